This design comes from an exercise in tuning for small area, a short achievable clock period and few clock cycles on the open sky130 flow, not from production work. RTL that was checked went through simulation tests only; none was proved equivalent to the original. Runs are listed by start time; runs that overlapped did not see each other's results, and the first one shown may already differ from the original design. The series may have gaps, and a smaller design here may also do less where the tests do not look. The RTL of runs 2 and 5 was laid out without a check of its function. Power and IR drop assume default switching activity.

<file path="flow/run.sh">
#!/bin/bash
# synth_recipe.tcl (not shown) runs the flow's synth.tcl, then flattens the netlist and writes it again
# the make line also repeats each setting of config.mk as NAME=value (left out here)
make -C /OpenROAD-flow-scripts/flow DESIGN_CONFIG=/design/flow/config.mk WORK_HOME=/design/flow/orfs CLKGATE_MAP_FILE= SYNTH_SCRIPT=/design/flow/synth_recipe.tcl finish
</file>
<file path="flow/config.mk">
export PLATFORM = sky130hd
export DESIGN_NAME = vit_dec
export DESIGN_NICKNAME = vit_dec
export VERILOG_FILES = /design/flow/design.v
export SDC_FILE = /design/flow/constraint.sdc
export NUM_CORES = 8
export LEC_CHECK = 0
export CAP_MARGIN = 20
export CORE_MARGIN = 2
export CORE_UTILIZATION = 30
export PLACE_DENSITY = 0.45
export SLEW_MARGIN = 20
</file>
<file path="flow/constraint.sdc">
create_clock -name core_clock -period 14.0 [get_ports {clk}]
set_input_delay 2.8000 -clock core_clock [delete_from_list [all_inputs] [get_ports {clk}]]
set_output_delay 2.8000 -clock core_clock [all_outputs]
set_load 0.01 [all_outputs]
</file>
<file path="flow/design.v">
module vit_dec (
    input  wire        clk,
    input  wire        rst,           
    output wire        ready,
    input  wire        start,
    input  wire [3:0]  cfg_k,         
    input  wire [3:0]  cfg_n,         
    input  wire        cfg_order,     
    input  wire [31:0] cfg_poly,      
    input  wire [7:0]  cfg_ss,        
    input  wire [7:0]  cfg_nb,        
    output wire        sym_ready,
    input  wire        sym_valid,
    input  wire [3:0]  sym,
    output reg         done,
    output reg  [2:0]  err,
    output reg  [5:0]  final_state,
    output reg  [7:0]  metric,
    output reg  [31:0] bits
);
    localparam NS_MAX = 64;    
    localparam NB_MAX = 32;
    localparam ERR_OK       = 3'd0;
    localparam ERR_BADCFG   = 3'd3;
    localparam ERR_BADSTATE = 3'd4;
    localparam ERR_RANGE    = 3'd5;
    localparam S_IDLE  = 3'd0;
    localparam S_RUN   = 3'd1;
    localparam S_FINAL = 3'd2;
    localparam S_TRACE = 3'd3;
    localparam S_DONE  = 3'd4;
    reg [2:0]  state;
    reg [2:0]  m;                  
    reg [2:0]  n;
    reg        order;
    reg [6:0]  poly [0:3];
    reg [5:0]  nb;
    reg [5:0]  t;
    reg [7:0]  pm   [0:NS_MAX-1];
    reg        pm_v [0:NS_MAX-1];
    reg [NS_MAX-1:0] tb_mem [0:NB_MAX-1];
    reg [5:0]  tb_s;               
    assign ready     = (state == S_IDLE);
    assign sym_ready = (state == S_RUN);
    wire [3:0] k_in = cfg_k;
    reg        cfg_ok;
    integer    j;
    always @* begin
        cfg_ok = (cfg_k >= 4'd1) && (cfg_k <= 4'd7) && (cfg_n >= 4'd1) && (cfg_n <= 4'd4);
        for (j = 0; j < 4; j = j + 1)
            if (j < cfg_n && (cfg_poly[8*j +: 8] >> cfg_k) != 8'd0)
                cfg_ok = 1'b0;
    end
    wire [7:0] ns_in    = 8'd1 << (k_in - 4'd1);
    wire       ss_ok    = cfg_ss < ns_in;
    wire       nb_ok    = cfg_nb <= NB_MAX;
    function [3:0] branch_code;
        input [6:0] e;
        integer p;
        begin
            branch_code = 4'd0;
            for (p = 0; p < 4; p = p + 1)
                if (p < n) begin
                    if (order)
                        branch_code[p] = ^(e & poly[p]);
                    else
                        branch_code[n - 1 - p] = ^(e & poly[p]);
                end
        end
    endfunction
    function [2:0] popcount4;
        input [3:0] x;
        begin
            popcount4 = x[0] + x[1] + x[2] + x[3];
        end
    endfunction
    wire [3:0] sym_mask = (4'd1 << n) - 4'd1;
    wire [3:0] y        = sym & sym_mask;
    reg [7:0]        new_pm   [0:NS_MAX-1];
    reg              new_pm_v [0:NS_MAX-1];
    reg [NS_MAX-1:0] dec;
    integer s, mm;
    reg [5:0] pa, pb;
    reg [2:0] bm_a, bm_b;
    reg [8:0] m_a, m_b;
    reg       v_a, v_b;
    reg       take_b;
    always @* begin
        for (s = 0; s < NS_MAX; s = s + 1) begin
            pa = 6'd0;
            pb = 6'd0;
            for (mm = 0; mm <= 6; mm = mm + 1)
                if (m == mm) begin
                    if (mm == 0) begin
                        pa = 6'd0;
                        pb = 6'd0;
                    end else begin
                        pa = 2 * (s % (1 << (mm - 1)));
                        pb = 2 * (s % (1 << (mm - 1))) + 1;
                    end
                end
            bm_a = popcount4(branch_code(2 * s)     ^ y);
            bm_b = popcount4(branch_code(2 * s + 1) ^ y);
            m_a  = pm[pa] + bm_a;
            m_b  = pm[pb] + bm_b;
            v_a  = pm_v[pa];
            v_b  = pm_v[pb];
            if (!v_a && !v_b)
                take_b = 1'b0;
            else if (!v_a || !v_b)
                take_b = !v_a;
            else if (m_a != m_b)
                take_b = m_b < m_a;
            else
                take_b = bm_b < bm_a;
            new_pm[s]   = take_b ? m_b[7:0] : m_a[7:0];
            new_pm_v[s] = (v_a || v_b) && (s < (1 << m));
            dec[s]      = take_b;
        end
    end
    reg [7:0] red_pm [0:2*NS_MAX-2];
    reg       red_v  [0:2*NS_MAX-2];
    reg [5:0] red_s  [0:2*NS_MAX-2];
    integer   r;
    always @* begin
        for (r = 0; r < NS_MAX; r = r + 1) begin
            red_pm[NS_MAX - 1 + r] = pm[r];
            red_v [NS_MAX - 1 + r] = pm_v[r];
            red_s [NS_MAX - 1 + r] = r;
        end
        for (r = NS_MAX - 2; r >= 0; r = r - 1) begin
            if (red_v[2*r+1] && (!red_v[2*r+2] || red_pm[2*r+1] <= red_pm[2*r+2])) begin
                red_pm[r] = red_pm[2*r+1];
                red_v [r] = red_v [2*r+1];
                red_s [r] = red_s [2*r+1];
            end else begin
                red_pm[r] = red_pm[2*r+2];
                red_v [r] = red_v [2*r+2];
                red_s [r] = red_s [2*r+2];
            end
        end
    end
    wire [NS_MAX-1:0] tb_row = tb_mem[t[4:0]];
    wire              tb_d   = tb_row[tb_s];
    wire [5:0]        m_mask = (6'd1 << m) - 6'd1;
    wire              tb_bit = (m == 3'd0) ? tb_d : tb_s[m - 3'd1];
    wire [5:0]        tb_prev = ((tb_s << 1) & m_mask) | {5'd0, tb_d & (m != 3'd0)};
    integer i;
    always @(posedge clk) begin
        if (rst) begin
            state <= S_IDLE;
            done  <= 1'b0;
            err   <= ERR_OK;
            final_state <= 6'd0;
            metric <= 8'd0;
            bits  <= 32'd0;
        end else begin
            done <= 1'b0;
            case (state)
                S_IDLE: if (start) begin
                    m     <= cfg_k[2:0] - 3'd1;
                    n     <= cfg_n[2:0];
                    order <= cfg_order;
                    for (i = 0; i < 4; i = i + 1)
                        poly[i] <= cfg_poly[8*i +: 7];
                    nb    <= cfg_nb[5:0];
                    t     <= 6'd0;
                    bits  <= 32'd0;
                    for (i = 0; i < NS_MAX; i = i + 1) begin
                        pm[i]   <= 8'd0;
                        pm_v[i] <= (i == cfg_ss);
                    end
                    final_state <= cfg_ss[5:0];
                    metric      <= 8'd0;
                    if (!cfg_ok) begin
                        err   <= ERR_BADCFG;
                        state <= S_DONE;
                    end else if (!ss_ok) begin
                        err   <= ERR_BADSTATE;
                        state <= S_DONE;
                    end else if (!nb_ok) begin
                        err   <= ERR_RANGE;
                        state <= S_DONE;
                    end else begin
                        err   <= ERR_OK;
                        state <= (cfg_nb == 8'd0) ? S_DONE : S_RUN;
                    end
                end
                S_RUN: if (sym_valid) begin
                    for (i = 0; i < NS_MAX; i = i + 1) begin
                        pm[i]   <= new_pm[i];
                        pm_v[i] <= new_pm_v[i];
                    end
                    tb_mem[t[4:0]] <= dec;
                    if (t == nb - 6'd1)
                        state <= S_FINAL;
                    else
                        t <= t + 6'd1;
                end
                S_FINAL: begin
                    final_state <= red_s[0];
                    metric      <= red_pm[0];
                    tb_s        <= red_s[0];
                    state       <= S_TRACE;
                end
                S_TRACE: begin
                    bits[t[4:0]] <= tb_bit;
                    tb_s         <= tb_prev;
                    if (t == 6'd0)
                        state <= S_DONE;
                    else
                        t <= t - 6'd1;
                end
                S_DONE: begin
                    done  <= 1'b1;
                    state <= S_IDLE;
                end
                default: state <= S_IDLE;
            endcase
        end
    end
endmodule
</file>
==> flow_summary.toml, run 1 <==
[timing]
fin_hold_ws_ns = 0.4685
setup_viol = 0
final_max_slew_viol_count = 0
period_share_pct = 96.23
rsz0062_at_grt = "no"
final.min_clock_period_ns = 13.47
tightest_slew_ns = 1.373
clock.fmax_mhz = 74.22
hold_viol_final = 0
slew_headroom_pct = 5.815
skew_ns = 0.1311

[worst_setup_path]
crit_arrival_ns = 14.20
path_delay_family = "compound AO/OA/AOI/OAI gates"
path_max_fanout = 10
crit_top_cell = "buf_4"
required_ns = 14.73
crit_path_end_kind = "register"
slowest_stage = "mux2i_1"
crit_path_start_kind = "register"
crit_type = "register to register"
critPathBufInv = 9
cpPeakStageDelay_ns = 0.68

[grt]
grt_pass1_vias = 172100
antenna_found_initial = 131
grt_usage_pct = 33.62
grt_pass1_wl_um = 1615000
grt_max_degree = 127
grt-ovfl-total = 0

[clock_tree]
cts_root_buf = "clkbuf_16"
clk_pin_slew_ns = 0.06
postCtsSetupBuffers = 0
cts_buffers = 324
cts.sinks = 2735
holdBufCountCts = 0
ctsResizeCount = 0
cts.path.max_buffers = 4
clk_latency_ns = 1.07
cts_tree = "built"
ctsHtreeMaxLevel = 5

[route]
vias_per_cell = 6.117
drcViolationCount = 0
drt_wl_total_um = 1231000
drtPass1Iterations = 12
drt-initial-drc-count = 24760
drtAntennaViolNets = 0
via_count = 182200
wl_per_cell_um = 41.31

[die]
ios = 117
core_um2 = 697900
start_util_pct = 30.06
die_area_um2 = 706000
die_height_um = 840.2
die_w_um = 840.2
num_rows = 307

[min_path]
min_path_type = "register to register"

[logic_synthesis]
ys_seq_area_share_pct = 38.87
synth.most_common_cell = "edfxtp_1"
ys_types = 138
synth_commonest_cells = "2,677 x edfxtp_1, 1,828 x ha_1, 1,394 x nand2_1"
synth_flop_cell = "edfxtp_1"
synth_area_um2 = 209800
ys_top_cells_by_area = "edfxtp_1 38%, ha_1 11%, mux4_2 5.5%"
synthCells = 19900
synth_top_area_cell = "edfxtp_1"
synth_edf_count = 2677
synthArstFlopShare_pct = 0
synth_top_cell_area_share_pct = 38.32
yosysWarningCount = 9
ys_ff_latch = 2735
synth_nets = 22020
syn_avg_cell_area_um2 = 10.54

[finish]
syn2layout_area_growth_pct = 13.57
final_util_pct = 34.14
nets = 22310
layoutNonFillerInstCount = 29790
drive_above_1_share_pct = 12.71
fin_area_um2 = 238300

[flow_run]
drv_cap = 0

[placed_design]
placedCellCount = 29130
placed_area_um2 = 227700
dpl.hpwl_um = 927300
portBuffers = 116
globalplace.congestion = 1.072

[outcome]
status = "finished clean"
-- registers in the layout, indices dropped and copies added (netlist names), 6 cells and up, named ones only --
register	cells
pm_v	64
pm	512
t	6
metric	8
nb	6
bits	32
tb_s	6
poly	28
tb_mem	2048
final_state	6
-- worst paths after layout --
kind / slack, ns / cells after the start / start / end
max reg2reg: 0.53 / 55 / pm[34][6]$_SDFFCE_PN0P_ / tb_s[0]$_DFFE_PP_
min: 0.47 / 2 / bits[8]$_SDFFE_PP0P_ / bits[8]$_SDFFE_PP0P_
min reg2reg: 0.47 / 2 / bits[8]$_SDFFE_PP0P_ / bits[8]$_SDFFE_PP0P_
max: 0.53 / 55 / pm[34][6]$_SDFFCE_PN0P_ / tb_s[0]$_DFFE_PP_
-- placed cells by master (no fill, tap or decap), types with 84 or more instances in the layout --
| master | n |
|---|---|
| a211oi_1 | 221 |
| a21o_1 | 460 |
| a21oi_1 | 1329 |
| a221oi_1 | 180 |
| a222oi_1 | 93 |
| a22oi_1 | 241 |
| a31oi_1 | 139 |
| and2_1 | 84 |
| buf_4 | 992 |
| clkbuf_1 | 90 |
| clkbuf_16 | 325 |
| clkdlybuf4s50_1 | 115 |
| edfxtp_1 | 2677 |
| fa_1 | 226 |
| ha_1 | 1824 |
| inv_1 | 989 |
| mux2i_1 | 571 |
| mux4_2 | 515 |
| nand2_1 | 1383 |
| nand2b_1 | 209 |
| nand3_1 | 526 |
| nand4_1 | 202 |
| nor2_1 | 1155 |
| nor2b_1 | 238 |
| nor3_1 | 172 |
| o211ai_1 | 89 |
| o21a_1 | 163 |
| o21ai_0 | 563 |
| o21ai_1 | 123 |
| o22ai_1 | 729 |
| o31ai_1 | 268 |
| or2_2 | 94 |
| xnor2_1 | 1282 |
| xor2_1 | 617 |
-- stage by stage --
step                setup TNS [ns]  setup WS, ns
floorplan                 -4446.62        -10.01
global placement                 0        0.5579
CTS                              0        0.7014
detailed placement               0        0.8159
finish                           0        0.5274
global route                     0       0.01255
-- per-layer routing --
layer / GRT usage, % / share of wire (%) / up-vias / routed length [µm]
met5: 0.2710 / 0.046 / - / 568
met4: 23.27 / 8.7 / 82 / 107300
met3: 8.735 / 9.7 / 3165 / 119500
met2: 50.88 / 43 / 10980 / 525200
met1: 41.89 / 39 / 92480 / 478200
li1: - / - / 75540 / -
-- worst min-delay path: stages, from the launching register on --
cell and delay, ns:
dfxtp_1 0.31, nand3_1 0.06, o31ai_1 0.06
-- kinds of logic (layout without fill, tap and decap cells) --
logic type / Yosys count / count (layout) / share of synthesized area (%)
AOI/OAI and AO/OA: 5207 / 5207 / 16.44
and+or+nand+nor: 4527 / 4527 / 10.20
DFF: 2735 / 2735 / 38.87
buffers and inverters: 2207 / 2753 / 4.285
adders and majority gates: 2106 / 2106 / 13.31
xor gates and xnor gates: 1962 / 1962 / 8.263
muxes: 1156 / 1156 / 8.634
other: 0 / 77 / 0
-- layout make-up --
class                      count  area [µm²]
antenna                       77       192.7
clock buffer                 417        8498
sequential                  2735       81570
timing repair buffer        1160        9583
tap                         9270       11600
multi-input combinational  14960      121200
inverter                    1012        3817
clock inverter               164        1754
fill                       70400      459700
Testbench counts, summed over its fixed seeds: cycles 32,168.
Power of run 1 is not shown: the default activity estimate is doubtful for this run.
==> run 2, diff against run 1 <==
==> flow/design.v (replaced) <==
module vit_dec (
    input  wire        clk,
    input  wire        rst,           
    output wire        ready,
    input  wire        start,
    input  wire [3:0]  cfg_k,
    input  wire [3:0]  cfg_n,
    input  wire        cfg_order,
    input  wire [31:0] cfg_poly,
    input  wire [7:0]  cfg_ss,
    input  wire [7:0]  cfg_nb,
    output wire        sym_ready,
    input  wire        sym_valid,
    input  wire [3:0]  sym,
    output reg         done,
    output reg  [2:0]  err,
    output wire [5:0]  final_state,
    output wire [7:0]  metric,
    output wire [31:0] bits
);
    localparam NS = 64;
    localparam [6:0] UNREACH = 7'd32;     
    reg        busy;                 
    reg [2:0]  m;                    
    reg [5:0]  nb;
    reg        nb32;
    reg [5:0]  taken;                
    reg [5:0]  step;                 
    reg        en;                   
    reg        zph;                  
    reg [5:0]  fcap;                 
    reg        hi128;                
    reg [6:0]  polyr [0:3];          
    reg [1:0]  yidx  [0:3];          
    reg [3:0]  yen;                  
    assign ready     = ~busy;
    assign sym_ready = busy & (taken != nb);
    wire   take      = sym_valid & sym_ready;
    reg cfg_ok;
    integer j;
    always @* begin
        cfg_ok = (cfg_k >= 4'd1) && (cfg_k <= 4'd7) && (cfg_n >= 4'd1) && (cfg_n <= 4'd4);
        for (j = 0; j < 4; j = j + 1)
            if (j < cfg_n && (cfg_poly[8*j +: 8] >> cfg_k) != 8'd0)
                cfg_ok = 1'b0;
    end
    wire [7:0] ns_in = 8'd1 << (cfg_k - 4'd1);
    wire       ss_ok = cfg_ss < ns_in;
    wire       nb_ok = cfg_nb <= 8'd32;
    wire [5:0] step_nx   = step + {5'd0, en};
    wire [6:0] last_step = 7'd31 + {4'd0, m};
    wire       fin       = en && ({1'b0, step} == last_step);
    integer i;
    always @(posedge clk) begin
        if (rst) begin
            busy <= 1'b0;
            done <= 1'b0;
            en   <= 1'b0;
            err  <= 3'd0;
        end else begin
            done <= 1'b0;
            if (!busy) begin
                en <= 1'b0;
                if (start) begin
                    m    <= cfg_k[2:0] - 3'd1;
                    nb   <= cfg_nb[5:0];
                    nb32 <= cfg_nb[5];
                    for (i = 0; i < 4; i = i + 1) begin
                        polyr[i] <= (i < cfg_n) ? cfg_poly[8*i +: 7] : 7'd0;
                        yidx[i]  <= cfg_order ? i[1:0] : (cfg_n[1:0] - 2'd1 - i[1:0]);
                        yen[i]   <= (i < cfg_n);
                    end
                    taken <= 6'd0;
                    step  <= 6'd0;
                    zph   <= (cfg_nb == 8'd0);
                    if (!cfg_ok) begin
                        err <= 3'd3; done <= 1'b1;
                    end else if (!ss_ok) begin
                        err <= 3'd4; done <= 1'b1;
                    end else if (!nb_ok) begin
                        err <= 3'd5; done <= 1'b1;
                    end else begin
                        err  <= 3'd0;
                        busy <= 1'b1;
                        en   <= (cfg_nb == 8'd0);
                    end
                end
            end else begin
                if (take) taken <= taken + 6'd1;
                step <= step_nx;
                if (en && step == nb - 6'd1) zph <= 1'b1;
                if (step == nb + {3'd0, m}) fcap <= p0[5:0];
                if (step == 6'd16) hi128 <= pm[0][6];
                if (fin) begin
                    done <= 1'b1;
                    busy <= 1'b0;
                    en   <= 1'b0;
                end else begin
                    en <= take | zph | (en && step == nb - 6'd1);
                end
            end
        end
    end
    reg [3:0] ysel;
    always @* begin
        for (j = 0; j < 4; j = j + 1)
            ysel[j] = yen[j] & sym[yidx[j]];
    end
    reg [3:0] lo [0:7];
    reg [3:0] hi [0:7];
    reg [3:0] g0;
    integer q;
    always @* begin
        for (q = 0; q < 8; q = q + 1)
            for (j = 0; j < 4; j = j + 1) begin
                lo[q][j] = ^(q[2:0] & polyr[j][3:1]) ^ ysel[j];
                hi[q][j] = ^(q[2:0] & polyr[j][6:4]);
            end
        for (j = 0; j < 4; j = j + 1)
            g0[j] = polyr[j][0];
    end
    wire [2:0] bma [0:NS-1];
    wire [2:0] bmb [0:NS-1];
    genvar s;
    generate
        for (s = 0; s < NS; s = s + 1) begin : g_bm
            wire [3:0] va = hi[s / 8] ^ lo[s % 8];
            wire [3:0] vb = va ^ g0;
            wire [2:0] pa_ = va[0] + va[1] + va[2] + va[3];
            wire [2:0] pb_ = vb[0] + vb[1] + vb[2] + vb[3];
            reg  [2:0] ra, rb;
            always @(posedge clk) begin
                ra <= take ? pa_ : 3'd0;
                rb <= take ? pb_ : 3'd0;
            end
            assign bma[s] = ra;
            assign bmb[s] = rb;
        end
    endgenerate
    wire [6:0]  pm [0:NS-1];
    wire [31:0] pp [0:NS-1];       
    wire [31:0] p0 = pp[0];
    wire [6:0] ss_mask = (7'd1 << (cfg_k[2:0] - 3'd1)) - 7'd1;    
    generate
        for (s = 0; s < NS; s = s + 1) begin : g_acs
            localparam integer KK = (s >= 32) ? 6 : (s >= 16) ? 5 : (s >= 8) ? 4 :
                                    (s >= 4) ? 3 : (s >= 2) ? 2 : (s >= 1) ? 1 : 0;
            localparam integer L  = 32 - KK;       
            localparam integer PA = (2 * s) % 64;
            wire [6:0]  pma = pm[PA];
            wire [6:0]  pmb = pm[PA + 1];
            wire [31:0] ppa = pp[PA];
            wire [31:0] ppb = pp[PA + 1];
            wire [2:0] ba = bma[s];
            wire [2:0] bb = bmb[s];
            wire [6:0] th  = {4'd0, bb} - {4'd0, ba} + {6'd0, (ba <= bb)};
            wire [6:0] d   = pma - pmb - th;
            wire       tb_ = ~d[6];
            wire [6:0] npm = tb_ ? (pmb + {4'd0, bb}) : (pma + {4'd0, ba});
            localparam [5:0] SID = s;
            reg [6:0]   pmr;
            reg [L-1:0] ppr;
            always @(posedge clk) begin
                if (!busy) begin
                    pmr <= ((SID & ss_mask[5:0]) == (cfg_ss[5:0] & ss_mask[5:0])) ? 7'd0 : UNREACH;
                end else if (en) begin
                    pmr <= npm;
                    ppr <= {(tb_ ? ppb[L-2:0] : ppa[L-2:0]), tb_};
                end
            end
            assign pm[s] = pmr;
            assign pp[s] = {{(32-L){1'b0}}, ppr};
        end
    endgenerate
    genvar t;
    generate
        for (t = 0; t < 32; t = t + 1) begin : g_bits
            assign bits[t] = p0[31 - t];
        end
    endgenerate
    assign metric = {hi128 & (pm[0] == 7'd0), pm[0]};
    wire [5:0] fraw = nb32 ? p0[5:0] : fcap;
    reg  [5:0] fs;
    integer kx;
    always @* begin
        fs = 6'd0;
        for (kx = 0; kx < 6; kx = kx + 1)
            if (kx < m) fs[kx] = fraw[m - 1 - kx];
    end
    assign final_state = fs;
endmodule
==> run 2 against run 1 <==
Against the previous run:
- count of clock-buffer cells in the layout fell by 8
- non-clock buffer count fell by 839
- clock skew fell by 0.059 ns
- first-iteration DRC count fell by 67%
- final area fell by 22%
- still clean
- worst hold slack improved by 0.033 ns
- sequential share of layout area rose by 6.0 points
- largest cell class unchanged
- fmax rose by 73%
==> flow_summary.toml, run 2 <==
[worst_setup_path]
crit_path_end_kind = "output pin"
crit_top_cell = "ha_1"
slowest_stage = "clkdlybuf4s50_1"
path_max_fanout = 17
crit_type = "register to output pin"
required_ns = 11.20
crit_path_cell_trace = "buf_4 > clkinv_1 > ha_1 > ha_1 > ha_1 > inv_1 > o21ai_0 > xnor2_1 > o32ai_1 > a21oi_1 > a2111oi_0 > clkdlybuf4s50_1"
crit_path_start_kind = "register"
path_delay_family = "buffers and inverters"
critPathBufInv = 4
cpPeakStageDelay_ns = 0.64
crit_arrival_ns = 4.99

[logic_synthesis]
synth_nets = 15690
syn_avg_cell_area_um2 = 12.05
synth_flop_cell = "edfxtp_1"
synth_area_um2 = 165900
synthCells = 13760
ys_ff_latch = 2632
synthArstFlopShare_pct = 0
synth_edf_count = 2242
synth_top_cell_area_share_pct = 40.59
synth_top_area_cell = "edfxtp_1"
yosysWarningCount = 6
ys_top_cells_by_area = "edfxtp_1 41%, mux2_2 11%, ha_1 11%"
synth_commonest_cells = "2,242 x edfxtp_1, 1,693 x mux2_2, 1,442 x ha_1"
ys_seq_area_share_pct = 45.29
synth.most_common_cell = "edfxtp_1"
ys_types = 69

[timing]
period_share_pct = 55.61
final_max_slew_viol_count = 0
tightest_slew_ns = 1.195
hold_viol_final = 0
fin_tns_setup_ns = 0
slew_headroom_pct = 19.82
skew_ns = 0.07200
clock.fmax_mhz = 128.4
rsz0062_at_grt = "no"
final.min_clock_period_ns = 7.785
setup_viol = 0

[grt]
use_met1_pct = 25.11
grt_pass1_wl_um = 810500
grt_usage_pct = 20.18
antenna_found_initial = 39
busiest_layer = "met2"
grt_max_degree = 185
grt_pass1_vias = 106900
use_met2_pct = 36.12
grt_use_met3_pct = 2.020
grt-ovfl-total = 0

[route]
drt_wl_total_um = 576600
drcViolationCount = 0
via_count = 105100
wl_per_cell_um = 26.85
drtAntennaViolNets = 0
drtPass1Iterations = 7
drt-initial-drc-count = 8293
vias_per_cell = 4.894

[placed_design]
globalplace.congestion = 0.9132
dpl.hpwl_um = 444000
portBuffers = 116

[clock_tree]
ctsHtreeMaxLevel = 5
cts.path.max_buffers = 4
clk_latency_ns = 0.99
cts.sinks = 2632
clk_pin_slew_ns = 0.06
cts_tree = "built"
postCtsSetupBuffers = 0
ctsResizeCount = 0
cts_root_buf = "clkbuf_16"
holdBufCountCts = 0
cts_buffers = 311

[die]
num_rows = 273
die_w_um = 747.6
start_util_pct = 30.07
ios = 117
core_um2 = 551600
die_height_um = 747.6
die_area_um2 = 558900

[min_path]
min_path_type = "register to register"

[pwr]
ir_worst_vdd_v = 0.00009820
power_density_nw_per_um2 = 120.7
p_leak_nw = 71.58

[finish]
drive_above_1_share_pct = 17.89
syn2layout_area_growth_pct = 12.68
final_common_cell = "edfxtp_1"
most-common-layout-cells = "2,242 x edfxtp_1, 1,693 x mux2_2, 1,442 x ha_1"
final_util_pct = 33.88
nets = 15840
largest_register_ffs = 1727

[outcome]
status = "finished clean"

[flow_run]
drv_cap = 0
-- run 2: through the flow --
step	hold WS, ns	setup slack [ns]	std cells	power [mW]	instance area [µm²]
after floorplan	0.5094	0.4910	13760	12.32	165900
after global placement	0.4994	6.485	20890	14.68	176900
after detailed placement	0.4905	6.376	20890	14.69	177100
after CTS	0.5095	6.115	21450	22.79	186900
after global routing	0.5348	5.834	21460	23.49	186900
final	0.5019	6.215	21480	22.56	186900
-- run 2: final cells by class --
cell class | count | area, µm²
Fill cell | 54770 | 364700
Multi-Input combinational cell | 9321 | 84990
Sequential cell | 2632 | 75140
Tap cell | 7287 | 9117
Clock buffer | 409 | 8596
Inverter | 1332 | 5009
Timing Repair Buffer | 321 | 2809
Clock inverter | 152 | 1204
Antenna cell | 22 | 55.05
-- run 2: routing by layer --
metal,vias to the layer above,wire [µm]
met5,-,58
li1,49530,-
met4,8,24160
met2,2262,290500
met3,724,21700
met1,52570,240200
-- run 2: report_power, final --
group	internal, mW	switching [mW]	total (mW)
Combinational	2.22	3.60	5.82
Sequential	8.66	0.0462	8.71
Clock	4.56	3.48	8.04
-- run 2: kinds of logic (layout without fill, tap and decap cells) --
logic type / Yosys count / after routing / share of synthesized area, %
mux: 1804 / 1804 / 12.21
xor+xnor: 1511 / 1511 / 8.211
compound gates: 1582 / 1582 / 6.227
fa+ha+maj: 1859 / 1859 / 15.91
flops: 2632 / 2632 / 45.29
other cells: 0 / 22 / 0
buf+inv: 1810 / 2214 / 4.247
simple gates: 2565 / 2565 / 7.902
-- run 2: final timing paths --
check,startpoint,to,slack (ns),cells past startpoint
max reg2reg,g_bm[28].ra[0]$_SDFF_PN0_,g_acs[28].pmr[1]$_SDFFCE_PN0P_,8.19,18
min reg2reg,err[2]$_SDFFE_PP0P_,err[2]$_SDFFE_PP0P_,0.50,2
min,err[2]$_SDFFE_PP0P_,err[2]$_SDFFE_PP0P_,0.50,2
max,m[0]$_DFFE_PP_,final_state[1],6.21,12
-- run 2: tightest hold or removal path, cell delays in order, from the launching register on --
cell      delay [ns]
dfxtp_1         0.31
nand2b_1        0.06
o32ai_1         0.07
==> run 3, diff against run 2 <==
==> flow/design.v (replaced) <==
module vit_dec (
    input  wire        clk,
    input  wire        rst,           
    output wire        ready,
    input  wire        start,
    input  wire [3:0]  cfg_k,
    input  wire [3:0]  cfg_n,
    input  wire        cfg_order,
    input  wire [31:0] cfg_poly,
    input  wire [7:0]  cfg_ss,
    input  wire [7:0]  cfg_nb,
    output wire        sym_ready,
    input  wire        sym_valid,
    input  wire [3:0]  sym,
    output reg         done,
    output reg  [2:0]  err,
    output wire [5:0]  final_state,
    output wire [7:0]  metric,
    output wire [31:0] bits
);
    localparam NS = 64;
    reg        busy;                 
    reg        rdy;                  
    reg        symr;                 
    reg        bad;                  
    reg [2:0]  m;                    
    reg [5:0]  nb;
    reg [5:0]  taken;                
    reg [5:0]  step;                 
    reg        en;                   
    reg        zph;                  
    reg [2:0]  fcnt;                 
    reg        force_;               
    reg [5:0]  ssh;                  
    reg [2:0]  polyr [0:3];          
    reg [1:0]  yidx  [0:3];          
    reg [3:0]  yen;                  
    reg [3:0]  lo_r  [0:7];          
    reg [3:0]  hi_r  [0:7];          
    reg [3:0]  g0;                   
    reg [4:0]  c1h;                  
    reg [5:0]  fs_r;                 
    reg [7:0]  metric_r;             
    reg        pol;                  
    assign ready     = rdy;
    assign sym_ready = symr;
    wire   take      = sym_valid & symr;
    assign final_state = fs_r;
    assign metric      = metric_r;
    reg cfg_ok;
    integer j;
    always @* begin
        cfg_ok = (cfg_k >= 4'd1) && (cfg_k <= 4'd7) && (cfg_n >= 4'd1) && (cfg_n <= 4'd4);
        for (j = 0; j < 4; j = j + 1)
            if (j < cfg_n && (cfg_poly[8*j +: 8] >> cfg_k) != 8'd0)
                cfg_ok = 1'b0;
    end
    wire [7:0] ns_in = 8'd1 << (cfg_k - 4'd1);
    wire       ss_ok = cfg_ss < ns_in;
    wire       nb_ok = cfg_nb <= 8'd32;
    wire       go    = start & cfg_ok & ss_ok & nb_ok;
    wire [6:0] last_step = 7'd31 + {4'd0, m};
    wire       fin       = en && ({1'b0, step} == last_step);
    wire       last_sym  = en && (step == nb - 6'd1);         
    wire       route_end = en && (m != 3'd0) && ({1'b0, step} == {1'b0, nb} + {4'd0, m} - 7'd1);
    wire       tb0;                  
    wire [5:0] pm0, pm1;
    wire [2:0] ba0, bb0;
    wire [31:0] p0;
    wire [30:0] p1_true;
    reg  [5:0] fs_a, fs_b;
    always @* begin
        for (j = 0; j < 6; j = j + 1) begin
            fs_a[j] = (j < m - 3'd1) ? p0[m - 3'd2 - j] : 1'b0;
            fs_b[j] = (j < m - 3'd1) ? p1_true[m - 3'd2 - j] : 1'b0;
        end
    end
    integer i, q;
    always @(posedge clk) begin
        pol <= ~pol & ~rst;
        if (rst) begin
            busy <= 1'b0;
            rdy  <= 1'b1;
            bad  <= 1'b0;
            symr <= 1'b0;
            done <= 1'b0;
            en   <= 1'b0;
            err  <= 3'd0;
        end else begin
            done <= 1'b0;
            if (!busy) begin
                en <= 1'b0;
                if (start) begin
                    m    <= cfg_k[2:0] - 3'd1;
                    nb   <= cfg_nb[5:0];
                    for (q = 0; q < 8; q = q + 1)
                        hi_r[q] <= (cfg_nb != 8'd0) ? hi_in[q] : 4'd0;
                    g0 <= (cfg_nb != 8'd0) ? g0_in : 4'd0;
                    for (i = 0; i < 5; i = i + 1)
                        c1h[i] <= (cfg_nb != 8'd0) ? (pop4(g0_in) == i) : (i == 0);
                    for (i = 0; i < 4; i = i + 1) begin
                        polyr[i] <= (i < cfg_n) ? cfg_poly[8*i+1 +: 3] : 3'd0;
                        yidx[i]  <= cfg_order ? i[1:0] : (cfg_n[1:0] - 2'd1 - i[1:0]);
                        yen[i]   <= (i < cfg_n);
                    end
                    taken  <= 6'd0;
                    step   <= 6'd0;
                    zph    <= (cfg_nb == 8'd0);
                    fcnt   <= cfg_k[2:0] - 3'd1;
                    force_ <= (cfg_k[2:0] != 3'd1);
                    ssh    <= cfg_ss[5:0];
                    fs_r   <= 6'd0;
                    metric_r <= 8'd0;
                    if (!cfg_ok)
                        err <= 3'd3;
                    else if (!ss_ok)
                        err <= 3'd4;
                    else if (!nb_ok)
                        err <= 3'd5;
                    else
                        err <= 3'd0;
                    bad  <= ~(cfg_ok & ss_ok & nb_ok);
                    busy <= 1'b1;
                    rdy  <= 1'b0;
                    symr <= go & (cfg_nb != 8'd0);
                    en   <= 1'b0;
                end
            end else if (bad) begin
                done <= 1'b1;
                busy <= 1'b0;
                rdy  <= 1'b1;
            end else begin
                if (take) begin
                    taken <= taken + 6'd1;
                    symr  <= (taken + 6'd1 != nb);
                end
                if (en) begin
                    step   <= step + 6'd1;
                    ssh    <= ssh >> 1;
                    fcnt   <= fcnt - {2'd0, force_};
                    force_ <= force_ && (fcnt != 3'd1);
                    metric_r <= tb0 ? metric_r + {{2{dpm[5]}}, dpm} + {5'd0, bb0}
                                    : metric_r + {5'd0, ba0};
                end
                if (last_sym) begin
                    zph <= 1'b1;
                    for (q = 0; q < 8; q = q + 1)
                        hi_r[q] <= 4'd0;
                    g0 <= 4'd0;
                    c1h <= 5'b00001;
                end
                if (route_end)
                    for (i = 0; i < 6; i = i + 1)
                        fs_r[i] <= (i == m - 3'd1) ? tb0 : (tb0 ? fs_b[i] : fs_a[i]);
                if (fin) begin
                    done <= 1'b1;
                    busy <= 1'b0;
                    rdy  <= 1'b1;
                    en   <= 1'b0;
                end else begin
                    en <= take | zph | last_sym;
                end
            end
        end
    end
    wire [5:0] dpm = -xd[0];
    reg [3:0] ysel;
    reg [3:0] lo_nx [0:7];
    reg [3:0] hi_in [0:7];          
    reg [3:0] g0_in;
    always @* begin
        for (j = 0; j < 4; j = j + 1)
            ysel[j] = yen[j] & sym[yidx[j]];
        for (q = 0; q < 8; q = q + 1)
            for (j = 0; j < 4; j = j + 1) begin
                lo_nx[q][j] = ^(q[2:0] & polyr[j]) ^ ysel[j];
                hi_in[q][j] = (j < cfg_n) & ^(q[2:0] & cfg_poly[8*j+4 +: 3]);
            end
        for (j = 0; j < 4; j = j + 1)
            g0_in[j] = (j < cfg_n) & cfg_poly[8*j];
    end
    always @(posedge clk)
        for (q = 0; q < 8; q = q + 1)
            lo_r[q] <= take ? lo_nx[q] : 4'd0;
    function [2:0] pop4;
        input [3:0] v;
        case (v)
            4'b0000: pop4 = 3'd0;
            4'b0001, 4'b0010, 4'b0100, 4'b1000: pop4 = 3'd1;
            4'b0111, 4'b1011, 4'b1101, 4'b1110: pop4 = 3'd3;
            4'b1111: pop4 = 3'd4;
            default: pop4 = 3'd2;
        endcase
    endfunction
    function [4:0] yfun;
        input [5:0] x;         
        input [4:0] c;         
        reg signed [5:0] xs;
        reg [9:0] z;           
        integer v;
        begin
            xs = x;
            for (v = -4; v <= 5; v = v + 1)
                z[v + 4] = (xs >= v);
            yfun[0] = (c[0] & z[1 + 4]) | (c[1] & z[2 + 4]) | (c[2] & z[3 + 4]) |
                      (c[3] & z[4 + 4]) | (c[4] & z[5 + 4]);
            yfun[1] = (c[1] & z[-1 + 4]) | (c[2] & z[1 + 4]) | (c[3] & z[2 + 4]) |
                      (c[4] & z[3 + 4]);
            yfun[2] = (c[2] & z[-2 + 4]) | (c[3] & z[-1 + 4]) | (c[4] & z[1 + 4]);
            yfun[3] = (c[3] & z[-3 + 4]) | (c[4] & z[-2 + 4]);
            yfun[4] = (c[4] & z[-4 + 4]);
        end
    endfunction
    function pick;
        input [3:0] u;
        input [4:0] y;
        begin
            case (u)
                4'b0000: pick = y[0];
                4'b0001, 4'b0010, 4'b0100, 4'b1000: pick = y[1];
                4'b0111, 4'b1011, 4'b1101, 4'b1110: pick = y[3];
                4'b1111: pick = y[4];
                default: pick = y[2];
            endcase
        end
    endfunction
    wire [5:0]  pm [0:NS-1];
    wire [31:0] pp [0:NS-1];       
    wire [5:0]  xd [0:NS/2-1];     
    wire [4:0]  yd [0:NS/2-1];
    genvar s;
    generate
        for (s = 0; s < NS / 2; s = s + 1) begin : g_x
            assign xd[s] = pm[2 * s] - pm[2 * s + 1];
            assign yd[s] = yfun(xd[s], c1h);
        end
    endgenerate
    generate
        for (s = 0; s < NS; s = s + 1) begin : g_acs
            localparam integer KK = (s >= 32) ? 6 : (s >= 16) ? 5 : (s >= 8) ? 4 :
                                    (s >= 4) ? 3 : (s >= 2) ? 2 : (s >= 1) ? 1 : 0;
            localparam integer L  = 32 - KK;       
            localparam integer PA = (2 * s) % 64;
            wire [3:0] va = hi_r[s / 8] ^ lo_r[s % 8];
            wire [3:0] vb = va ^ g0;
            wire [2:0] ba = pop4(va);
            wire [2:0] bb = pop4(vb);
            wire [3:0] u  = va & g0;
            wire [5:0] pma = pm[PA];
            wire [5:0] pmb = pm[PA + 1];
            wire       tb_ = force_ ? ssh[0] : pick(u, yd[PA / 2]);
            wire [5:0] npm = tb_ ? (pmb + {3'd0, bb}) : (pma + {3'd0, ba});
            reg [5:0] pmr;
            always @(posedge clk) begin
                if (!busy)
                    pmr <= 6'd0;
                else if (en)
                    pmr <= npm;
            end
            assign pm[s] = pmr;
            reg [L-1:0] ppr;
            if (s == 0) begin : g_p0
                wire [30:0] pb_true = pp[1][30:0] ^ {31{pol}};
                always @(posedge clk)
                    if (en)
                        ppr <= {(tb_ ? pb_true : ppr[30:0]), tb_};
                assign tb0 = tb_;
                assign ba0 = ba;
                assign bb0 = bb;
                assign p0  = ppr;
                assign p1_true = pb_true;
            end else begin : g_pn
                wire [L-2:0] sa_v = (PA == 0) ? (pp[0][L-2:0] ^ {(L-1){pol}}) : pp[PA][L-2:0];
                wire [L-2:0] sb_v = pp[PA + 1][L-2:0];
                wire hold = ~en;
                wire sa   = en & ~tb_;
                wire sb   = en & tb_;
                wire [L-1:0] nx = ~(({L{hold}} & ppr) |
                                    ({L{sa}} & {sa_v, pol}) |
                                    ({L{sb}} & {sb_v, ~pol}));
                always @(posedge clk)
                    ppr <= nx;
            end
            assign pp[s] = {{(32-L){1'b0}}, ppr};
        end
    endgenerate
    assign pm0 = pm[0];
    assign pm1 = pm[1];
    genvar t;
    generate
        for (t = 0; t < 32; t = t + 1) begin : g_bits
            assign bits[t] = p0[31 - t];
        end
    endgenerate
endmodule
==> flow/flow/run.sh (new file) <==
#!/bin/bash
set -euo pipefail
export SETUP_SLACK_MARGIN=10
bash standard.sh > standard.log 2>&1
==> flow/standard.sh (new file) <==
#!/bin/bash
# synth_recipe.tcl (not shown) runs the flow's synth.tcl, then flattens the netlist and writes it again
# the make line also repeats each setting of config.mk as NAME=value (left out here)
make -C /OpenROAD-flow-scripts/flow DESIGN_CONFIG=/design/flow/config.mk WORK_HOME=/design/flow/orfs CLKGATE_MAP_FILE= SYNTH_SCRIPT=/design/flow/synth_recipe.tcl "${@:-finish}"
--- a/flow/config.mk
+++ b/flow/config.mk
@@ -7,6 +7,6 @@
 export LEC_CHECK = 0
 export CAP_MARGIN = 20
 export CORE_MARGIN = 2
-export CORE_UTILIZATION = 30
-export PLACE_DENSITY = 0.45
+export CORE_UTILIZATION = 40
+export PLACE_DENSITY = 0.55
 export SLEW_MARGIN = 20
removed: flow/run.sh
==> run 3 against run 2 <==
Against the previous run:
- still clean on timing, DRC and antenna
- critical path depth fell by 11
- worst hold slack got worse by 0.069 ns
- sequential power increased by 35%
- area after synthesis shrank 6.9%
- first-iteration DRC count rose by 92%
- clock skew increased by 0.0023 ns
- utilization grew 13 points
- global-route usage rose by 9.9 points
- die area decreased by 30%
- clock power fell by 8.3%
- wire length increased by 14%
- sequential cell count fell by 374
- critical path type unchanged
- highest routed layer unchanged
==> flow_summary.toml, run 3 <==
[outcome]
status = "finished clean"

[route]
drt_wl_total_um = 656500
drtAntennaViolNets = 0
drtPass1Iterations = 8
vias_per_cell = 5.986
drt-initial-drc-count = 15960
wl_per_cell_um = 28.72
drcViolationCount = 0
via_count = 136900

[timing]
period_share_pct = 31.43
setup_ws_ns = 9.600
final.min_clock_period_ns = 4.400
slew_headroom_pct = 22.73
rsz0062_at_grt = "yes"
fin_tns_setup_ns = 0
tightest_slew_ns = 1.158
clock.fmax_mhz = 227.3
setup_viol = 0
hold_viol_final = 0
final_max_slew_viol_count = 0
skew_ns = 0.07426

[pwr]
p_leak_nw = 73.93
combPwrFrac_pct = 34.0
ir_worst_vdd_v = 0.0001177
total_power_mw = 29.07
pwr-share-seq_pct = 40.7
p_int_mw = 17.88
power_density_nw_per_um2 = 159.4
p_clk_share_pct = 25.3
p_sw_mw = 11.19
p_sw_share_pct = 38.49

[worst_setup_path]
crit_path_cell_trace = "buf_2"
slowest_stage = "edfxtp_1"
ff2ff_path_depth = 12
crit_type = "register to output pin"
reg2reg_to = "g_acs[46].pmr[5]$_SDFFE_PN0P_"
crit_path_end_kind = "output pin"
cpPeakStageDelay_ns = 0.47
path_delay_family = "flip-flops"
path_max_fanout = 2
required_ns = 11.20
r2r-start = "g_acs[28].pmr[4]$_SDFFE_PN0P_"
crit_arrival_ns = 1.60
rrSetupSlack_ns = 9.84
crit_path_start_kind = "register"
critPathBufInv = 1

[logic_synthesis]
synth_top_cell_area_share_pct = 27.50
synth.most_common_cell = "dfxtp_1"
synth_commonest_cells = "2,121 x dfxtp_1, 1,657 x mux2i_1, 1,543 x o21ai_0"
synth_top_area_cell = "dfxtp_1"
ys_seq_area_share_pct = 30.16
synth_nets = 18870
ys_types = 119
synthArstFlopShare_pct = 0
yosysWarningCount = 7
ys_top_cells_by_area = "dfxtp_1 27%, mux2i_1 11%, ha_1 9.6%"
synthCells = 17450
synth_flop_cell = "dfxtp_1"
syn_avg_cell_area_um2 = 8.848
synth_edf_count = 137
synth_area_um2 = 154400
ys_ff_latch = 2258

[finish]
num-fill-cells = 36710
syn2layout_area_growth_pct = 18.08
final_common_cell = "dfxtp_1"
drive_above_1_share_pct = 16.78
largest_register_ffs = 1727
fin_area_um2 = 182300
most-common-layout-cells = "1,978 x dfxtp_1, 1,600 x mux2i_1, 1,460 x o21ai_0"
nets = 18990

[clock_tree]
cts.sinks = 2258
cts_buffers = 268
holdBufCountCts = 0
cts.path.max_buffers = 4
cts_tree = "built"
cts_root_buf = "clkbuf_16"
clk_pin_slew_ns = 0.06
ctsHtreeMaxLevel = 5
clk_latency_ns = 0.94

[die]
die_area_um2 = 391000
num_rows = 228
ios = 117
core_um2 = 385100
start_util_pct = 40.09
die_w_um = 625.3
die_height_um = 625.3

[placed_design]
portBuffers = 116
placed_area_um2 = 160600
globalplace.congestion = 0.9548
post-place-ws_ns = 7.832
dpl.hpwl_um = 414400

[min_path]
min_to = "g_acs[14].ppr[25]$_DFF_P_"
min_path_type = "register to register"
hp-start = "g_acs[14].ppr[25]$_DFF_P_"
min_path_cells = 1

[grt]
grt_pass1_wl_um = 874800
antenna_found_initial = 43
grt_usage_pct = 30.12
grt_max_degree = 174
grt-ovfl-total = 0
grt_pass1_vias = 123400

[flow_run]
drv_cap = 0
run 3: routing by layer:
metal  routed length, µm  GRT usage [%]  share of wire (%)  up-vias
met3               67320          5.959                 10     1249
met4               36420          9.937                5.5       22
met1              279900          43.20                 43    66580
li1                    -              -                  -    62860
met5                 463         0.3581              0.071        -
met2              272400          44.78                 41     6146
run 3: worst max-delay path by stage:
stage / startpoint / to / slack, ns / cells past startpoint
finish: g_acs[0].ppr[17]$_DFFE_PP_ / bits[14] / 9.60 / 1
global placement: cfg_k[0] / symr$_SDFFE_PP0P_ / 7.74 / 16
detailed placement: cfg_k[0] / symr$_SDFFE_PP0P_ / 7.83 / 15
global route: g_acs[0].ppr[2]$_DFFE_PP_ / bits[29] / 9.56 / 1
floorplan: cfg_k[1] / symr$_SDFFE_PP0P_ / 9.05 / 16
CTS: g_acs[0].ppr[16]$_DFFE_PP_ / bits[15] / 9.53 / 1
run 3: stage by stage:
step	std cells	hold WS [ns]	util (%)
2_1_floorplan	17450	0.3982	-
3_3_place_gp	21860	0.4184	41.71
3_5_place_dp	21860	0.4237	41.71
4_1_cts	22540	0.4347	45.39
5_1_grt	22850	0.4477	47.34
6_report	22860	0.4331	47.34
run 3: power groups by stage:
stage | Sequential (mW) | Clock [mW] | Combinational, mW
2_1_floorplan | 10.4 | 0 | 5.98
3_3_place_gp | 11.7 | 0 | 8.05
3_5_place_dp | 11.7 | 0 | 8.14
4_1_cts | 11.6 | 7.41 | 8.80
5_1_grt | 12.0 | 7.67 | 10.5
6_report | 11.8 | 7.37 | 9.87
run 3: area by class of cell:
cell class	count	area, µm²	share of cell area [%]
Inverter	761	2910	1.596
Clock buffer	377	7766	4.259
Sequential cell	2258	46870	25.70
Antenna cell	12	30.03	0.01647
Multi-Input combinational cell	13400	105800	58.03
Tap cell	5060	6331	3.472
Clock inverter	106	1297	0.7116
Timing Repair Buffer	892	11330	6.212
run 3: logic make-up (layout without fill, tap and decap cells):
logic type / count (synthesis) / count (layout) / synth area share [%]
other cells: 0 / 12 / 0
buf+inv: 1805 / 2136 / 4.677
fa+ha+maj: 1372 / 1372 / 11.90
xor+xnor: 1392 / 1394 / 7.901
flops: 2258 / 2258 / 30.16
mux: 2464 / 2464 / 16.80
simple gates: 3930 / 3934 / 11.61
compound gates: 4231 / 4232 / 16.94
run 3: worst register-to-register path: stages (launching register included):
cell and delay (ns):
dfxtp_1 0.58, ha_2 0.44, a21oi_1 0.41, a21oi_4 0.19, or2_2 0.37, a31o_2 0.24
a21oi_1 0.25, o21ai_0 0.15, o211ai_1 0.18, buf_4 0.28, buf_6 0.38, mux2i_4 0.41
o21ai_0 0.11
run 3: repair_timing:
item / in CTS / in global routing
pin swaps: 94 / 217
gates cloned: 39 / 86
resized for setup: 979 / 919
setup buffers: 164 / 221
endpoints found under the setup margin: 2188 / 2079
hold endpoints to repair: 0 / 0
Testbench counts for the RTL of run 3, summed over its fixed seeds: cycles 18,947.
==> run 4, diff against run 3 <==
==> flow/design.v (replaced) <==
module vit_dec (
    input  wire        clk,
    input  wire        rst,           
    output wire        ready,
    input  wire        start,
    input  wire [3:0]  cfg_k,
    input  wire [3:0]  cfg_n,
    input  wire        cfg_order,
    input  wire [31:0] cfg_poly,
    input  wire [7:0]  cfg_ss,
    input  wire [7:0]  cfg_nb,
    output wire        sym_ready,
    input  wire        sym_valid,
    input  wire [3:0]  sym,
    output wire        done,
    output wire [2:0]  err,
    output wire [5:0]  final_state,
    output wire [7:0]  metric,
    output wire [31:0] bits
);
    localparam NS = 64;
    integer i, j, q;
    function [2:0] pop4;
        input [3:0] v;
        reg s0, c0;
        begin
            s0 = v[0] ^ v[1] ^ v[2];
            c0 = (v[0] & v[1]) | (v[0] & v[2]) | (v[1] & v[2]);
            pop4[0] = s0 ^ v[3];
            pop4[1] = c0 ^ (s0 & v[3]);
            pop4[2] = c0 & s0 & v[3];
        end
    endfunction
    function [5:0] addpop;
        input [5:0] a;
        input [3:0] v;
        reg s, c, k;
        integer i;
        begin
            s = v[0] ^ v[1] ^ v[2];
            c = (v[0] & v[1]) | (v[0] & v[2]) | (v[1] & v[2]);
            addpop[0] = a[0] ^ s ^ v[3];
            k = (a[0] & s) | (a[0] & v[3]) | (s & v[3]);
            addpop[1] = a[1] ^ c ^ k;
            k = (a[1] & c) | (a[1] & k) | (c & k);
            for (i = 2; i < 6; i = i + 1) begin
                addpop[i] = a[i] ^ k;
                k = a[i] & k;
            end
        end
    endfunction
    reg        busy;                 
    reg        bad;                  
    reg [2:0]  err_r;
    reg [2:0]  m;                    
    reg [5:0]  nb;
    reg [5:0]  taken;                
    reg [5:0]  step;                 
    reg        en;                   
    reg        zph;                  
    reg [2:0]  fcnt;                 
    reg        force_;               
    reg [5:0]  ssh;                  
    reg [2:0]  polyr [0:3];          
    reg [1:0]  yidx  [0:3];          
    reg [3:0]  yen;                  
    reg [3:0]  lo_r  [0:7];          
    reg [3:0]  hi_r  [0:7];          
    reg [3:0]  g0;                   
    reg [4:0]  c1h;                  
    reg [5:0]  fs_r;                 
    reg [7:0]  metric_r;             
    reg        pol;                  
    reg        rdy, symr, done_o;
    reg [2:0]  err_o;
    reg [5:0]  fs_o;
    reg [7:0]  metric_o;
    reg [31:0] bits_o;
    assign ready       = rdy;
    assign sym_ready   = symr;
    assign done        = done_o;
    assign err         = err_o;
    assign final_state = fs_o;
    assign metric      = metric_o;
    assign bits        = bits_o;
    wire [8:0] kt;
    wire [3:0] nt;
    genvar gi;
    generate
        for (gi = 0; gi < 9; gi = gi + 1) begin : g_kt
            assign kt[gi] = (cfg_k > gi);
        end
        for (gi = 0; gi < 4; gi = gi + 1) begin : g_nt
            assign nt[gi] = (cfg_n > gi);
        end
    endgenerate
    reg poly_bad, ss_bad;
    always @* begin
        poly_bad = 1'b0;
        for (j = 0; j < 4; j = j + 1)
            for (q = 0; q < 8; q = q + 1)
                poly_bad = poly_bad | (nt[j] & cfg_poly[8*j + q] & ~kt[q]);
        ss_bad = 1'b0;
        for (q = 0; q < 8; q = q + 1)
            ss_bad = ss_bad | (cfg_ss[q] & ~kt[q + 1]);
    end
    wire cfg_ok = kt[0] & ~kt[7] & nt[0] & ~cfg_n[3] & ~(cfg_n[2] & (cfg_n[1] | cfg_n[0])) & ~poly_bad;
    wire ss_ok  = ~ss_bad;
    wire nb_ok  = ~cfg_nb[7] & ~cfg_nb[6] & ~(cfg_nb[5] & (|cfg_nb[4:0]));
    wire       go    = cfg_ok & ss_ok & nb_ok;
    wire       nb_in0 = (cfg_nb == 8'd0);
    reg [3:0] hi_in [0:7];
    reg [3:0] g0_in;
    always @* begin
        for (q = 0; q < 8; q = q + 1)
            for (j = 0; j < 4; j = j + 1)
                hi_in[q][j] = (j < cfg_n) & ^(q[2:0] & cfg_poly[8*j+4 +: 3]);
        for (j = 0; j < 4; j = j + 1)
            g0_in[j] = (j < cfg_n) & cfg_poly[8*j];
    end
    wire       take      = sym_valid & symr;
    wire       start_ok  = ~busy & start;
    wire [6:0] last_step = 7'd31 + {4'd0, m};
    wire       fin       = busy & ~bad & en & ({1'b0, step} == last_step);
    wire       err_done  = busy & bad;
    wire       last_sym  = en && (step == nb - 6'd1);         
    wire       route_end = en && (m != 3'd0) && ({1'b0, step} == {1'b0, nb} + {4'd0, m} - 7'd1);
    wire [5:0] taken_nx  = taken + {5'd0, take};
    wire       busy_nx   = ~rst & (start_ok | (busy & ~fin & ~err_done));
    wire        tb0;                 
    wire [5:0]  pm0, pm1;
    wire [2:0]  ba0, bb0;
    wire [31:0] p0;                  
    wire [30:0] p1_true = pp[1][30:0] ^ {31{pol}};
    wire [31:0] p0_new  = {(tb0 ? p1_true : p0[30:0]), tb0};
    reg  [5:0] fs_a, fs_b, fs_new;
    always @* begin
        for (j = 0; j < 6; j = j + 1) begin
            fs_a[j] = (j < m - 3'd1) ? p0[m - 3'd2 - j] : 1'b0;
            fs_b[j] = (j < m - 3'd1) ? p1_true[m - 3'd2 - j] : 1'b0;
            fs_new[j] = (j == m - 3'd1) ? tb0 : (tb0 ? fs_b[j] : fs_a[j]);
        end
    end
    wire [5:0] fs_val = route_end ? fs_new : fs_r;
    wire [5:0] dpm = pm1 - pm0;      
    wire [7:0] metric_nx = tb0 ? metric_r + {{2{dpm[5]}}, dpm} + {5'd0, bb0}
                               : metric_r + {5'd0, ba0};
    integer t;
    always @(posedge clk) begin
        pol <= ~pol & ~rst;
        rdy      <= ~busy_nx;
        symr     <= ~rst & (start_ok ? (go & ~nb_in0) : (busy & ~bad & (taken_nx != nb)));
        done_o   <= ~rst & (fin | err_done);
        err_o    <= (fin | err_done) ? err_r : 3'd0;
        fs_o     <= fin ? fs_val : 6'd0;
        metric_o <= fin ? metric_nx : 8'd0;
        for (t = 0; t < 32; t = t + 1)
            bits_o[t] <= fin & p0_new[31 - t];
        busy <= busy_nx;
        if (rst) begin
            bad <= 1'b0;
            en  <= 1'b0;
        end else if (start_ok) begin
            m    <= cfg_k[2:0] - 3'd1;
            nb   <= cfg_nb[5:0];
            for (q = 0; q < 8; q = q + 1)
                hi_r[q] <= nb_in0 ? 4'd0 : hi_in[q];
            g0 <= nb_in0 ? 4'd0 : g0_in;
            for (i = 0; i < 5; i = i + 1)
                c1h[i] <= nb_in0 ? (i == 0) : (pop4(g0_in) == i);
            for (i = 0; i < 4; i = i + 1) begin
                polyr[i] <= (i < cfg_n) ? cfg_poly[8*i+1 +: 3] : 3'd0;
                yidx[i]  <= cfg_order ? i[1:0] : (cfg_n[1:0] - 2'd1 - i[1:0]);
                yen[i]   <= (i < cfg_n);
            end
            taken  <= 6'd0;
            step   <= 6'd0;
            zph    <= nb_in0;
            fcnt   <= cfg_k[2:0] - 3'd1;
            force_ <= (cfg_k[2:0] != 3'd1);
            ssh    <= cfg_ss[5:0];
            fs_r   <= 6'd0;
            metric_r <= 8'd0;
            if (!cfg_ok)
                err_r <= 3'd3;
            else if (!ss_ok)
                err_r <= 3'd4;
            else if (!nb_ok)
                err_r <= 3'd5;
            else
                err_r <= 3'd0;
            bad <= ~go;
            en  <= 1'b0;
        end else if (busy && !bad) begin
            taken <= taken_nx;
            if (en) begin
                step     <= step + 6'd1;
                ssh      <= ssh >> 1;
                fcnt     <= fcnt - {2'd0, force_};
                force_   <= force_ && (fcnt != 3'd1);
                metric_r <= metric_nx;
            end
            if (last_sym) begin
                zph <= 1'b1;
                for (q = 0; q < 8; q = q + 1)
                    hi_r[q] <= 4'd0;
                g0  <= 4'd0;
                c1h <= 5'b00001;
            end
            fs_r <= fs_val;
            en   <= ~fin & (take | zph | last_sym);
        end else begin
            en <= 1'b0;
        end
    end
    reg [3:0] ysel;
    reg [3:0] lo_nx [0:7];
    always @* begin
        for (j = 0; j < 4; j = j + 1)
            ysel[j] = yen[j] & sym[yidx[j]];
        for (q = 0; q < 8; q = q + 1)
            for (j = 0; j < 4; j = j + 1)
                lo_nx[q][j] = ^(q[2:0] & polyr[j]) ^ ysel[j];
    end
    always @(posedge clk)
        for (q = 0; q < 8; q = q + 1)
            lo_r[q] <= take ? lo_nx[q] : 4'd0;
    function pick;
        input [3:0] u;
        input [4:0] y;
        begin
            case (u)
                4'b0000: pick = y[0];
                4'b0001, 4'b0010, 4'b0100, 4'b1000: pick = y[1];
                4'b0111, 4'b1011, 4'b1101, 4'b1110: pick = y[3];
                4'b1111: pick = y[4];
                default: pick = y[2];
            endcase
        end
    endfunction
    wire [5:0]  pm [0:NS-1];
    wire [31:0] pp [0:NS-1];       
    wire [4:0]  yd [0:NS/2-1];
    wire        pm_hold = busy & ~en;    
    genvar s;
    generate
        for (s = 0; s < NS / 2; s = s + 1) begin : g_x
            vit_dec_bfly u_bfly (.pma(pm[2 * s]), .pmb(pm[2 * s + 1]), .c(c1h), .y(yd[s]));
        end
    endgenerate
    generate
        for (s = 0; s < NS; s = s + 1) begin : g_acs
            localparam integer KK = (s >= 32) ? 6 : (s >= 16) ? 5 : (s >= 8) ? 4 :
                                    (s >= 4) ? 3 : (s >= 2) ? 2 : (s >= 1) ? 1 : 0;
            localparam integer L  = 32 - KK;       
            localparam integer PA = (2 * s) % 64;
            wire [3:0] va = hi_r[s / 8] ^ lo_r[s % 8];
            wire [3:0] vb = va ^ g0;
            wire [3:0] u  = va & g0;
            wire [5:0] pma = pm[PA];
            wire [5:0] pmb = pm[PA + 1];
            reg  [4:0] e;
            always @* begin
                e = 5'd0;
                case (u)
                    4'b0000: e[0] = 1'b1;
                    4'b0001, 4'b0010, 4'b0100, 4'b1000: e[1] = 1'b1;
                    4'b0111, 4'b1011, 4'b1101, 4'b1110: e[3] = 1'b1;
                    4'b1111: e[4] = 1'b1;
                    default: e[2] = 1'b1;
                endcase
            end
            wire sa, sb;
            vit_dec_sel u_sel (
                .e(e & {5{en & ~force_}}), .y(yd[PA / 2]),
                .fa(en & force_ & ~ssh[0]), .fb(en & force_ & ssh[0]), .sa(sa), .sb(sb));
            vit_dec_pm u_pm (
                .clk(clk), .hold(pm_hold), .sa(sa), .sb(sb),
                .a(addpop(pma, va)), .b(addpop(pmb, vb)), .q(pm[s]));
            if (s == 0) begin : g_p0
                assign tb0 = force_ ? ssh[0] : pick(u, yd[PA / 2]);
                assign ba0 = pop4(va);
                assign bb0 = pop4(vb);
            end
            if (s == 0) begin : g_pt
                reg [31:0] ppr;
                always @(posedge clk)
                    if (en)
                        ppr <= p0_new;
                assign pp[s] = ppr;
            end else begin : g_pn
                wire [L-2:0] sa_v = (PA == 0) ? (pp[0][L-2:0] ^ {(L-1){pol}}) : pp[PA][L-2:0];
                wire [L-2:0] sb_v = pp[PA + 1][L-2:0];
                wire [L-1:0] q;
                vit_dec_path #(.L(L)) u_path (
                    .clk(clk), .hold(~en), .sa(sa), .sb(sb),
                    .a({sa_v, pol}), .b({sb_v, ~pol}), .q(q));
                assign pp[s] = {{(32-L){1'b0}}, q};
            end
        end
    endgenerate
    assign pm0 = pm[0];
    assign pm1 = pm[1];
    assign p0  = pp[0];
endmodule
module vit_dec_path #(
    parameter L = 26
) (
    input  wire         clk,
    input  wire         hold,
    input  wire         sa,
    input  wire         sb,
    input  wire [L-1:0] a,
    input  wire [L-1:0] b,
    output reg  [L-1:0] q
);
    always @(posedge clk)
        q <= ~(({L{hold}} & q) | ({L{sa}} & a) | ({L{sb}} & b));
endmodule
module vit_dec_pm (
    input  wire       clk,
    input  wire       hold,
    input  wire       sa,
    input  wire       sb,
    input  wire [5:0] a,
    input  wire [5:0] b,
    output reg  [5:0] q
);
    always @(posedge clk)
        q <= ({6{hold}} & q) | ({6{sa}} & a) | ({6{sb}} & b);
endmodule
module vit_dec_bfly (
    input  wire [5:0] pma,
    input  wire [5:0] pmb,
    input  wire [4:0] c,           
    output wire [4:0] y
);
    wire signed [5:0] xs = pma - pmb;    
    wire [9:0] z;                        
    genvar v;
    generate
        for (v = -4; v <= 5; v = v + 1) begin : g_z
            assign z[v + 4] = (xs >= v);
        end
    endgenerate
    assign y[0] = (c[0] & z[5]) | (c[1] & z[6]) | (c[2] & z[7]) | (c[3] & z[8]) | (c[4] & z[9]);
    assign y[1] = (c[1] & z[3]) | (c[2] & z[5]) | (c[3] & z[6]) | (c[4] & z[7]);
    assign y[2] = (c[2] & z[2]) | (c[3] & z[3]) | (c[4] & z[5]);
    assign y[3] = (c[3] & z[1]) | (c[4] & z[2]);
    assign y[4] = (c[4] & z[0]);
endmodule
module vit_dec_sel (
    input  wire [4:0] e,
    input  wire [4:0] y,
    input  wire       fa,
    input  wire       fb,
    output wire       sa,
    output wire       sb
);
    assign sb = |(e & y) | fb;
    assign sa = |(e & ~y) | fa;
endmodule
==> flow/flow/run.sh (replaced) <==
#!/bin/bash
set -euo pipefail
export SETUP_SLACK_MARGIN=9.75
bash standard.sh > standard.log 2>&1
--- a/flow/config.mk
+++ b/flow/config.mk
@@ -7,6 +7,9 @@
 export LEC_CHECK = 0
 export CAP_MARGIN = 20
 export CORE_MARGIN = 2
-export CORE_UTILIZATION = 40
-export PLACE_DENSITY = 0.55
+export CORE_UTILIZATION = 45
+export CTS_CLUSTER_DIAMETER = 100
+export CTS_CLUSTER_SIZE = 30
+export PLACE_DENSITY = 0.6
 export SLEW_MARGIN = 20
+export SYNTH_HIERARCHICAL = 1
==> run 4 against run 3 <==
Against the previous run:
- wire length is 24% lower
- highest routed layer unchanged
- utilization up 0.79 points
- sequential cell count increased by 48
- sequential power is about 10% higher
- non-clock buffer count down 490
- area after synthesis is 16% lower
- die area is 25% lower
- critical endpoint is now metric_r[7]$_SDFFCE_PP0P_
==> flow_summary.toml, run 4 <==
[outcome]
status = "finished clean"

[clock_tree]
clk_latency_ns = 0.88
cts.path.max_buffers = 3
cts_root_buf = "clkbuf_16"
clk_pin_slew_ns = 0.12
holdBufCountCts = 0
ctsHtreeMaxLevel = 3
cts_buffers = 105
cts_tree = "built"
cts.sinks = 2306

[logic_synthesis]
synth_edf_count = 139
synth_flop_cell = "dfxtp_1"
synth_top_area_cell = "dfxtp_1"
synth_nets = 13990
synth_top_cell_area_share_pct = 33.35
ys_ff_latch = 2306
ys_types = 93
synth.most_common_cell = "dfxtp_1"
synthArstFlopShare_pct = 0
syn_avg_cell_area_um2 = 10.40
synth_area_um2 = 130100
ys_seq_area_share_pct = 36.56
ys_top_cells_by_area = "dfxtp_1 33%, a222oi_1 16%, ha_1 9.5%"
synthCells = 12510
yosysWarningCount = 26
synth_commonest_cells = "2,167 x dfxtp_1, 2,080 x a222oi_1, 2,074 x inv_1"

[finish]
multi_input_area_um2 = 71240
largest_register_ffs = 1695
syn2layout_area_growth_pct = 6.534
num-fill-cells = 26240
final_common_cell = "dfxtp_1"
drive_above_1_share_pct = 8.395
ff_latch_area_um2 = 47630
most-common-layout-cells = "2,119 x dfxtp_1, 2,080 x a222oi_1, 2,063 x inv_1"
nets = 13790

[worst_setup_path]
crit_top_cell = "inv_2"
rrSetupSlack_ns = 9.73
cpPeakStageDelay_ns = 0.60
reg2reg_to = "metric_r[7]$_SDFFCE_PP0P_"
crit_path_cell_trace = "buf_12 > ha_4 > inv_2 > fa_2 > inv_2 > ha_4 > xor2_2 > fa_1 > inv_1 > ha_2 > inv_2 > fa_2 > nand2b_4 > a21oi_4 > nor4_2 > a311oi_1 > xor2_1 > o211ai_1 > a21oi_1"
path_max_fanout = 2
crit_arrival_ns = 4.86
required_ns = 14.59
crit_type = "register to register"
crit_path_start_kind = "register"
slowest_stage = "fa_2"
ff2ff_path_depth = 19
r2r-start = "g0[2]$_SDFFCE_PP0P_"
crit_path_end_kind = "register"

[die]
die_height_um = 541.7
ios = 117
num_rows = 197
die_w_um = 541.7
start_util_pct = 45.18
die_area_um2 = 293400
core_um2 = 287900

[timing]
skew_ns = 0.1033
fin_hold_ws_ns = 0.4179
final.min_clock_period_ns = 4.268
slew_headroom_pct = 18.30
clock.fmax_mhz = 234.3
tightest_slew_ns = 1.225
hold_viol_final = 0
final_max_slew_viol_count = 0
fin_tns_setup_ns = 0
setup_viol = 0
rsz0062_at_grt = "yes"
period_share_pct = 30.49

[pwr]
p_leak_nw = 61.03
power_density_nw_per_um2 = 174.2
p_int_mw = 14.56
p_clk_share_pct = 16.3
p_sw_share_pct = 39.71
p_sw_mw = 9.589
pwr-share-seq_pct = 54.0
ir_worst_vdd_v = 0.0001432
combPwrFrac_pct = 29.7

[min_path]
min_to = "g_acs[16].g_pn.u_path.q[26]$_DFF_P_"
min_path_cells = 1
min_path_type = "register to register"
hp-start = "g_acs[33].g_pn.u_path.q[25]$_DFF_P_"

[placed_design]
dpl.hpwl_um = 350000
portBuffers = 116
globalplace.congestion = 0.9463

[grt]
grt_usage_pct = 32.40
antenna_found_initial = 14
grt_pass1_vias = 105100
grt-ovfl-total = 0
grt_max_degree = 254
grt_pass1_wl_um = 713700

[route]
vias_per_cell = 6.842
drtPass1Iterations = 22
drt-initial-drc-count = 24490
drtAntennaViolNets = 0
drt_wl_total_um = 500400
via_count = 110500
wl_per_cell_um = 30.99
drcViolationCount = 0

[flow_run]
drv_cap = 0
-- run 4: worst max path at each step --
stage,slack [ns],end,from,cells after the start
floorplan,8.85,metric_r[7]$_SDFFCE_PP0P_,g0[2]$_SDFFCE_PP0P_,18
global route,9.62,metric_r[7]$_SDFFCE_PP0P_,g0[0]$_SDFFCE_PP0P_,19
CTS,9.67,metric_r[7]$_SDFFCE_PP0P_,g0[1]$_SDFFCE_PP0P_,19
detailed placement,8.12,c1h[3]$_SDFFCE_PP0P_,cfg_n[2],12
finish,9.73,metric_r[7]$_SDFFCE_PP0P_,g0[2]$_SDFFCE_PP0P_,19
global placement,7.99,c1h[3]$_SDFFCE_PP0P_,cfg_n[2],12
-- run 4: critical path: cells and delay by family, from the launching register on --
family / cells / cell delay (ns)
DFF: 1 / 0.45
AOI/OAI and AO/OA: 4 / 0.81
and+or+nand+nor: 2 / 0.21
buffers and inverters: 5 / 0.36
xor gates and xnor gates: 2 / 0.28
adders and majority gates: 6 / 1.94
-- run 4: per-stage QoR --
step / worst slack, ns / utilization [%] / cell area [µm²] / power (mW) / std cells
2_1_floorplan: 8.850 / - / 130200 / 16.52 / 12510
3_3_place_gp: 7.994 / 46.31 / 133300 / 19.35 / 15920
3_5_place_dp: 8.118 / 46.32 / 133400 / 19.69 / 15920
4_1_cts: 9.669 / 47.70 / 137300 / 23.58 / 16110
5_1_grt: 9.623 / 48.13 / 138600 / 25.16 / 16140
6_report: 9.732 / 48.14 / 138600 / 24.14 / 16140
-- run 4: area by class of cell --
type	instances	share of cell area [%]
Multi-Input combinational cell	7412	51.40
Sequential cell	2306	34.37
Inverter	2076	5.645
Tap cell	3781	3.414
Timing Repair Buffer	402	2.625
Clock buffer	114	1.943
Clock inverter	41	0.5778
Antenna cell	10	0.01806
Timing Repair inverter	2	0.007223
-- run 4: timing repair --
action | CTS | global route
pin swaps | 18 | 44
endpoints found under the hold margin | 0 | 0
endpoints found under the setup margin | 2190 | 1589
gates cloned | 5 | 5
resized for setup | 317 | 174
setup buffers | 27 | 23
-- run 4: per-module statistics from Yosys (local to each module, per instance), excerpt --
module	flip-flops and latches	times used	cell area, µm²
vit_dec	227	1	42930
vit_dec_bfly	0	32	419.2
vit_dec_pm	6	64	202.7
vit_dec_sel	0	64	73.82
-- run 4: logic make-up (layout without fill, tap and decap cells) --
group	after synthesis	in the layout	share of synthesized area (%)
xor gates and xnor gates	687	687	4.810
adders and majority gates	1416	1416	16.08
buffers and inverters	2791	2635	10.41
AOI/OAI and AO/OA	3520	3522	24.21
and+or+nand+nor	1670	1670	6.906
DFF	2306	2306	36.56
muxes	117	117	1.026
other	0	10	0
-- run 4: power groups by stage --
stage | registers (mW) | clock network [mW] | logic (mW)
5_1_grt | 13.1 | 4.18 | 7.87
3_3_place_gp | 12.8 | 0 | 6.59
3_5_place_dp | 12.8 | 0 | 6.87
2_1_floorplan | 11.0 | 0 | 5.55
6_report | 13.0 | 3.93 | 7.18
4_1_cts | 12.7 | 3.97 | 6.94
-- run 4: layer usage --
layer	vias up	part of all wire, %	global-route usage, %
met1	55180	39	44.02
met5	-	0.012	0
met3	967	14	9.503
li1	47310	-	-
met2	6994	42	48.31
met4	8	4.3	12.29
Testbench counts for the RTL of run 4, summed over its fixed seeds: cycles 18,947.
==> run 5, diff against run 4 <==
--- a/flow/design.v
+++ b/flow/design.v
@@ -34,19 +34,20 @@
     function [5:0] addpop;
         input [5:0] a;
         input [3:0] v;
-        reg s, c, k;
-        integer i;
+        reg s, c, k0, k1, a23, a234;
         begin
-            s = v[0] ^ v[1] ^ v[2];
-            c = (v[0] & v[1]) | (v[0] & v[2]) | (v[1] & v[2]);
+            s  = v[0] ^ v[1] ^ v[2];
+            c  = (v[0] & v[1]) | (v[0] & v[2]) | (v[1] & v[2]);
             addpop[0] = a[0] ^ s ^ v[3];
-            k = (a[0] & s) | (a[0] & v[3]) | (s & v[3]);
-            addpop[1] = a[1] ^ c ^ k;
-            k = (a[1] & c) | (a[1] & k) | (c & k);
-            for (i = 2; i < 6; i = i + 1) begin
-                addpop[i] = a[i] ^ k;
-                k = a[i] & k;
-            end
+            k0 = (a[0] & s) | (a[0] & v[3]) | (s & v[3]);
+            addpop[1] = a[1] ^ c ^ k0;
+            k1 = (a[1] & c) | (a[1] & k0) | (c & k0);
+            a23  = a[2] & a[3];
+            a234 = a23 & a[4];
+            addpop[2] = a[2] ^ k1;
+            addpop[3] = a[3] ^ (k1 & a[2]);
+            addpop[4] = a[4] ^ (k1 & a23);
+            addpop[5] = a[5] ^ (k1 & a234);
         end
     endfunction
     reg        busy;                 
@@ -242,6 +243,16 @@
     wire [31:0] pp [0:NS-1];       
     wire [4:0]  yd [0:NS/2-1];
     wire        pm_hold = busy & ~en;    
+    reg [3:0] lob [0:7];
+    reg [3:0] lom [0:7];
+    reg [3:0] him [0:7];
+    always @* begin
+        for (q = 0; q < 8; q = q + 1) begin
+            lob[q] = lo_r[q] ^ g0;
+            lom[q] = lo_r[q] & g0;
+            him[q] = hi_r[q] & g0;
+        end
+    end
     genvar s;
     generate
         for (s = 0; s < NS / 2; s = s + 1) begin : g_x
@@ -255,8 +266,8 @@
             localparam integer L  = 32 - KK;       
             localparam integer PA = (2 * s) % 64;
             wire [3:0] va = hi_r[s / 8] ^ lo_r[s % 8];
-            wire [3:0] vb = va ^ g0;
-            wire [3:0] u  = va & g0;
+            wire [3:0] vb = hi_r[s / 8] ^ lob[s % 8];
+            wire [3:0] u  = him[s / 8] ^ lom[s % 8];
             wire [5:0] pma = pm[PA];
             wire [5:0] pmb = pm[PA + 1];
             reg  [4:0] e;
--- a/flow/config.mk
+++ b/flow/config.mk
@@ -7,9 +7,9 @@
 export LEC_CHECK = 0
 export CAP_MARGIN = 20
 export CORE_MARGIN = 2
-export CORE_UTILIZATION = 45
+export CORE_UTILIZATION = 38
 export CTS_CLUSTER_DIAMETER = 100
 export CTS_CLUSTER_SIZE = 30
-export PLACE_DENSITY = 0.6
+export PLACE_DENSITY = 0.52
 export SLEW_MARGIN = 20
 export SYNTH_HIERARCHICAL = 1
==> run 5 against run 4 <==
Against the previous run:
- final area up 1.2%
- sequential share of layout area fell by 0.36 points
- critical path depth fell by 12
- die area rose by 18%
- wire length is 18% higher
- critical endpoint is now bad$_SDFFE_PP0P_
==> flow_summary.toml, run 5 <==
[outcome]
status = "finished clean"

[die]
core_um2 = 339200
num_rows = 214
die_area_um2 = 344800
die_height_um = 587.2
start_util_pct = 38.09
die_w_um = 587.2
ios = 117

[worst_setup_path]
crit_start = "cfg_ss[4]"
crit_path_start_kind = "primary input"
path_max_fanout = 3
rrSetupSlack_ns = 9.65
crit_type = "primary input to register"
crit_path_end_kind = "register"
required_ns = 14.72
reg2reg_to = "metric_r[7]$_SDFFCE_PP0P_"
crit_arrival_ns = 5.10
r2r-start = "g0[0]$_SDFFCE_PP0P_"
ff2ff_path_depth = 19

[timing]
period_share_pct = 31.33
tightest_slew_ns = 1.173
fin_tns_setup_ns = 0
clock.fmax_mhz = 228.0
rsz0062_at_grt = "yes"
fin_hold_ws_ns = 0.4327
skew_ns = 0.07750
hold_viol_final = 0
final_max_slew_viol_count = 0
setup_viol = 0
slew_headroom_pct = 21.80
final.min_clock_period_ns = 4.386

[route]
drcViolationCount = 0
wl_per_cell_um = 34.78
drtPass1Iterations = 20
vias_per_cell = 6.651
drt_wl_total_um = 590500
via_count = 112900
drt-initial-drc-count = 25040
drtAntennaViolNets = 0

[finish]
layoutNonFillerInstCount = 16980
drive_above_1_share_pct = 10.27
final_common_cell = "a222oi_1"
nets = 13370
most-common-layout-cells = "2,137 x a222oi_1, 2,083 x dfxtp_1, 1,561 x inv_1"
largest_register_ffs = 1695
syn2layout_area_growth_pct = 8.498
final_util_pct = 41.33

[logic_synthesis]
synth_area_um2 = 129200
synthCells = 12580
synth_nets = 13580
synth_top_area_cell = "dfxtp_1"
synth_top_cell_area_share_pct = 33.57
synth_commonest_cells = "2,167 x dfxtp_1, 2,137 x a222oi_1, 1,574 x inv_1"
ys_ff_latch = 2306
synth_edf_count = 139
ys_types = 81
synth_flop_cell = "dfxtp_1"
synth.most_common_cell = "dfxtp_1"
ys_top_cells_by_area = "dfxtp_1 34%, a222oi_1 17%, fa_1 6.6%"
syn_avg_cell_area_um2 = 10.27
ys_seq_area_share_pct = 36.80
yosysWarningCount = 32
synthArstFlopShare_pct = 0

[clock_tree]
cts_root_buf = "clkbuf_16"
holdBufCountCts = 0
cts.path.max_buffers = 3
clk_latency_ns = 0.87
cts_tree = "built"
ctsHtreeMaxLevel = 3
clk_pin_slew_ns = 0.11
cts.sinks = 2306
cts_buffers = 101

[placed_design]
globalplace.congestion = 0.9842
dpl.hpwl_um = 424800
portBuffers = 116
placedCellCount = 16700

[grt]
grt_pass1_wl_um = 814000
grt-ovfl-total = 0
grt_usage_pct = 32.55
grt_max_degree = 237
antenna_found_initial = 20
grt_pass1_vias = 106300

[pwr]
combPwrFrac_pct = 29.6
total_power_mw = 24.02
p_sw_mw = 9.577
power_density_nw_per_um2 = 171.3
pwr-share-seq_pct = 54.2
p_leak_nw = 56.41
p_sw_share_pct = 39.88
ir_worst_vdd_v = 0.0001244
p_int_mw = 14.44
p_clk_share_pct = 16.1

[min_path]
min_path_type = "register to register"
min_path_cells = 1
min_to = "g_acs[1].g_pn.u_path.q[29]$_DFF_P_"
hp-start = "g_acs[2].g_pn.u_path.q[28]$_DFF_P_"

[flow_run]
drv_cap = 0
==> run 5: repair_timing <==
action | in CTS | in global routing
setup buffers | 52 | 39
setup endpoints to repair | 2259 | 1857
gates cloned | 7 | 2
pin swaps | 43 | 65
gates resized for setup | 475 | 283
==> run 5: per-module statistics from Yosys, one instance, submodules excluded, excerpt <==
module,copies in the design,cell area [µm²],flip-flops and latches
vit_dec,1,42080,227
vit_dec_bfly,32,419.2,0
vit_dec_pm,64,202.7,6
vit_dec_sel,64,73.82,0
==> run 5: how the worst max path moves through the flow <==
stage	endpoint	slack, ns	cells after the start
5_1_grt	metric_r[7]$_SDFFCE_PP0P_	9.51	19
6_report	bad$_SDFFE_PP0P_	9.61	7
2_1_floorplan	c1h[0]$_SDFFCE_PN1P_	9.02	10
4_1_cts	symr$_DFF_P_	9.53	12
3_3_place_gp	bad$_SDFFE_PP0P_	6.69	10
3_5_place_dp	symr$_DFF_P_	6.90	10
==> run 5: metal layers <==
layer / vias up / routed length (µm) / track usage, %
li1: 47450 / - / -
met1: 56990 / 236600 / 44.01
met2: 7345 / 241000 / 46.93
met3: 1130 / 78470 / 9.535
met4: 6 / 34400 / 16.29
met5: - / 41 / 0
==> run 5: cell type report <==
cell class	count	area (µm²)
Inverter	1581	5963
Antenna cell	31	77.57
Sequential cell	2306	47680
Timing Repair Buffer	487	4508
Timing Repair inverter	2	12.51
Fill cell	32630	199000
Multi-Input combinational cell	7885	72990
Clock inverter	37	700.7
Clock buffer	113	2604
Tap cell	4536	5675
==> run 5: logic make-up after synthesis <==
family          count (synthesis)  share of synthesized area, %
compound gates               3474                         24.15
simple gates                 1975                         7.742
mux                            56                        0.5354
buf+inv                      2392                         9.294
fa+ha+maj                     936                         11.54
xor+xnor                     1440                         9.945
flops                        2306                         36.80
==> run 5: stage by stage <==
stage	cell area [µm²]	setup slack, ns
after detailed placement	133800	6.904
after global placement	133700	6.693
after floorplan	129300	9.020
after CTS	138500	9.534
after global routing	140200	9.513
final	140200	9.614
==> run 5: critical path: stages <==
cell           delay [ns]
dlygate4sd2_1        0.58
a22o_1               0.43
nor4_4               0.73
buf_4                0.28
nand2_2              0.06
o22ai_2              0.14
nor2_1               0.07
==> run 5: power groups by stage <==
stage / combinational [mW] / clock, mW / sequential [mW]
after floorplan: 5.32 / 0 / 10.9
after detailed placement: 6.73 / 0 / 12.8
after global placement: 6.52 / 0 / 12.8
final: 7.12 / 3.87 / 13.0
after CTS: 6.86 / 3.92 / 12.7
after global routing: 7.71 / 4.12 / 13.1
==> run 6, diff against run 5 <==
--- a/flow/design.v
+++ b/flow/design.v
@@ -78,7 +78,8 @@
     reg [7:0]  metric_o;
     reg [31:0] bits_o;
     assign ready       = rdy;
-    assign sym_ready   = symr;
+    wire       symr_nx;
+    vit_dec_ff u_symr (.clk(clk), .d(symr_nx), .q(sym_ready));
     assign done        = done_o;
     assign err         = err_o;
     assign final_state = fs_o;
@@ -128,9 +129,11 @@
     wire       route_end = en && (m != 3'd0) && ({1'b0, step} == {1'b0, nb} + {4'd0, m} - 7'd1);
     wire [5:0] taken_nx  = taken + {5'd0, take};
     wire       busy_nx   = ~rst & (start_ok | (busy & ~fin & ~err_done));
+    assign     symr_nx   = ~rst & (start_ok ? (go & ~nb_in0) : (busy & ~bad & (taken_nx != nb)));
+    wire       en_nx     = ~rst & ~start_ok & busy & ~bad & ~fin & (take | zph | last_sym);
     wire        tb0;                 
     wire [5:0]  pm0, pm1;
-    wire [2:0]  ba0, bb0;
+    reg  [2:0]  ba0, bb0;            
     wire [31:0] p0;                  
     wire [30:0] p1_true = pp[1][30:0] ^ {31{pol}};
     wire [31:0] p0_new  = {(tb0 ? p1_true : p0[30:0]), tb0};
@@ -150,7 +153,7 @@
     always @(posedge clk) begin
         pol <= ~pol & ~rst;
         rdy      <= ~busy_nx;
-        symr     <= ~rst & (start_ok ? (go & ~nb_in0) : (busy & ~bad & (taken_nx != nb)));
+        symr     <= symr_nx;
         done_o   <= ~rst & (fin | err_done);
         err_o    <= (fin | err_done) ? err_r : 3'd0;
         fs_o     <= fin ? fs_val : 6'd0;
@@ -209,7 +212,7 @@
                 c1h <= 5'b00001;
             end
             fs_r <= fs_val;
-            en   <= ~fin & (take | zph | last_sym);
+            en   <= en_nx;
         end else begin
             en <= 1'b0;
         end
@@ -223,9 +226,12 @@
             for (j = 0; j < 4; j = j + 1)
                 lo_nx[q][j] = ^(q[2:0] & polyr[j]) ^ ysel[j];
     end
-    always @(posedge clk)
+    always @(posedge clk) begin
         for (q = 0; q < 8; q = q + 1)
             lo_r[q] <= take ? lo_nx[q] : 4'd0;
+        ba0 <= take ? pop4(lo_nx[0]) : 3'd0;
+        bb0 <= take ? pop4(lo_nx[0] ^ g0) : 3'd0;
+    end
     function pick;
         input [3:0] u;
         input [4:0] y;
@@ -242,7 +248,6 @@
     wire [5:0]  pm [0:NS-1];
     wire [31:0] pp [0:NS-1];       
     wire [4:0]  yd [0:NS/2-1];
-    wire        pm_hold = busy & ~en;    
     reg [3:0] lob [0:7];
     reg [3:0] lom [0:7];
     reg [3:0] him [0:7];
@@ -282,16 +287,15 @@
                 endcase
             end
             wire sa, sb;
-            vit_dec_sel u_sel (
-                .e(e & {5{en & ~force_}}), .y(yd[PA / 2]),
-                .fa(en & force_ & ~ssh[0]), .fb(en & force_ & ssh[0]), .sa(sa), .sb(sb));
+            wire hold, hold_pm;
+            vit_dec_ctl u_ctl (
+                .clk(clk), .en_nx(en_nx), .busy(busy), .e(e), .y(yd[PA / 2]),
+                .force_(force_), .fbit(ssh[0]), .sa(sa), .sb(sb), .hold(hold), .hold_pm(hold_pm));
             vit_dec_pm u_pm (
-                .clk(clk), .hold(pm_hold), .sa(sa), .sb(sb),
+                .clk(clk), .hold(hold_pm), .sa(sa), .sb(sb),
                 .a(addpop(pma, va)), .b(addpop(pmb, vb)), .q(pm[s]));
             if (s == 0) begin : g_p0
                 assign tb0 = force_ ? ssh[0] : pick(u, yd[PA / 2]);
-                assign ba0 = pop4(va);
-                assign bb0 = pop4(vb);
             end
             if (s == 0) begin : g_pt
                 reg [31:0] ppr;
@@ -304,7 +308,7 @@
                 wire [L-2:0] sb_v = pp[PA + 1][L-2:0];
                 wire [L-1:0] q;
                 vit_dec_path #(.L(L)) u_path (
-                    .clk(clk), .hold(~en), .sa(sa), .sb(sb),
+                    .clk(clk), .hold(hold), .sa(sa), .sb(sb),
                     .a({sa_v, pol}), .b({sb_v, ~pol}), .q(q));
                 assign pp[s] = {{(32-L){1'b0}}, q};
             end
@@ -360,14 +364,32 @@
     assign y[3] = (c[3] & z[1]) | (c[4] & z[2]);
     assign y[4] = (c[4] & z[0]);
 endmodule
-module vit_dec_sel (
+module vit_dec_ctl (
+    input  wire       clk,
+    input  wire       en_nx,
+    input  wire       busy,
     input  wire [4:0] e,
     input  wire [4:0] y,
-    input  wire       fa,
-    input  wire       fb,
+    input  wire       force_,
+    input  wire       fbit,
     output wire       sa,
-    output wire       sb
+    output wire       sb,
+    output wire       hold,
+    output wire       hold_pm
 );
-    assign sb = |(e & y) | fb;
-    assign sa = |(e & ~y) | fa;
+    reg el;
+    always @(posedge clk)
+        el <= en_nx;
+    assign sb      = el & ((~force_ & |(e & y)) | (force_ & fbit));
+    assign sa      = el & ((~force_ & |(e & ~y)) | (force_ & ~fbit));
+    assign hold    = ~el;
+    assign hold_pm = busy & ~el;
+endmodule
+module vit_dec_ff (
+    input  wire clk,
+    input  wire d,
+    output reg  q
+);
+    always @(posedge clk)
+        q <= d;
 endmodule
--- a/flow/config.mk
+++ b/flow/config.mk
@@ -7,9 +7,9 @@
 export LEC_CHECK = 0
 export CAP_MARGIN = 20
 export CORE_MARGIN = 2
-export CORE_UTILIZATION = 38
+export CORE_UTILIZATION = 45
 export CTS_CLUSTER_DIAMETER = 100
-export CTS_CLUSTER_SIZE = 30
-export PLACE_DENSITY = 0.52
+export CTS_CLUSTER_SIZE = 25
+export PLACE_DENSITY = 0.6
 export SLEW_MARGIN = 20
 export SYNTH_HIERARCHICAL = 1
==> run 6 against run 5 <==
Against the previous run:
- still clean on timing, DRC and antenna
- clock skew rose by 0.0054 ns
- final cell count decreased by 2.5%
- sequential share of layout area rose by 0.74 points
- first-iteration DRC count fell by 3.9%
- critical path type unchanged
- critical endpoint is now g_acs[3].u_ctl.el$_DFF_P_
==> flow_summary.toml, run 6 <==
[outcome]
status = "finished clean"

[grt]
grt_max_degree = 121
antenna_found_initial = 20
grt_pass1_vias = 112600
grt_pass1_wl_um = 802600
grt_usage_pct = 36.98
grt-ovfl-total = 0

[min_path]
min_path_type = "register to register"

[timing]
setup_viol = 0
rsz0062_at_grt = "yes"
slew_headroom_pct = 18.58
fin_tns_setup_ns = 0
final_max_slew_viol_count = 0
clock.fmax_mhz = 234.1
skew_ns = 0.08288
final.min_clock_period_ns = 4.271
hold_viol_final = 0
period_share_pct = 30.51
tightest_slew_ns = 1.220

[finish]
drive_above_1_share_pct = 8.846
nets = 13600
final_common_cell = "a222oi_1"
largest_register_ffs = 1695
syn2layout_area_growth_pct = 7.406
fin_area_um2 = 141100
most-common-layout-cells = "2,208 x a222oi_1, 2,195 x dfxtp_1, 1,837 x inv_1"

[clock_tree]
cts_tree = "built"
ctsHtreeMaxLevel = 3
cts_root_buf = "clkbuf_16"
clk_pin_slew_ns = 0.10
cts.path.max_buffers = 3
cts.sinks = 2377
cts_buffers = 117
holdBufCountCts = 0
clk_latency_ns = 0.92

[logic_synthesis]
syn_avg_cell_area_um2 = 10.24
synth_nets = 13830
synth_flop_cell = "dfxtp_1"
ys_ff_latch = 2377
ys_seq_area_share_pct = 37.27
yosysWarningCount = 34
synth.most_common_cell = "dfxtp_1"
synth_area_um2 = 131400
synth_edf_count = 139
synthArstFlopShare_pct = 0
synthCells = 12830
synth_top_cell_area_share_pct = 34.09
synth_commonest_cells = "2,238 x dfxtp_1, 2,208 x a222oi_1, 1,880 x inv_1"
synth_top_area_cell = "dfxtp_1"
ys_types = 83
ys_top_cells_by_area = "dfxtp_1 34%, a222oi_1 17%, fa_1 6.5%"

[die]
core_um2 = 290800
die_area_um2 = 296400
ios = 117
num_rows = 198
die_height_um = 544.4
start_util_pct = 45.18
die_w_um = 544.4

[flow_run]
drv_cap = 0

[route]
top_layer_used = "met5"
vias_per_cell = 6.940
met1Wirelength_um = 203200
via_count = 114900
wl_met2_um = 241600
drt_wl_total_um = 566600
dr_wl_met3_um = 63190
drtPass1Iterations = 22
drt-initial-drc-count = 24060
drtAntennaViolNets = 0
wl_per_cell_um = 34.23
drcViolationCount = 0

[pwr]
power_density_nw_per_um2 = 174.2
ir_worst_vdd_v = 0.0001488
p_leak_nw = 58.44

[worst_setup_path]
path_delay_family = "buffers and inverters"
critPathBufInv = 2
path_max_fanout = 38
crit_arrival_ns = 4.96
crit_path_cell_trace = "clkdlybuf4s50_1 > nor2_2 > o311a_4 > buf_8"
crit_path_start_kind = "primary input"
cpPeakStageDelay_ns = 0.69
required_ns = 14.69
crit_type = "primary input to register"
crit_path_end_kind = "register"
slowest_stage = "clkdlybuf4s50_1"

[placed_design]
placed_area_um2 = 136200
portBuffers = 116
dpl.hpwl_um = 410500
globalplace.congestion = 0.9910
[run 6: cell type report]
type | count | area, µm²
antenna | 14 | 35.03
clock buffer | 129 | 3027
clock inverter | 33 | 525.5
fill | 26850 | 149700
inverter | 1887 | 7123
multi-input combinational | 7789 | 72950
sequential | 2377 | 49050
tap | 3900 | 4880
timing repair buffer | 422 | 3560
timing repair inverter | 1 | 7.507
[run 6: path summary, 6_finish.rpt]
path | from | to | slack, ns | depth (start not counted)
worst min register to register | g_acs[45].g_pn.u_path.q[13]$_DFF_P_ | g_acs[54].g_pn.u_path.q[14]$_DFF_P_ | 0.43 | 1
worst max register to register | hi_r[2][2]$_SDFFCE_PP0P_ | g_acs[19].u_pm.q[4]$_DFF_P_ | 9.81 | 11
worst min-delay path | g_acs[45].g_pn.u_path.q[13]$_DFF_P_ | g_acs[54].g_pn.u_path.q[14]$_DFF_P_ | 0.43 | 1
worst max-delay path | rst | g_acs[3].u_ctl.el$_DFF_P_ | 9.73 | 4
[run 6: Yosys stat by module (local to each module, per instance), excerpt]
| module | cells inside | copies in the design | area [µm²] |
|---|---|---|---|
| vit_dec | 4872 | 1 | 42080 |
| vit_dec_bfly | 59 | 32 | 419.2 |
| vit_dec_pm | 18 | 64 | 202.7 |
| vit_dec_ctl | 15 | 64 | 107.6 |
| vit_dec_ff | 1 | 1 | 20.02 |
[run 6: report_power, final]
part,leakage (nW),switching (mW),internal (mW)
registers,20.0,3.69,9.57
clock network,1.73,2.45,1.61
logic,36.7,3.56,3.70
[run 6: repair_timing]
action                                  in CTS  in global routing
pin swaps                                   10                 51
setup buffers                               10                 19
gates cloned                                 3                  1
resized for setup                          329                197
endpoints found under the setup margin    1155               1548
[run 6: kinds of logic after synthesis]
kind of cell / after synthesis / synth area share [%]
buffers and inverters: 2665 / 9.951
XOR/XNOR: 1436 / 9.753
AND/OR/NAND/NOR: 1749 / 6.661
flip-flops: 2377 / 37.27
adder cells (fa/ha/maj): 938 / 11.38
AO/OA/AOI/OAI: 3546 / 23.97
multiplexers: 119 / 1.020
[run 6: layer usage]
layer / up-vias / GRT usage [%]
li1: 48210 / -
met1: 57180 / 44.64
met2: 7635 / 55.56
met3: 1834 / 8.490
met4: 6 / 31.76
met5: - / 0
[run 6: metrics by stage]
step / power (mW) / hold WS, ns / worst slack, ns / util [%] / instances
3_5_place_dp: 20.13 / 0.4310 / 7.785 / 46.81 / 16340
2_1_floorplan: 16.67 / 0.4154 / 7.832 / - / 12830
6_report: 24.58 / 0.4344 / 9.729 / 48.53 / 16550
5_1_grt: 25.56 / 0.4448 / 9.688 / 48.52 / 16540
3_3_place_gp: 19.78 / 0.4304 / 7.819 / 46.80 / 16340
4_1_cts: 24.09 / 0.4290 / 9.615 / 48.14 / 16520
Testbench counts for the RTL of run 6, summed over its fixed seeds: cycles 18,947.
==> run 7, diff against run 6 <==
==> flow/flow/run.sh (replaced) <==
#!/bin/bash
set -euo pipefail
export SETUP_SLACK_MARGIN=9.9
export BUFFER_PORTS_ARGS="-buffer_cell sky130_fd_sc_hd__buf_4"
bash standard.sh > standard.log 2>&1
==> run 7 against run 6 <==
Against the previous run:
- clock power decreased by 1%
- fmax increased by 1.0%
- count of clock-buffer cells in the layout decreased by 4
- final area increased by 0.84%
- highest routed layer unchanged
- register-to-register slack improved by 0.08 ns
- sequential share of layout area decreased by 0.20 points
- largest power group unchanged
- critical path depth decreased by 3
- area after synthesis unchanged
- final cell count about the same
==> flow_summary.toml, run 7 <==
[outcome]
status = "finished clean"

[logic_synthesis]
synth_edf_count = 139
synth.most_common_cell = "dfxtp_1"
ys_top_cells_by_area = "dfxtp_1 34%, a222oi_1 17%, fa_1 6.5%"
yosysWarningCount = 34
synth_top_area_cell = "dfxtp_1"
syn_avg_cell_area_um2 = 10.24
ys_ff_latch = 2377
synthCells = 12830
synth_nets = 13830
synth_top_cell_area_share_pct = 34.09
ys_seq_area_share_pct = 37.27
synth_area_um2 = 131400
synth_commonest_cells = "2,238 x dfxtp_1, 2,208 x a222oi_1, 1,880 x inv_1"
synthArstFlopShare_pct = 0
ys_types = 83
synth_flop_cell = "dfxtp_1"

[timing]
slew_headroom_pct = 14.85
fin_hold_ws_ns = 0.4252
rsz0062_at_grt = "yes"
fin_tns_setup_ns = 0
hold_viol_final = 0
tightest_slew_ns = 1.277
setup_viol = 0
final.min_clock_period_ns = 4.228
skew_ns = 0.07964
period_share_pct = 30.20
final_max_slew_viol_count = 0
clock.fmax_mhz = 236.5

[worst_setup_path]
crit_path_end_kind = "output pin"
rrSetupSlack_ns = 9.89
crit_type = "register to output pin"
crit_path_end = "bits[16]"
path_max_fanout = 1
r2r-start = "g_acs[12].u_pm.q[2]$_DFF_P_"
crit_path_start_kind = "register"
path_delay_family = "flip-flops"
slowest_stage = "dfxtp_4"
required_ns = 11.20
reg2reg_to = "g_acs[38].g_pn.u_path.q[24]$_DFF_P_"
crit_path_cell_trace = "buf_6"
ff2ff_path_depth = 11
crit_start = "bits_o[16]$_DFF_P_"
cpPeakStageDelay_ns = 0.41
critPathBufInv = 1
cp.depth = 1
crit_arrival_ns = 1.43

[flow_run]
drv_cap = 0

[finish]
drive_above_1_share_pct = 10.43
final_common_cell = "a222oi_1"
syn2layout_area_growth_pct = 8.306
most-common-layout-cells = "2,208 x a222oi_1, 2,108 x dfxtp_1, 1,837 x inv_1"
nets = 13620
final_util_pct = 48.94
largest_register_ffs = 1695

[clock_tree]
cts.path.max_buffers = 3
clk_latency_ns = 0.91
cts_tree = "built"
cts_buffers = 115
cts.sinks = 2377
clk_pin_slew_ns = 0.10
holdBufCountCts = 0
ctsHtreeMaxLevel = 3
cts_root_buf = "clkbuf_16"

[pwr]
power_density_nw_per_um2 = 172.5
total_power_mw = 24.55
p_leak_nw = 58.83
ir_worst_vdd_v = 0.0001557

[grt]
grt_pass1_vias = 112700
grt-ovfl-total = 0
grt_usage_pct = 37.07
grt_pass1_wl_um = 803200
antenna_found_initial = 33
grt_max_degree = 127

[route]
vias_per_cell = 6.955
drt-initial-drc-count = 24030
drcViolationCount = 0
drtAntennaViolNets = 0
drtPass1Iterations = 17
via_count = 115200
wl_per_cell_um = 34.25
drt_wl_total_um = 567500

[placed_design]
portBuffers = 116
globalplace.congestion = 0.9939
dpl.hpwl_um = 411100

[die]
die_w_um = 544.4
num_rows = 198
start_util_pct = 45.18
die_area_um2 = 296400
die_height_um = 544.4
ios = 117
core_um2 = 290800

[min_path]
min_path_type = "register to register"
[run 7: cell types whose count changed in the layout (fill, tap and decap cells not counted), sizes merged]
cell           previous run  this run
clkinv                   24        36
bufinv                    0         2
nand2                   490       489
clkdlybuf4s15             6         0
clkdlybuf4s50            56         0
clkbuf                  136       127
dlygate4sd2               1         0
buf                     351       446
diode                    14         6
inv                    1894      1880
clkinvlp                  3         5
[run 7: worst min-delay path by stage]
stage | startpoint | to | slack (ns) | depth (start not counted)
after floorplan | g_acs[9].g_pn.u_path.q[25]$_DFF_P_ | g_acs[4].g_pn.u_path.q[26]$_DFF_P_ | 0.42 | 1
after global routing | g_acs[59].g_pn.u_path.q[13]$_DFF_P_ | g_acs[29].g_pn.u_path.q[14]$_DFF_P_ | 0.45 | 1
after detailed placement | g_acs[59].g_pn.u_path.q[25]$_DFF_P_ | g_acs[29].g_pn.u_path.q[26]$_DFF_P_ | 0.43 | 1
final | g_acs[25].g_pn.u_path.q[12]$_DFF_P_ | g_acs[12].g_pn.u_path.q[13]$_DFF_P_ | 0.43 | 1
after CTS | g_acs[63].g_pn.u_path.q[12]$_DFF_P_ | g_acs[31].g_pn.u_path.q[13]$_DFF_P_ | 0.43 | 1
after global placement | g_acs[45].g_pn.u_path.q[25]$_DFF_P_ | g_acs[22].g_pn.u_path.q[26]$_DFF_P_ | 0.43 | 1
[run 7: final cells by class]
class / instances / area, µm²
diodes: 6 / 15.01
clock buffers: 125 / 2925
clock inverters: 35 / 573.1
fillers: 26590 / 148500
inverters: 1887 / 7141
multi-input cells: 7788 / 73380
flip-flops and latches: 2377 / 49180
well taps: 3900 / 4880
repair buffers: 449 / 4237
repair inverters: 1 / 7.507
[run 7: cell families after synthesis]
family,Yosys count,synth area share [%]
adder cells (fa/ha/maj),938,11.38
multiplexers,119,1.020
buffers and inverters,2665,9.951
flip-flops,2377,37.27
XOR/XNOR,1436,9.753
AND/OR/NAND/NOR,1749,6.661
AO/OA/AOI/OAI,3546,23.97
[run 7: power breakdown]
| part | total (mW) | internal, mW | switching [mW] | leakage, nW |
|---|---|---|---|---|
| logic | 7.32 | 3.74 | 3.58 | 37.1 |
| registers | 13.2 | 9.57 | 3.64 | 20.0 |
| clock network | 4.02 | 1.59 | 2.43 | 1.68 |
[run 7: per-stage QoR]
step / cells / cell area (µm²) / setup slack [ns]
after floorplan: 12830 / 132100 / 7.832
after global placement: 16350 / 135900 / 8.751
after detailed placement: 16350 / 135900 / 8.786
after CTS: 16530 / 140400 / 9.746
after global routing: 16560 / 142300 / 9.752
final: 16570 / 142300 / 9.772
[run 7: layer usage]
layer	vias up	GRT usage, %	share of wire, %
met2	7973	55.92	43
li1	48260	-	-
met5	-	0	0.012
met4	12	31.87	10
met3	1963	7.961	11
met1	57020	44.91	36
[run 7: timing repair]
item,4_1_cts,5_1_grt
gates cloned,3,1
endpoints found under the setup margin,2149,2037
pin swaps,16,144
gates resized for setup,224,370
setup buffers,15,31
hold endpoints to repair,0,0
[run 7: modules after synthesis, one instance, submodules excluded, excerpt]
module | times used | flip-flops and latches
vit_dec_bfly | 32 | 0
vit_dec | 1 | 233
vit_dec_pm | 64 | 6
vit_dec_ctl | 64 | 1
vit_dec_ff | 1 | 1
==> run 8, diff against run 7 <==
--- a/flow/design.v
+++ b/flow/design.v
@@ -130,7 +130,6 @@
     wire [5:0] taken_nx  = taken + {5'd0, take};
     wire       busy_nx   = ~rst & (start_ok | (busy & ~fin & ~err_done));
     assign     symr_nx   = ~rst & (start_ok ? (go & ~nb_in0) : (busy & ~bad & (taken_nx != nb)));
-    wire       en_nx     = ~rst & ~start_ok & busy & ~bad & ~fin & (take | zph | last_sym);
     wire        tb0;                 
     wire [5:0]  pm0, pm1;
     reg  [2:0]  ba0, bb0;            
@@ -212,7 +211,7 @@
                 c1h <= 5'b00001;
             end
             fs_r <= fs_val;
-            en   <= en_nx;
+            en   <= ~fin & (take | zph | last_sym);
         end else begin
             en <= 1'b0;
         end
@@ -248,6 +247,7 @@
     wire [5:0]  pm [0:NS-1];
     wire [31:0] pp [0:NS-1];       
     wire [4:0]  yd [0:NS/2-1];
+    wire        pm_hold = busy & ~en;    
     reg [3:0] lob [0:7];
     reg [3:0] lom [0:7];
     reg [3:0] him [0:7];
@@ -287,12 +287,11 @@
                 endcase
             end
             wire sa, sb;
-            wire hold, hold_pm;
-            vit_dec_ctl u_ctl (
-                .clk(clk), .en_nx(en_nx), .busy(busy), .e(e), .y(yd[PA / 2]),
-                .force_(force_), .fbit(ssh[0]), .sa(sa), .sb(sb), .hold(hold), .hold_pm(hold_pm));
+            vit_dec_sel u_sel (
+                .e(e & {5{en & ~force_}}), .y(yd[PA / 2]),
+                .fa(en & force_ & ~ssh[0]), .fb(en & force_ & ssh[0]), .sa(sa), .sb(sb));
             vit_dec_pm u_pm (
-                .clk(clk), .hold(hold_pm), .sa(sa), .sb(sb),
+                .clk(clk), .hold(pm_hold), .sa(sa), .sb(sb),
                 .a(addpop(pma, va)), .b(addpop(pmb, vb)), .q(pm[s]));
             if (s == 0) begin : g_p0
                 assign tb0 = force_ ? ssh[0] : pick(u, yd[PA / 2]);
@@ -308,7 +307,7 @@
                 wire [L-2:0] sb_v = pp[PA + 1][L-2:0];
                 wire [L-1:0] q;
                 vit_dec_path #(.L(L)) u_path (
-                    .clk(clk), .hold(hold), .sa(sa), .sb(sb),
+                    .clk(clk), .hold(~en), .sa(sa), .sb(sb),
                     .a({sa_v, pol}), .b({sb_v, ~pol}), .q(q));
                 assign pp[s] = {{(32-L){1'b0}}, q};
             end
@@ -364,26 +363,16 @@
     assign y[3] = (c[3] & z[1]) | (c[4] & z[2]);
     assign y[4] = (c[4] & z[0]);
 endmodule
-module vit_dec_ctl (
-    input  wire       clk,
-    input  wire       en_nx,
-    input  wire       busy,
+module vit_dec_sel (
     input  wire [4:0] e,
     input  wire [4:0] y,
-    input  wire       force_,
-    input  wire       fbit,
+    input  wire       fa,
+    input  wire       fb,
     output wire       sa,
-    output wire       sb,
-    output wire       hold,
-    output wire       hold_pm
+    output wire       sb
 );
-    reg el;
-    always @(posedge clk)
-        el <= en_nx;
-    assign sb      = el & ((~force_ & |(e & y)) | (force_ & fbit));
-    assign sa      = el & ((~force_ & |(e & ~y)) | (force_ & ~fbit));
-    assign hold    = ~el;
-    assign hold_pm = busy & ~el;
+    assign sb = |(e & y) | fb;
+    assign sa = |(e & ~y) | fa;
 endmodule
 module vit_dec_ff (
     input  wire clk,
==> run 8 against run 7 <==
Against the previous run:
- synthesized cell count shrank 1.8%
- final cell count shrank 2.3%
- utilization shrank 0.094 points
- area after synthesis shrank 1.5%
- combinational power shrank 13%
- global-route usage shrank 0.93 points
- die area shrank 1.5%
- via count shrank 1.1%
- setup slack lost 0.050 ns
- largest cell class unchanged
==> flow_summary.toml, run 8 <==
[logic_synthesis]
ys_types = 86
ys_seq_area_share_pct = 36.84
ys_top_cells_by_area = "dfxtp_1 34%, a222oi_1 17%, fa_1 6.6%"
synth_edf_count = 139
synth_area_um2 = 129500
ys_ff_latch = 2313
syn_avg_cell_area_um2 = 10.28
synth_flop_cell = "dfxtp_1"
synth_top_cell_area_share_pct = 33.62
synthCells = 12590
synth_commonest_cells = "2,174 x dfxtp_1, 2,135 x a222oi_1, 1,581 x inv_1"
synth_nets = 13600
yosysWarningCount = 33
synth_top_area_cell = "dfxtp_1"
synth.most_common_cell = "dfxtp_1"
synthArstFlopShare_pct = 0

[outcome]
status = "finished clean"

[placed_design]
portBuffers = 116
placedCellCount = 15910
dpl.hpwl_um = 392800
globalplace.congestion = 1.002

[timing]
period_share_pct = 30.56
tightest_slew_ns = 1.248
setup_viol = 0
fin_tns_setup_ns = 0
hold_viol_final = 0
skew_ns = 0.09253
final.min_clock_period_ns = 4.278
rsz0062_at_grt = "yes"
final_max_slew_viol_count = 0
clock.fmax_mhz = 233.7
slew_headroom_pct = 16.77

[route]
drt-initial-drc-count = 26670
drcViolationCount = 0
vias_per_cell = 7.042
drtPass1Iterations = 29
via_count = 114000
drtAntennaViolNets = 0
wl_per_cell_um = 34.39
drt_wl_total_um = 556800

[finish]
drive_above_1_share_pct = 10.97
final_util_pct = 48.84
largest_register_ffs = 1695
final_common_cell = "a222oi_1"
nets = 13370
most-common-layout-cells = "2,135 x a222oi_1, 2,048 x dfxtp_1, 1,566 x inv_1"
layoutNonFillerInstCount = 16190
num-fill-cells = 25880
syn2layout_area_growth_pct = 7.786

[pwr]
p_clk_share_pct = 16.7
pwr-share-seq_pct = 56.1
ir_worst_vdd_v = 0.0001245
p_leak_nw = 56.59
p_int_mw = 14.26
power_density_nw_per_um2 = 167.1
p_sw_share_pct = 38.84
combPwrFrac_pct = 27.2
p_sw_mw = 9.058

[die]
ios = 117
die_area_um2 = 292000
core_um2 = 285700
die_w_um = 540.4
die_height_um = 540.4
num_rows = 196
start_util_pct = 45.31

[grt]
grt_usage_pct = 36.14
grt_pass1_wl_um = 774600
grt_max_degree = 237
grt_pass1_vias = 107200
antenna_found_initial = 16
grt-ovfl-total = 0

[worst_setup_path]
path_max_fanout = 1
crit_arrival_ns = 1.48
cp.depth = 1
critPathBufInv = 1
crit_path_start_kind = "register"
r2r-start = "hi_r[1][3]$_SDFFCE_PP0P_"
slowest_stage = "dfxtp_4"
cpPeakStageDelay_ns = 0.51
crit_path_end_kind = "output pin"
crit_type = "register to output pin"
path_delay_family = "flip-flops"
crit_path_cell_trace = "buf_6"
ff2ff_path_depth = 11
reg2reg_to = "g_acs[10].g_pn.u_path.q[15]$_DFF_P_"
required_ns = 11.20
rrSetupSlack_ns = 9.80

[clock_tree]
clk_pin_slew_ns = 0.10
cts_tree = "built"
cts_root_buf = "clkbuf_16"
holdBufCountCts = 0
ctsHtreeMaxLevel = 3
cts.path.max_buffers = 3
clk_latency_ns = 0.86
cts_buffers = 110
cts.sinks = 2313

[min_path]
min_to = "g_acs[15].g_pn.u_path.q[27]$_DFF_P_"
min_path_cells = 1
min_path_type = "register to register"
hp-start = "g_acs[31].g_pn.u_path.q[26]$_DFF_P_"

[flow_run]
drv_cap = 0
run 8: timing repair:
action                                  4_1_cts  5_1_grt
endpoints found under the setup margin     2262     2129
gates resized for setup                     311      347
pin swaps                                    31       95
setup buffers                                40       54
gates cloned                                  8        6
run 8: worst max path at each step:
| stage | from | end | slack, ns |
|---|---|---|---|
| after detailed placement | sym_valid | symr$_DFF_P_ | 8.28 |
| after global routing | bits_o[30]$_DFF_P_ | bits[30] | 9.71 |
| after floorplan | en$_SDFF_PP0_ | g_acs[0].u_pm.q[0]$_DFF_P_ | 8.93 |
| after CTS | bits_o[30]$_DFF_P_ | bits[30] | 9.70 |
| after global placement | sym_valid | symr$_DFF_P_ | 8.28 |
| final | bits_o[30]$_DFF_P_ | bits[30] | 9.72 |
run 8: area by class of cell:
cell class / instances / area, µm² / area share [%]
Timing Repair Buffer: 461 / 4417 / 3.165
Clock inverter: 29 / 496.7 / 0.3560
Sequential cell: 2313 / 47890 / 34.32
Clock buffer: 128 / 2861 / 2.051
Tap cell: 3762 / 4707 / 3.373
Antenna cell: 15 / 37.54 / 0.02690
Inverter: 1591 / 6018 / 4.313
Multi-Input combinational cell: 7891 / 73120 / 52.40
run 8: logic make-up after synthesis:
kind of cell	synth area share, %
compound gates	24.02
buf+inv	9.306
flops	36.84
simple gates	7.768
xor+xnor	9.948
fa+ha+maj	11.55
mux	0.5576
run 8: per-layer routing:
metal	global-route usage, %	wire length, µm	vias up
li1	-	-	47410
met5	0.7891	250	-
met1	48.64	212200	56960
met3	13.56	92200	1326
met4	18.08	34790	2
met2	50.09	217300	8301
run 8: metrics by stage:
step	total power [mW]	hold slack [ns]	instance area [µm²]	worst slack, ns
final	23.32	0.4415	139500	9.722
after global routing	24.12	0.4476	139500	9.715
after CTS	22.65	0.4384	137300	9.702
after detailed placement	18.75	0.4323	132300	8.279
after global placement	18.47	0.4263	132300	8.282
after floorplan	15.68	0.4154	129500	8.928
run 8: modules after synthesis, one instance, submodules excluded, excerpt:
module	cell area (µm²)	flops+latches	cells inside	copies in the design
vit_dec	42290	233	4892	1
vit_dec_bfly	419.2	0	59	32
vit_dec_ff	20.02	1	1	1
vit_dec_pm	202.7	6	18	64
vit_dec_sel	73.82	0	11	64
run 8: power groups by stage:
stage | combinational (mW) | sequential, mW | clock, mW
after CTS | 6.06 | 12.7 | 3.91
after global routing | 6.85 | 13.1 | 4.13
after floorplan | 4.77 | 10.9 | 0
final | 6.34 | 13.1 | 3.90
after global placement | 5.72 | 12.7 | 0
after detailed placement | 5.93 | 12.8 | 0
Testbench counts for the RTL of run 8, summed over its fixed seeds: cycles 18,947.
==> run 9, diff against run 8 <==
==> flow/flow/run.sh (replaced) <==
#!/bin/bash
set -euo pipefail
export SETUP_SLACK_MARGIN=9.8
export BUFFER_PORTS_ARGS="-buffer_cell sky130_fd_sc_hd__buf_4"
bash standard.sh > standard.log 2>&1
==> run 9 against run 8 <==
Against the previous run:
- still clean on timing, DRC and antenna
- via count down 0.18%
- clock power increased by 2%
- final area shrank 0.78%
- largest cell class unchanged
- largest power group unchanged
==> flow_summary.toml, run 9 <==
[flow_run]
drv_cap = 0

[grt]
antenna_found_initial = 18
grt_use_met3_pct = 13.28
grt_pass1_vias = 106800
grt_pass1_wl_um = 781200
grt_usage_pct = 36.69
busiest_layer = "met2"
grt-ovfl-total = 0
use_met2_pct = 50.60
use_met1_pct = 50.20
grt_max_degree = 258

[route]
drt-initial-drc-count = 27220
drtAntennaViolNets = 0
wl_per_cell_um = 34.78
drcViolationCount = 0
via_count = 113800
vias_per_cell = 7.042
drt_wl_total_um = 562000
drtPass1Iterations = 23

[worst_setup_path]
path_max_fanout = 1
cpPeakStageDelay_ns = 0.48
critPathBufInv = 1
crit_type = "register to output pin"
path_delay_family = "flip-flops"
slowest_stage = "dfxtp_4"
crit_arrival_ns = 1.45
required_ns = 11.20
crit_path_end_kind = "output pin"
crit_path_start_kind = "register"
crit_path_cell_trace = "buf_6"

[timing]
slew_headroom_pct = 20.04
hold_viol_final = 0
clock.fmax_mhz = 235.4
fin_hold_ws_ns = 0.4424
rsz0062_at_grt = "yes"
period_share_pct = 30.35
fin_tns_setup_ns = 0
tightest_slew_ns = 1.199
final.min_clock_period_ns = 4.249
setup_viol = 0
final_max_slew_viol_count = 0
skew_ns = 0.09771

[logic_synthesis]
ys_seq_area_share_pct = 36.84
synthCells = 12590
synth_flop_cell = "dfxtp_1"
synth_edf_count = 139
synth_area_um2 = 129500
synth.most_common_cell = "dfxtp_1"
syn_avg_cell_area_um2 = 10.28
synth_nets = 13600
synth_top_cell_area_share_pct = 33.62
synthArstFlopShare_pct = 0
ys_ff_latch = 2313
yosysWarningCount = 33
ys_types = 86
synth_top_area_cell = "dfxtp_1"
ys_top_cells_by_area = "dfxtp_1 34%, a222oi_1 17%, fa_1 6.6%"
synth_commonest_cells = "2,174 x dfxtp_1, 2,135 x a222oi_1, 1,581 x inv_1"

[die]
die_w_um = 540.4
num_rows = 196
ios = 117
die_area_um2 = 292000
start_util_pct = 45.31
die_height_um = 540.4
core_um2 = 285700

[pwr]
p_leak_nw = 56.22
total_power_mw = 23.37
power_density_nw_per_um2 = 168.8
ir_worst_vdd_v = 0.0001344

[finish]
num-fill-cells = 25960
fin_area_um2 = 138500
ff_latch_area_um2 = 47810
multi_input_area_um2 = 72570
syn2layout_area_growth_pct = 6.945
final_common_cell = "a222oi_1"
drive_above_1_share_pct = 9.815
final_util_pct = 48.46
nets = 13340
most-common-layout-cells = "2,135 x a222oi_1, 2,111 x dfxtp_1, 1,571 x inv_1"
largest_register_ffs = 1695

[clock_tree]
cts_root_buf = "clkbuf_16"
cts_tree = "built"
cts.sinks = 2313
ctsHtreeMaxLevel = 3
cts_buffers = 113
clk_latency_ns = 0.86
cts.path.max_buffers = 3
holdBufCountCts = 0
clk_pin_slew_ns = 0.10

[placed_design]
placed_area_um2 = 132400
dpl.hpwl_um = 397100
portBuffers = 116
globalplace.congestion = 0.9793

[min_path]
min_path_type = "register to register"

[outcome]
status = "finished clean"
[run 9: changes by cell type in the layout (fill, tap and decap cells not counted), moves of 14 or more]
cell,previous run,this run
buf_4,301,344
buf_6,119,67
dfxtp_1,2048,2111
dfxtp_2,111,47
o21ai_0,114,143
o21ai_2,15,1
[run 9: final timing paths]
check	endpoint	from	cells after the start	slack [ns]
worst max-delay path	final_state[1]	fs_o[1]$_SDFF_PN0_	1	9.75
worst min-delay path	g_acs[8].g_pn.u_path.q[27]$_DFF_P_	g_acs[17].g_pn.u_path.q[26]$_DFF_P_	1	0.44
worst max register to register	g_acs[23].g_pn.u_path.q[11]$_DFF_P_	en$_SDFF_PP0_	5	9.79
worst min register to register	g_acs[8].g_pn.u_path.q[27]$_DFF_P_	g_acs[17].g_pn.u_path.q[26]$_DFF_P_	1	0.44
[run 9: stage by stage]
stage,setup WS [ns],instances
3_3_place_gp,8.243,15920
2_1_floorplan,8.928,12590
4_1_cts,9.731,16120
3_5_place_dp,8.278,15930
5_1_grt,9.740,16150
6_report,9.751,16160
[run 9: routing by layer]
layer  wire (µm)  share of wire, %
met1      220000                39
met2      219800                39
met3       90570                16
met4       31600               5.6
met5          50            0.0089
[run 9: cell type report]
| type | count | share of cell area, % |
|---|---|---|
| diodes | 8 | 0.01446 |
| multi-input cells | 7885 | 52.42 |
| flip-flops and latches | 2313 | 34.53 |
| clock inverters | 33 | 0.4049 |
| clock buffers | 131 | 2.106 |
| well taps | 3762 | 3.400 |
| inverters | 1591 | 4.331 |
| repair buffers | 436 | 2.792 |
[run 9: per-module statistics from Yosys (local to each module, per instance), excerpt]
module        cells  copies in the design  flops+latches
vit_dec_bfly     59                    32              0
vit_dec_pm       18                    64              6
vit_dec_ff        1                     1              1
vit_dec        4892                     1            233
vit_dec_sel      11                    64              0
[run 9: timing repair]
item / in CTS / in global routing
gates cloned: 4 / 2
setup endpoints to repair: 2236 / 2092
pin swaps: 13 / 44
setup buffers: 29 / 27
resized for setup: 143 / 261
[run 9: cell families after synthesis]
family | count (synthesis) | share of synthesized area (%)
buffers and inverters | 2399 | 9.306
adders and majority gates | 939 | 11.55
and+or+nand+nor | 1985 | 7.768
AOI/OAI and AO/OA | 3461 | 24.02
DFF | 2313 | 36.84
muxes | 54 | 0.5576
xor gates and xnor gates | 1443 | 9.948
[run 9: power breakdown]
part	switching, mW	internal, mW
logic	2.92	3.31
clock network	2.41	1.57
registers	3.81	9.35
total	9.14	14.2

-- port drivers added, routing unchanged --
How much do the figures lean on ideal ports? The routed layouts below were timed once more, with nothing changed but the port constraints.
Step 1 sets driving cells, clkbuf_16 on the clock port and buf_2 on the other inputs (assumed; they add their load-dependent delay and slew).
Step 2 times the ports against the registers' clock, not the clock port: input delays grow and output delays shrink by t, the midpoint of the rising clock arrivals with the driver on.
a / b / c = ideal / step 1 / step 2; a / b = the first two.
run	shift t [ns]	slack for setup (ns)	hold slack, ns	slew at the worst register clock pin (ns)
run 1	1.146	0.527 / 0.527 / 0.527	0.469 / 0.469 / 0.469	0.08 / 0.08
run 2	1.072	6.215 / 6.093 / 6.377	0.502 / 0.502 / 0.502	0.07 / 0.07
run 3	1.036	9.600 / 9.472 / 8.761	0.433 / 0.433 / 0.433	0.07 / 0.07
run 4	0.942	9.732 / 9.634 / 8.908	0.418 / 0.418 / 0.418	0.12 / 0.12
run 5	0.943	9.614 / 9.649 / 8.747	0.433 / 0.433 / 0.433	0.12 / 0.12
run 6	0.979	9.729 / 9.668 / 8.832	0.434 / 0.434 / 0.434	0.11 / 0.11
run 7	0.982	9.772 / 9.664 / 9.004	0.425 / 0.425 / 0.425	0.12 / 0.12
run 8	0.912	9.722 / 9.626 / 9.023	0.441 / 0.441 / 0.441	0.11 / 0.11
run 9	0.910	9.751 / 9.659 / 8.952	0.442 / 0.442 / 0.442	0.11 / 0.11
After both steps setup and hold are still met in every run listed. For run 6, which loses most, drivers alone change the setup slack by -0.061 ns; drivers and shift together by -0.897 ns.
